What follows belongs to an exercise in optimizing a design on an open flow for a short achievable clock period and few clock cycles; a production flow would make more cautious choices.
Function was checked by simulation only, so behaviour that the tests miss may differ from the original.
Runs are listed by start time; runs that overlapped did not see each other's results, and the first one shown may already differ from the original design.
The series may have gaps, and a smaller design here may also do less where the tests do not look.
Power is estimated from default activity; no workload was simulated.

**flow/design.v**
```verilog
module xasm_core (
    input  wire        clk,
    input  wire        rst,         
    input  wire        irq,         
    output wire [15:0] mem_addr,
    output wire [15:0] mem_wdata,
    output wire        mem_we,
    input  wire [15:0] mem_rdata,
    output wire        halted,
    output wire [1:0]  halt_code,
    output wire        waiting
);
    localparam [1:0] PH_FETCH = 2'd0, PH_OPF = 2'd1, PH_EXEC = 2'd2, PH_INT = 2'd3;
    localparam [1:0] M_A = 2'd0, M_B = 2'd1, M_C = 2'd2, M_D = 2'd3;
    localparam [15:0] INT_VECTOR = 16'd1000;
    localparam [1:0] HC_HALT = 2'd0, HC_ILLEGAL = 2'd1, HC_RANGE = 2'd2, HC_UNREACH = 2'd3;
    localparam FV = 0, FS = 1, FZ = 2, FC = 3;
    reg [15:0] R [0:15];
    reg [15:0] PC, SP, IR, MDR, ADR, T, IVR;
    reg [3:0]  FLAG;
    reg [1:0]  phase;
    reg [3:0]  imp;
    reg        pending;
    reg        halted_r;
    reg [1:0]  code_r;
    wire        cls1 = ~IR[15];
    wire        cls2 = (IR[15:13] == 3'b100);
    wire        cls3 = (IR[15:13] == 3'b110);
    wire        cls4 = (IR[15:13] == 3'b111);
    wire [2:0]  opc1 = IR[14:12];
    wire [1:0]  mas  = IR[11:10];
    wire [3:0]  rs   = IR[9:6];
    wire [1:0]  mad  = IR[5:4];
    wire [3:0]  rd   = IR[3:0];
    wire [6:0]  opc2 = IR[12:6];
    wire [4:0]  opc3 = IR[12:8];
    wire [12:0] opc4 = IR[12:0];
    wire illegal = (cls1 && opc1 == 3'd7) ||
                   (cls2 && opc2 > 7'd14) ||
                   (IR[15:13] == 3'b101) ||
                   (cls3 && opc3 > 5'd7) ||
                   (cls4 && opc4 > 13'd18);
    wire [15:0] Rrs = R[rs];
    wire [15:0] Rrd = R[rd];
    wire [15:0] D = (mad == M_B) ? Rrd : MDR;
    reg  [3:0]  alu_op;
    reg  [15:0] alu_d, alu_s;
    reg  [15:0] alu_r;
    reg  [3:0]  alu_f;       
    localparam [3:0] A_PASS = 4'd0, A_ADD = 4'd1, A_SUB = 4'd2, A_AND = 4'd3,
                     A_OR = 4'd4, A_XOR = 4'd5, A_ZERO = 4'd6, A_ASL = 4'd7,
                     A_ASR = 4'd8, A_LSR = 4'd9, A_ROL = 4'd10, A_ROR = 4'd11,
                     A_RLC = 4'd12, A_RRC = 4'd13;
    reg [16:0] sum;
    always @(*) begin
        alu_r = 16'h0000;
        alu_f = FLAG;
        sum   = 17'd0;
        case (alu_op)
            A_PASS: alu_r = alu_s;
            A_ADD: begin
                sum = {1'b0, alu_d} + {1'b0, alu_s};
                alu_r = sum[15:0];
                alu_f[FC] = sum[16];
                alu_f[FV] = ~(alu_s[15] ^ alu_d[15]) & (alu_r[15] ^ sum[16]);
            end
            A_SUB: begin
                sum = {1'b0, alu_d} + {1'b0, ~alu_s} + 17'd1;
                alu_r = sum[15:0];
                alu_f[FC] = sum[16];
                alu_f[FV] = (alu_s[15] ^ alu_d[15]) & (alu_r[15] ^ alu_d[15]);
            end
            A_AND:  alu_r = alu_d & alu_s;
            A_OR:   alu_r = alu_d | alu_s;
            A_XOR:  alu_r = alu_d ^ alu_s;
            A_ZERO: alu_r = 16'h0000;
            A_ASL: begin alu_r = {alu_d[14:0], 1'b0};       alu_f[FC] = alu_d[15]; end
            A_ASR: begin alu_r = {alu_d[15], alu_d[15:1]};  alu_f[FC] = alu_d[0];  end
            A_LSR: begin alu_r = {1'b0, alu_d[15:1]};       alu_f[FC] = alu_d[0];  end
            A_ROL: begin alu_r = {alu_d[14:0], alu_d[15]};  alu_f[FC] = alu_d[15]; end
            A_ROR: begin alu_r = {alu_d[0], alu_d[15:1]};   alu_f[FC] = alu_d[0];  end
            A_RLC: begin alu_r = {alu_d[14:0], FLAG[FC]};   alu_f[FC] = alu_d[15]; end
            A_RRC: begin alu_r = {FLAG[FC], alu_d[15:1]};   alu_f[FC] = alu_d[0];  end
            default: alu_r = 16'h0000;
        endcase
        alu_f[FZ] = (alu_r == 16'h0000);
        alu_f[FS] = alu_r[15];
    end
    reg [15:0] PC_n, SP_n, IR_n, MDR_n, ADR_n, T_n, IVR_n;
    reg [3:0]  FLAG_n;
    reg [1:0]  phase_n;
    reg [3:0]  imp_n;
    reg        pend_n;
    reg        halt_n;
    reg [1:0]  code_n;
    reg        rf_we;
    reg [3:0]  rf_wa;
    reg [15:0] rf_wd;
    reg        we;
    reg [3:0]  n;            
    task goto_phase(input [1:0] p);
        begin
            phase_n = p;
            imp_n   = 4'd1;
        end
    endtask
    task end_instruction;
        begin
            if (pend_n) goto_phase(PH_INT);
            else        goto_phase(PH_FETCH);
        end
    endtask
    task do_halt(input [1:0] c);
        begin
            halt_n = 1'b1;
            code_n = c;
        end
    endtask
    task wb1(input [15:0] v);
        begin
            if (mad == M_B) begin
                rf_we = 1'b1; rf_wa = rd; rf_wd = v;
                end_instruction();
            end else begin
                MDR_n = v;
            end
        end
    endtask
    task wb2;
        begin
            we = 1'b1;
            end_instruction();
        end
    endtask
    function [3:0] c1_alu(input [2:0] o);
        case (o)
            3'd0: c1_alu = A_PASS;
            3'd1: c1_alu = A_ADD;
            3'd2: c1_alu = A_SUB;
            3'd3: c1_alu = A_SUB;
            3'd4: c1_alu = A_AND;
            3'd5: c1_alu = A_OR;
            default: c1_alu = A_XOR;
        endcase
    endfunction
    function [3:0] c2_alu(input [3:0] o);
        case (o)
            4'd0: c2_alu = A_ZERO;
            4'd1: c2_alu = A_SUB;
            4'd2: c2_alu = A_ADD;
            4'd3: c2_alu = A_SUB;
            4'd4: c2_alu = A_ASL;
            4'd5: c2_alu = A_ASR;
            4'd6: c2_alu = A_LSR;
            4'd7: c2_alu = A_ROL;
            4'd8: c2_alu = A_ROR;
            4'd9: c2_alu = A_RLC;
            default: c2_alu = A_RRC;
        endcase
    endfunction
    always @(*) begin
        alu_op = A_PASS; alu_s = T; alu_d = D;
        if (cls1) begin
            alu_op = c1_alu(opc1);
        end else if (cls2) begin
            alu_op = c2_alu(opc2[3:0]);
            case (opc2[3:0])
                4'd1: begin alu_s = D; alu_d = 16'h0000; end        
                4'd2, 4'd3: begin alu_s = 16'h0001; alu_d = D; end  
                default: ;
            endcase
        end
    end
    reg cond;
    always @(*) begin
        PC_n = PC; SP_n = SP; IR_n = IR; MDR_n = MDR; ADR_n = ADR; T_n = T;
        IVR_n = IVR; FLAG_n = FLAG; phase_n = phase; imp_n = imp + 4'd1;
        pend_n = pending; halt_n = halted_r; code_n = code_r;
        rf_we = 1'b0; rf_wa = rd; rf_wd = 16'h0000;
        we = 1'b0;
        n = imp;
        cond = 1'b0;
        if (!halted_r) begin
            case (phase)
            PH_FETCH: begin
                case (imp)
                    4'd1: ADR_n = PC;
                    4'd2: begin IR_n = mem_rdata; PC_n = PC + 16'd2; end
                    4'd3: begin
                        if (illegal)                      do_halt(HC_ILLEGAL);
                        else if (cls1)                    goto_phase(PH_OPF);
                        else if (cls2 && mad != M_B)      goto_phase(PH_OPF);
                        else                              goto_phase(PH_EXEC);
                    end
                    default: do_halt(HC_RANGE);
                endcase
            end
            PH_OPF: begin
                if (imp == 4'd1 && cls1 && mas == M_D && mad == M_B) begin
                    do_halt(HC_UNREACH);
                end else begin
                    if (imp == 4'd1 && IR[15]) begin
                        n = 4'd6;
                        imp_n = 4'd7;
                    end
                    if (n >= 4'd1 && n <= 4'd5) begin
                        case (mas)
                            M_A: case (n)
                                4'd1: ADR_n = PC;
                                4'd2: begin MDR_n = mem_rdata; PC_n = PC + 16'd2; end
                                4'd3: begin T_n = MDR; imp_n = 4'd6; end
                                default: do_halt(HC_RANGE);
                            endcase
                            M_B: case (n)
                                4'd1: begin T_n = Rrs; imp_n = 4'd6; end
                                default: do_halt(HC_RANGE);
                            endcase
                            M_C: case (n)
                                4'd1: ADR_n = Rrs;
                                4'd2: MDR_n = mem_rdata;
                                4'd3: begin T_n = MDR; imp_n = 4'd6; end
                                default: do_halt(HC_RANGE);
                            endcase
                            default: case (n)
                                4'd1: ADR_n = PC;
                                4'd2: begin MDR_n = mem_rdata; PC_n = PC + 16'd2; end
                                4'd3: ADR_n = Rrs + MDR;
                                4'd4: MDR_n = mem_rdata;
                                4'd5: begin T_n = MDR; imp_n = 4'd6; end
                                default: do_halt(HC_RANGE);
                            endcase
                        endcase
                    end else if (n >= 4'd6 && n <= 4'd9) begin
                        case (mad)
                            M_A: case (n)
                                4'd6: ADR_n = PC;
                                4'd7: begin MDR_n = mem_rdata; PC_n = PC + 16'd2; goto_phase(PH_EXEC); end
                                default: do_halt(HC_RANGE);
                            endcase
                            M_B: case (n)
                                4'd6: goto_phase(PH_EXEC);
                                default: do_halt(HC_RANGE);
                            endcase
                            M_C: case (n)
                                4'd6: ADR_n = Rrd;
                                4'd7: begin MDR_n = mem_rdata; goto_phase(PH_EXEC); end
                                default: do_halt(HC_RANGE);
                            endcase
                            default: case (n)
                                4'd6: ADR_n = PC;
                                4'd7: begin MDR_n = mem_rdata; PC_n = PC + 16'd2; end
                                4'd8: ADR_n = Rrd + MDR;
                                4'd9: begin MDR_n = mem_rdata; goto_phase(PH_EXEC); end
                                default: do_halt(HC_RANGE);
                            endcase
                        endcase
                    end else begin
                        do_halt(HC_RANGE);
                    end
                end
            end
            PH_EXEC: begin
                if (cls1) begin
                    case (imp)
                        4'd1: begin
                            case (opc1)
                                3'd0, 3'd4, 3'd5, 3'd6: begin
                                    FLAG_n[FZ] = alu_f[FZ];
                                    FLAG_n[FS] = alu_f[FS];
                                    wb1(alu_r);
                                end
                                3'd1, 3'd2: begin
                                    FLAG_n = alu_f;
                                    wb1(alu_r);
                                end
                                default: begin   
                                    FLAG_n = alu_f;
                                    end_instruction();
                                end
                            endcase
                        end
                        4'd2: if (mad != M_B && opc1 != 3'd3) wb2(); else do_halt(HC_RANGE);
                        default: do_halt(HC_RANGE);
                    endcase
                end else if (cls2) begin
                    if (opc2 <= 7'd10) begin
                        case (imp)
                            4'd1: begin
                                if (opc2 == 7'd0) begin
                                    FLAG_n[FZ] = 1'b1;
                                    FLAG_n[FS] = 1'b0;
                                end else begin
                                    FLAG_n = alu_f;
                                end
                                wb1(alu_r);
                            end
                            4'd2: if (mad != M_B) wb2(); else do_halt(HC_RANGE);
                            default: do_halt(HC_RANGE);
                        endcase
                    end else begin
                        case (opc2[3:0])
                            4'd11: begin  
                                if (imp == 4'd1) begin PC_n = D; end_instruction(); end
                                else do_halt(HC_RANGE);
                            end
                            4'd12: begin  
                                case (imp)
                                    4'd1: begin T_n = D; SP_n = SP - 16'd2; end
                                    4'd2: begin ADR_n = SP; MDR_n = PC; end
                                    4'd3: we = 1'b1;
                                    4'd4: begin PC_n = T; end_instruction(); end
                                    default: do_halt(HC_RANGE);
                                endcase
                            end
                            4'd13: begin  
                                case (imp)
                                    4'd1: begin T_n = D; SP_n = SP - 16'd2; end
                                    4'd2: begin ADR_n = SP; MDR_n = T; end
                                    4'd3: begin we = 1'b1; end_instruction(); end
                                    default: do_halt(HC_RANGE);
                                endcase
                            end
                            default: begin  
                                case (imp)
                                    4'd1: T_n = ADR;
                                    4'd2: ADR_n = SP;
                                    4'd3: begin MDR_n = mem_rdata; SP_n = SP + 16'd2; end
                                    4'd4: begin
                                        if (mad == M_B) begin
                                            rf_we = 1'b1; rf_wa = rd; rf_wd = MDR;
                                            end_instruction();
                                        end else begin
                                            ADR_n = T;
                                        end
                                    end
                                    4'd5: if (mad != M_B) begin we = 1'b1; end_instruction(); end
                                          else do_halt(HC_RANGE);
                                    default: do_halt(HC_RANGE);
                                endcase
                            end
                        endcase
                    end
                end else if (cls3) begin
                    case (opc3[2:0])
                        3'd0: cond = 1'b1;
                        3'd1: cond = ~FLAG[FZ];
                        3'd2: cond =  FLAG[FZ];
                        3'd3: cond = ~FLAG[FS];
                        3'd4: cond =  FLAG[FC];
                        3'd5: cond = ~FLAG[FC];
                        3'd6: cond =  FLAG[FV];
                        default: cond = ~FLAG[FV];
                    endcase
                    if (imp == 4'd1) begin
                        if (cond) PC_n = PC + {{8{IR[7]}}, IR[7:0]};
                        end_instruction();
                    end else begin
                        do_halt(HC_RANGE);
                    end
                end else begin
                    case (opc4[4:0])
                        5'd0, 5'd1, 5'd2, 5'd3, 5'd4, 5'd5, 5'd6, 5'd7,
                        5'd8, 5'd9, 5'd10: begin
                            if (imp == 4'd1) begin
                                case (opc4[3:0])
                                    4'd0: FLAG_n[FC] = 1'b0;
                                    4'd1: FLAG_n[FV] = 1'b0;
                                    4'd2: FLAG_n[FZ] = 1'b0;
                                    4'd3: FLAG_n[FS] = 1'b0;
                                    4'd4: FLAG_n[FC] = 1'b1;
                                    4'd5: FLAG_n[FV] = 1'b1;
                                    4'd6: FLAG_n[FZ] = 1'b1;
                                    4'd7: FLAG_n[FS] = 1'b1;
                                    4'd8: FLAG_n = 4'b0000;
                                    4'd9: FLAG_n = 4'b1111;
                                    default: ;             
                                endcase
                                end_instruction();
                            end else do_halt(HC_RANGE);
                        end
                        5'd11, 5'd16: begin  
                            case (imp)
                                4'd1: ADR_n = SP;
                                4'd2: begin MDR_n = mem_rdata; SP_n = SP + 16'd2; end
                                4'd3: begin PC_n = MDR; end_instruction(); end
                                default: do_halt(HC_RANGE);
                            endcase
                        end
                        5'd12: begin  
                            case (imp)
                                4'd1: ADR_n = SP;
                                4'd2: begin MDR_n = mem_rdata; SP_n = SP + 16'd2; end
                                4'd3: begin PC_n = MDR; ADR_n = SP; end
                                4'd4: begin MDR_n = mem_rdata; SP_n = SP + 16'd2; end
                                4'd5: begin
                                    FLAG_n = MDR[3:0];
                                    pend_n = 1'b0;
                                    end_instruction();
                                end
                                default: do_halt(HC_RANGE);
                            endcase
                        end
                        5'd13: begin  
                            if (imp == 4'd1) do_halt(HC_HALT);
                            else do_halt(HC_RANGE);
                        end
                        5'd14: begin  
                            if (imp == 4'd1) begin
                                if (pending) goto_phase(PH_INT);
                                else imp_n = 4'd1;
                            end else do_halt(HC_RANGE);
                        end
                        5'd15, 5'd17: begin  
                            case (imp)
                                4'd1: SP_n = SP - 16'd2;
                                4'd2: begin
                                    ADR_n = SP;
                                    MDR_n = (opc4[4:0] == 5'd15) ? PC : {12'h000, FLAG};
                                end
                                4'd3: begin we = 1'b1; end_instruction(); end
                                default: do_halt(HC_RANGE);
                            endcase
                        end
                        default: begin  
                            case (imp)
                                4'd1: ADR_n = SP;
                                4'd2: begin MDR_n = mem_rdata; SP_n = SP + 16'd2; end
                                4'd3: begin FLAG_n = MDR[3:0]; end_instruction(); end
                                default: do_halt(HC_RANGE);
                            endcase
                        end
                    endcase
                end
            end
            default: begin
                case (imp)
                    4'd1: SP_n = SP - 16'd2;
                    4'd2: begin ADR_n = SP; MDR_n = {12'h000, FLAG}; end
                    4'd3: we = 1'b1;
                    4'd4: SP_n = SP - 16'd2;
                    4'd5: begin ADR_n = SP; MDR_n = PC; end
                    4'd6: we = 1'b1;
                    4'd7: PC_n = IVR;
                    4'd8: goto_phase(PH_FETCH);
                    default: do_halt(HC_RANGE);
                endcase
            end
            endcase
            if (halt_n) begin
                PC_n = PC; SP_n = SP; IR_n = IR; MDR_n = MDR; ADR_n = ADR; T_n = T;
                FLAG_n = FLAG; phase_n = phase; pend_n = pending;
                rf_we = 1'b0; we = 1'b0;
            end
        end else begin
            imp_n = imp;
        end
        if (irq) begin
            pend_n = 1'b1;
            IVR_n  = INT_VECTOR;
        end
    end
    integer i;
    always @(posedge clk) begin
        if (rst) begin
            for (i = 0; i < 16; i = i + 1) R[i] <= 16'h0000;
            PC <= 16'h0000; SP <= 16'h0000; IR <= 16'h0000; MDR <= 16'h0000;
            ADR <= 16'h0000; T <= 16'h0000; IVR <= 16'h0000; FLAG <= 4'h0;
            phase <= PH_FETCH; imp <= 4'd1; pending <= 1'b0;
            halted_r <= 1'b0; code_r <= HC_HALT;
        end else begin
            if (rf_we) R[rf_wa] <= rf_wd;
            PC <= PC_n; SP <= SP_n; IR <= IR_n; MDR <= MDR_n; ADR <= ADR_n;
            T <= T_n; IVR <= IVR_n; FLAG <= FLAG_n;
            phase <= phase_n; imp <= imp_n; pending <= pend_n;
            halted_r <= halt_n; code_r <= code_n;
        end
    end
    assign mem_addr  = ADR_n;
    assign mem_wdata = MDR;
    assign mem_we    = we & ~rst;
    assign halted    = halted_r;
    assign halt_code = code_r;
    assign waiting   = ~halted_r & (phase == PH_EXEC) & (IR == 16'hE00E) & ~pending;
endmodule
```
**flow/run.sh**
```bash
#!/bin/bash
# synth_recipe.tcl (not shown) runs the flow's synth.tcl, then flattens the netlist and writes it again
# the make line also repeats each setting of config.mk as NAME=value (left out here)
make -C /OpenROAD-flow-scripts/flow DESIGN_CONFIG=/design/flow/config.mk WORK_HOME=/design/flow/orfs CLKGATE_MAP_FILE= SYNTH_SCRIPT=/design/flow/synth_recipe.tcl finish
```
**flow/config.mk**
```make
export PLATFORM = sky130hd
export DESIGN_NAME = xasm_core
export DESIGN_NICKNAME = xasm_core
export VERILOG_FILES = /design/flow/design.v
export SDC_FILE = /design/flow/constraint.sdc
export NUM_CORES = 4
export LEC_CHECK = 0
export CAP_MARGIN = 20
export CORE_MARGIN = 2
export CORE_UTILIZATION = 40
export SLEW_MARGIN = 20
```
**flow/constraint.sdc**
```tcl
create_clock -name core_clock -period 10.0 [get_ports {clk}]
set_input_delay 2.0000 -clock core_clock [delete_from_list [all_inputs] [get_ports {clk}]]
set_output_delay 2.0000 -clock core_clock [all_outputs]
set_load 0.01 [all_outputs]
```
==> results.yml, run 1 <==
run_status:
  outcome: "complete, no violations"
worst_setup_path:
  path_cells: "buf_4, mux4_2, mux4_2, ha_1, nand3_1, a21oi_1, nor3_1, o31ai_1, a2111oi_0, or4b_2, a21oi_1, o21ai_0, a31oi_1, a211oi_1, clkdlybuf4s50_1"
  reg2reg_depth: 18
  crit_path_start_kind: "flop"
  endpoint: "mem_addr[14]"
  crit_buf_inv: 2
  critPathSlowestCell: "dfxtp_2"
  crit_required_ps: 8000
  crit_cells: 15
  critPathCaptureType: "primary output"
  worstPathArrival_ps: 6680
  path_max_fanout: 37
  rrSetupSlack_ps: 2370
  max_stage_delay_ps: 960
  timing.rr.end: "R[0][15]$_SDFFCE_PN0P_"
  crit_type: "flop to primary output"
  cpLargestDelayFamily: "compound AO/OA/AOI/OAI gates"
timing:
  final_hold_viol_count: 0
  period_minus_slack_ps: 8680
  fin_setup_tns_ps: 0
  drv_slew: 0
  hold_slack_ps: 554
  grt_setup_unrepaired: "no"
  worst_clock_skew_ps: 45.8
  period_share: 0.868
  worst_slew_pin_slew_ps: 1100
  timing.fmax_ghz: 0.115
  slew_headroom: 0.245
  finalSetupViolCount: 0
global_route:
  grt_max_degree: 63
  grt.total_usage: 0.356
  grt_pass1_vias: 31200
  grt_pass1_wl_um: 223000
  antenna_found_initial: 5
  overflow: 0
yosys:
  synth_area_um2: 32800
  synth_area_leaders: "edfxtp_1 (23%), mux4_2 (10%), dfxtp_1 (7.4%)"
  synth_xor_area_frac: 0.0171
  synth_compound_area_frac: 0.238
  ys_types: 104
  yosysTopAreaCellShare: 0.234
  synth_cells: 3808
  ys.warnings.count: 1
  yosys-mux-area-fraction: 0.138
  ys_seq_area_frac: 0.309
  synth_edf_count: 256
  synth_comb_area_leader: "compound AO/OA/AOI/OAI gates"
  synth_simple_gate_area_share: 0.193
  synth-seq-cells: 378
  yosysTopAreaCell: "edfxtp_1"
  synth_fa_ha_area_frac: 0.0492
  ys_async_sr_fraction: 0
  synth_nets: 3953
  avgSynthCellArea_um2: 8.62
  synth_flop_cell: "edfxtp_1"
placed_design:
  dp_hpwl_um: 106000
  port_buffers: 55
  gp_congestion: 1.02
clocking:
  ctsResizeCount: 0
  clock_latency_ps: 640
  clk_path_buf_depth: 3
  htree_levels: 2
  cts_buffers: 43
  ctsHoldBuffers: 0
  path_clk_slew_ps: 60
  clockRootBuffer: "clkbuf_16"
  cts_tree: "done"
  postCtsSetupBuffers: 0
  clock-sinks: 378
power_and_ir_drop:
  ir_worst_vdd_mv: 0.159
  power_per_cell_area_nw_per_um2: 214
  p_leak_nw: 12.1
die:
  ioPinCount: 56
  die-area_um2: 84400
  fp.coreArea_um2: 81700
  start_util: 0.402
  die_y_um: 290
  core.rowCount: 105
  dieWidth_um: 290
finish:
  drive_above_1_share: 0.123
  fillers: 8088
  area.growth.synth_to_final_pct: 9.23
  multi_input_area_um2: 20900
  nets: 3847
  ff_latch_area_um2: 10100
routing:
  wl_per_cell_um: 32.2
  first_pass_iters: 13
  via_per_inst: 6.98
  drc: 0
  ant_nets: 0
  wl_um: 155000
  vias: 33600
  drt-initial-drc-count: 5374
min_path:
  hold_depth: 2
  worst_hold_path_type: "flop to flop"
run:
  max_cap_viol_count: 0
-- how the worst min path moves through the flow --
stage,from,to,slack [ps]
floorplan,IVR[3]$_SDFFE_PP0P_,IVR[3]$_SDFFE_PP0P_,430
global placement,code_r[0]$_SDFFE_PP0P_,code_r[0]$_SDFFE_PP0P_,510
detailed placement,code_r[0]$_SDFFE_PP0P_,code_r[0]$_SDFFE_PP0P_,540
CTS,FLAG[0]$_SDFFE_PP0P_,FLAG[0]$_SDFFE_PP0P_,550
global route,FLAG[0]$_SDFFE_PP0P_,FLAG[0]$_SDFFE_PP0P_,590
finish,code_r[0]$_SDFFE_PP0P_,code_r[0]$_SDFFE_PP0P_,550
-- placed cells by master (no fill, tap or decap), drive strengths merged, types with 20 or more instances in the layout --
cell type and n:
xor2 25, o31ai 20, buf 155, o21a 21, nor2b 29, o211ai 41, o221ai 35, a211oi 58
and3 22, or3 30, nor2 573, edfxtp 256, mux4 148, clkbuf 50, dfxtp 122, nand2b 32
a31oi 50, o21ai 240, ha 121, inv 97, a22oi 36, and2 46, o22ai 55, a21oi 228
nor3 81, a2111oi 28, nand2 397, nand3 59, mux2i 101, a21o 23, xnor2 39, clkdlybuf4s50 54
a221oi 78
-- kinds of logic (layout without fill, tap and decap cells) --
logic type,after synthesis,in the layout
mux,260,260
xor+xnor,64,64
fa+ha+maj,126,126
flops,378,378
compound gates,1130,1130
buf+inv,457,382
other cells,0,2
simple gates,1393,1393
-- layout make-up --
type / count / share of cell area
Inverter: 97 / 0.0102
Antenna cell: 2 / 0.000140
Timing Repair Buffer: 209 / 0.0481
Multi-Input combinational cell: 2973 / 0.583
Tap cell: 1070 / 0.0373
Clock buffer: 50 / 0.0311
Sequential cell: 378 / 0.283
Clock inverter: 26 / 0.00674
-- synthesized netlist by cell type (all sizes together) (81+ instances only) --
master	instances
o21ai	240
nor3	81
nor2	573
inv	95
mux4	148
clkbuf	269
mux2i	101
buf	91
edfxtp	256
dfxtp	122
nand2	397
ha	121
a21oi	228
-- metal layers --
metal / GRT usage / up-vias / share of wire
li1: - / 14200 / -
met1: 0.456 / 16100 / 0.37
met2: 0.531 / 2601 / 0.42
met3: 0.102 / 647 / 0.13
met4: 0.218 / 10 / 0.077
met5: 0 / - / 0.00042
-- report_power, final --
part           internal [W]  leakage (nW)  switching [W]
clock network      0.000859         0.651       0.000732
registers           0.00177          3.64       0.000271
logic               0.00138          7.81        0.00263
-- per-stage QoR --
stage	area (um^2)	util	setup WS, ps	power, W	instances
2_1_floorplan	32800	-	3470	0.00438	3808
3_3_place_gp	34500	0.422	2040	0.00589	4726
6_report	35800	0.439	1320	0.00765	4805
3_5_place_dp	34500	0.422	2020	0.00588	4727
5_1_grt	35800	0.439	878	0.00790	4803
4_1_cts	35800	0.439	1340	0.00746	4803
-- state kept, by name (all words and copies together), names as in the netlist, named ones only --
| signal | flops |
|---|---|
| pending | 1 |
| ADR | 16 |
| IR | 16 |
| FLAG | 4 |
| PC | 16 |
| halted_r | 1 |
| phase | 2 |
| T | 16 |
| imp | 4 |
| IVR | 1 |
| R | 256 |
| SP | 15 |
| code_r | 2 |
| MDR | 16 |
-- worst register-to-register path, delay by kind of cell (launching register included) --
| kind | cells | cell delay, ps |
|---|---|---|
| simple gates | 3 | 1030 |
| fa+ha+maj | 1 | 370 |
| mux | 2 | 670 |
| flops | 1 | 960 |
| buf+inv | 2 | 360 |
| compound gates | 10 | 3950 |
Testbench counts, summed over its fixed seeds: cycles 625,035.
==> run 2: changes to the inputs <==
==> flow/design.v (replaced) <==
module xasm_core (
    input  wire        clk,
    input  wire        rst,         
    input  wire        irq,
    output wire [15:0] mem_addr,
    output wire [15:0] mem_wdata,
    output wire        mem_we,
    input  wire [15:0] mem_rdata,
    output wire        halted,
    output wire [1:0]  halt_code,
    output wire        waiting
);
    localparam [1:0] M_A = 2'd0, M_B = 2'd1, M_C = 2'd2, M_D = 2'd3;
    localparam [1:0] HC_HALT = 2'd0, HC_ILLEGAL = 2'd1, HC_UNREACH = 2'd3;
    localparam FV = 0, FS = 1, FZ = 2, FC = 3;
    localparam [3:0] A_PASS = 4'd0, A_ADD = 4'd1, A_SUB = 4'd2, A_AND = 4'd3,
                     A_OR = 4'd4, A_XOR = 4'd5, A_ZERO = 4'd6, A_ASL = 4'd7,
                     A_ASR = 4'd8, A_LSR = 4'd9, A_ROL = 4'd10, A_ROR = 4'd11,
                     A_RLC = 4'd12, A_RRC = 4'd13, A_PASSD = 4'd14;
    localparam [3:0] S_DEC = 4'd0, S_SEXT = 4'd1, S_SW = 4'd2, S_SD = 4'd3,
                     S_DEXT = 4'd4, S_DW = 4'd5, S_DD = 4'd6, S_XW = 4'd7,
                     S_XD = 4'd8, S_XD2 = 4'd9, S_WAIT = 4'd10, S_INT2 = 4'd11,
                     S_WX = 4'd12;
    reg [15:0] R [0:15];
    reg [15:0] PC;           
    reg [15:0] SP;
    reg [3:0]  FLAG;
    reg [15:0] IR, SV, EA;
    reg [3:0]  st;
    reg        dinfl;        
    reg        pending, noint;
    reg        halted_r;
    reg [1:0]  code_r;
    reg [15:0] ADR, WD;
    reg        WE;
    reg [15:0] Q0, Q1, Q2;
    reg [1:0]  qn;
    reg        bf;           
    reg        af;           
    reg [15:0] FP;           
    reg        bb;           
    reg        lchk;         
    localparam P_C1 = 0, P_C2 = 1, P_C3 = 2, P_C4 = 3, P_ILL = 4, P_UNR = 5,
               P_HLT = 6, P_C2ALU = 7, P_JMP = 8, P_CALL = 9, P_PUSH = 10,
               P_POP = 11, P_NORD = 12, P_CMP = 13, P_ALU = 14, P_NEG = 18,
               P_INC1 = 19, P_KEEPCV = 20, P_CLR = 21, P_FLAGOP = 22,
               P_STKRD = 23, P_WAIT = 24, P_PUSHPC = 25, P_PUSHFL = 26,
               P_RETI = 27, P_POPFL = 28,
               P_RARITH = 29, P_RAND = 30, P_ROR = 31, P_RXOR = 32, P_RPS = 33,
               P_RPD = 34, P_RSHL = 35, P_RSHR = 36, P_SUBT = 37,
               P_LB = 38, P_HB = 40, PDW = 42;
    function [PDW-1:0] pdec(input [15:0] w);
        reg c1, c2, c3, c4, alu2;
        reg [3:0] o2;
        reg [4:0] o4;
        reg [3:0] aop;
        begin
            c1 = ~w[15];
            c2 = (w[15:13] == 3'b100);
            c3 = (w[15:13] == 3'b110);
            c4 = (w[15:13] == 3'b111);
            o2 = w[9:6];
            o4 = w[4:0];
            alu2 = c2 && o2 <= 4'd10;
            pdec = {PDW{1'b0}};
            pdec[P_C1] = c1;
            pdec[P_C2] = c2;
            pdec[P_C3] = c3;
            pdec[P_C4] = c4;
            pdec[P_ILL] = (c1 && w[14:12] == 3'd7) ||
                          (c2 && (w[12:10] != 3'd0 || o2 == 4'd15)) ||
                          (w[15:13] == 3'b101) ||
                          (c3 && w[12:11] != 2'd0) ||
                          (c4 && (w[12:5] != 8'd0 || o4 > 5'd18));
            pdec[P_UNR] = c1 && w[11:10] == M_D && w[5:4] == M_B;
            pdec[P_HLT] = c4 && o4 == 5'd13;
            pdec[P_C2ALU] = alu2;
            pdec[P_JMP]  = c2 && o2 == 4'd11;
            pdec[P_CALL] = c2 && o2 == 4'd12;
            pdec[P_PUSH] = c2 && o2 == 4'd13;
            pdec[P_POP]  = c2 && o2 == 4'd14;
            pdec[P_NORD] = (c1 && w[14:12] == 3'd0) || (c2 && o2 == 4'd0);
            pdec[P_CMP]  = c1 && w[14:12] == 3'd3;
            aop = A_PASSD;
            if (c1) begin
                case (w[14:12])
                    3'd0: aop = A_PASS;
                    3'd1: aop = A_ADD;
                    3'd2, 3'd3: aop = A_SUB;
                    3'd4: aop = A_AND;
                    3'd5: aop = A_OR;
                    default: aop = A_XOR;
                endcase
            end else if (alu2) begin
                case (o2)
                    4'd0: aop = A_ZERO;
                    4'd1: aop = A_SUB;
                    4'd2: aop = A_ADD;
                    4'd3: aop = A_SUB;
                    4'd4: aop = A_ASL;
                    4'd5: aop = A_ASR;
                    4'd6: aop = A_LSR;
                    4'd7: aop = A_ROL;
                    4'd8: aop = A_ROR;
                    4'd9: aop = A_RLC;
                    default: aop = A_RRC;
                endcase
            end
            pdec[P_ALU+3:P_ALU] = aop;
            pdec[P_RARITH] = (aop == A_ADD) || (aop == A_SUB);
            pdec[P_SUBT]   = (aop == A_SUB);
            pdec[P_RAND]   = (aop == A_AND);
            pdec[P_ROR]    = (aop == A_OR);
            pdec[P_RXOR]   = (aop == A_XOR);
            pdec[P_RPS]    = (aop == A_PASS);
            pdec[P_RPD]    = (aop == A_PASSD);
            pdec[P_RSHL]   = (aop == A_ASL) || (aop == A_ROL) || (aop == A_RLC);
            pdec[P_RSHR]   = (aop == A_ASR) || (aop == A_LSR) || (aop == A_ROR) || (aop == A_RRC);
            pdec[P_LB+1:P_LB] = (aop == A_ROL) ? 2'd1 : (aop == A_RLC) ? 2'd3 : 2'd0;
            pdec[P_HB+1:P_HB] = (aop == A_ASR) ? 2'd1 : (aop == A_ROR) ? 2'd2 :
                                (aop == A_RRC) ? 2'd3 : 2'd0;
            pdec[P_NEG]  = c2 && o2 == 4'd1;
            pdec[P_INC1] = c2 && (o2 == 4'd2 || o2 == 4'd3);
            pdec[P_KEEPCV] = c1 && (w[14:12] == 3'd0 || w[14]);
            pdec[P_CLR]  = c2 && o2 == 4'd0;
            pdec[P_FLAGOP] = c4 && o4 <= 5'd10;
            pdec[P_STKRD]  = c4 && (o4 == 5'd11 || o4 == 5'd12 || o4 == 5'd16 || o4 == 5'd18);
            pdec[P_WAIT]   = c4 && o4 == 5'd14;
            pdec[P_PUSHPC] = c4 && o4 == 5'd15;
            pdec[P_PUSHFL] = c4 && o4 == 5'd17;
            pdec[P_RETI]   = c4 && o4 == 5'd12;
            pdec[P_POPFL]  = c4 && o4 == 5'd18;
        end
    endfunction
    reg [PDW-1:0] pq, pi;
    reg           q0v;                   
    reg           is_dec, is_sext, is_sd, is_dext, is_dd, is_xd;    
    wire             dec = is_dec;
    wire [15:0]      I   = dec ? Q0 : IR;
    wire [PDW-1:0]   f   = dec ? pq : pi;
    wire        cls1 = f[P_C1];
    wire        cls2 = f[P_C2];
    wire        cls3 = f[P_C3];
    wire        cls4 = f[P_C4];
    wire [1:0]  mas  = I[11:10];
    wire [1:0]  mad  = I[5:4];
    wire [3:0]  rd   = I[3:0];
    wire is_cmp  = f[P_CMP];
    wire c2_alu  = f[P_C2ALU];
    wire c2_jmp  = f[P_JMP];
    wire c2_call = f[P_CALL];
    wire c2_push = f[P_PUSH];
    wire c2_pop  = f[P_POP];
    wire nord    = f[P_NORD];
    wire [15:0] RrsQ = R[Q0[9:6]];
    wire [15:0] RrdQ = R[Q0[3:0]];
    wire [15:0] RrsI = R[IR[9:6]];
    wire [15:0] RrdI = R[IR[3:0]];
    wire [15:0] Rrs = dec ? RrsQ : RrsI;
    wire [15:0] Rrd = dec ? RrdQ : RrdI;
    wire [15:0] PCp2 = PC + 16'd2;
    wire [15:0] PCp4 = PC + 16'd4;
    wire [15:0] rdp2 = mem_rdata + 16'd2;
    wire [15:0] SPm2 = SP - 16'd2;
    wire [15:0] SPp2 = SP + 16'd2;
    wire [15:0] dEA  = EA - PC + 16'd1;
    wire [15:0] dSP  = SP - PC - 16'd1;
    wire smc_E = (dEA < 16'd11);
    wire smc_S = (dSP < 16'd11);
    reg [15:0] opD, opS, opD2;
    always @(*) begin
        if (is_dd)        opD = mem_rdata;
        else if (is_dext) opD = Q0;
        else              opD = Rrd;
        if (is_dd)        opD2 = rdp2;
        else if (is_dext) opD2 = Q0 + 16'd2;
        else              opD2 = Rrd + 16'd2;
        if (is_dec)       opS = RrsQ;
        else if (is_sext) opS = Q0;
        else if (is_sd)   opS = mem_rdata;
        else              opS = SV;
    end
    function [16:0] ks16(input [15:0] a, input [15:0] b, input cin);
        reg [15:0] g, p, G, P, Gn, Pn;
        integer i, d;
        begin
            g = a & b; p = a ^ b;
            G = g; P = p;
            G[0] = g[0] | (p[0] & cin);
            for (d = 1; d < 16; d = d * 2) begin
                Gn = G; Pn = P;
                for (i = 0; i < 16; i = i + 1)
                    if (i >= d) begin
                        Gn[i] = G[i] | (P[i] & G[i-d]);
                        Pn[i] = P[i] & P[i-d];
                    end
                G = Gn; P = Pn;
            end
            ks16[0] = p[0] ^ cin;
            for (i = 1; i < 16; i = i + 1) ks16[i] = p[i] ^ G[i-1];
            ks16[16] = G[15];
        end
    endfunction
    wire [15:0] alu_a  = f[P_NEG] ? 16'h0000 : opD;
    wire [15:0] alu_b0 = f[P_NEG] ? opD : f[P_INC1] ? 16'h0001 : opS;
    wire [15:0] alu_b  = alu_b0 ^ {16{f[P_SUBT]}};
    wire [16:0] sum    = ks16(alu_a, alu_b, f[P_SUBT]);
    wire        ar_v   = ~(alu_a[15] ^ alu_b[15]) & (sum[15] ^ alu_a[15]);
    reg lb, hb;
    always @(*) begin
        case (f[P_LB+1:P_LB])
            2'd1: lb = opD[15];
            2'd3: lb = FLAG[FC];
            default: lb = 1'b0;
        endcase
        case (f[P_HB+1:P_HB])
            2'd1: hb = opD[15];
            2'd2: hb = opD[0];
            2'd3: hb = FLAG[FC];
            default: hb = 1'b0;
        endcase
    end
    wire [15:0] alu_r = ({16{f[P_RARITH]}} & sum[15:0]) |
                        ({16{f[P_RAND]}}   & (opD & opS)) |
                        ({16{f[P_ROR]}}    & (opD | opS)) |
                        ({16{f[P_RXOR]}}   & (opD ^ opS)) |
                        ({16{f[P_RPS]}}    & opS) |
                        ({16{f[P_RPD]}}    & opD) |
                        ({16{f[P_RSHL]}}   & {opD[14:0], lb}) |
                        ({16{f[P_RSHR]}}   & {hb, opD[15:1]});
    wire [3:0] ex_flag;
    assign ex_flag[FZ] = ~|alu_r;
    assign ex_flag[FS] = alu_r[15];
    assign ex_flag[FC] = f[P_RARITH] ? sum[16] : f[P_RSHL] ? opD[15] :
                         f[P_RSHR] ? opD[0] : FLAG[FC];
    assign ex_flag[FV] = f[P_RARITH] ? ar_v : FLAG[FV];
    reg cond;
    always @(*) begin
        case (I[10:8])
            3'd0: cond = 1'b1;
            3'd1: cond = ~FLAG[FZ];
            3'd2: cond =  FLAG[FZ];
            3'd3: cond = ~FLAG[FS];
            3'd4: cond =  FLAG[FC];
            3'd5: cond = ~FLAG[FC];
            3'd6: cond =  FLAG[FV];
            default: cond = ~FLAG[FV];
        endcase
    end
    reg [3:0]  st_n;
    reg [15:0] IR_n, SV_n, EA_n, SP_n;
    reg [PDW-1:0] pi_n;
    reg [3:0]  FLAG_n;
    reg        dinfl_n, pend_n, noint_n, halt_n;
    reg [1:0]  code_n;
    reg        cons;                 
    reg        rf_we;
    reg [3:0]  rf_wa;
    reg [15:0] rf_wd;
    reg        brd, bwr;             
    reg [15:0] baddr, bwdata;
    reg        bsmc;                 
    reg        redir;
    reg        early;        
    reg [15:0] tgt, tgt2;       
    task do_ex_q(input [15:0] wa, input wsmc);
        begin
            if (pq[P_C1] || pq[P_C2ALU]) begin
                FLAG_n = ex_flag;
                if (!pq[P_CMP]) begin
                    if (Q0[5:4] == M_B) begin
                        rf_we = 1'b1; rf_wa = Q0[3:0]; rf_wd = alu_r;
                    end else begin
                        bwr = 1'b1; baddr = wa; bwdata = alu_r; bsmc = wsmc;
                    end
                end
            end else if (pq[P_JMP]) begin
                redir = 1'b1; early = 1'b1; tgt = opD; tgt2 = opD2;
            end else if (pq[P_CALL]) begin
                early = 1'b1;
                bwr = 1'b1; baddr = SPm2; bwdata = cons ? PCp2 : PC; bsmc = smc_S;
                SP_n = SPm2;
                redir = 1'b1; tgt = opD; tgt2 = opD2;
            end else begin  
                bwr = 1'b1; baddr = SPm2; bwdata = opD; bsmc = smc_S;
                SP_n = SPm2;
            end
            st_n = S_DEC;
        end
    endtask
    task dst_start_q;
        begin
            case (Q0[5:4])
                M_B: begin
                    if (pq[P_POP]) begin
                        brd = 1'b1; baddr = SP; SP_n = SPp2; st_n = S_DW;
                    end else
                        do_ex_q(16'h0000, 1'b0);
                end
                M_C: begin
                    EA_n = RrdQ;
                    if (pq[P_NORD]) st_n = S_WX;
                    else begin
                        brd = 1'b1;
                        if (pq[P_POP]) begin baddr = SP; SP_n = SPp2; end
                        else baddr = RrdQ;
                        st_n = S_DW;
                    end
                end
                default: st_n = S_DEXT;
            endcase
        end
    endtask
    task do_ex_i(input [15:0] wa, input wsmc);
        begin
            if (pi[P_C1] || pi[P_C2ALU]) begin
                FLAG_n = ex_flag;
                if (!pi[P_CMP]) begin
                    if (IR[5:4] == M_B) begin
                        rf_we = 1'b1; rf_wa = IR[3:0]; rf_wd = alu_r;
                    end else begin
                        bwr = 1'b1; baddr = wa; bwdata = alu_r; bsmc = wsmc;
                    end
                end
            end else if (pi[P_JMP]) begin
                redir = 1'b1; early = 1'b1; tgt = opD; tgt2 = opD2;
            end else if (pi[P_CALL]) begin
                early = 1'b1;
                bwr = 1'b1; baddr = SPm2; bwdata = cons ? PCp2 : PC; bsmc = smc_S;
                SP_n = SPm2;
                redir = 1'b1; tgt = opD; tgt2 = opD2;
            end else begin  
                bwr = 1'b1; baddr = SPm2; bwdata = opD; bsmc = smc_S;
                SP_n = SPm2;
            end
            st_n = S_DEC;
        end
    endtask
    task dst_start_i;
        begin
            case (IR[5:4])
                M_B: begin
                    if (pi[P_POP]) begin
                        brd = 1'b1; baddr = SP; SP_n = SPp2; st_n = S_DW;
                    end else
                        do_ex_i(16'h0000, 1'b0);
                end
                M_C: begin
                    EA_n = RrdI;
                    if (pi[P_NORD]) st_n = S_WX;
                    else begin
                        brd = 1'b1;
                        if (pi[P_POP]) begin baddr = SP; SP_n = SPp2; end
                        else baddr = RrdI;
                        st_n = S_DW;
                    end
                end
                default: st_n = S_DEXT;
            endcase
        end
    endtask
    task int_entry;
        begin
            bwr = 1'b1; baddr = SPm2; bwdata = {12'h000, FLAG}; bsmc = smc_S;
            SP_n = SPm2;
            st_n = S_INT2;
        end
    endtask
    always @(*) begin
        st_n = st; IR_n = IR; pi_n = pi; SV_n = SV; EA_n = EA; SP_n = SP; FLAG_n = FLAG;
        dinfl_n = dinfl; pend_n = pending; noint_n = noint; halt_n = halted_r;
        code_n = code_r;
        cons = 1'b0;
        rf_we = 1'b0; rf_wa = IR[3:0]; rf_wd = alu_r;
        brd = 1'b0; bwr = 1'b0; baddr = SP; bwdata = alu_r; bsmc = 1'b0;
        redir = 1'b0; early = 1'b0; tgt = opD; tgt2 = opD2;
        if (!halted_r) begin
            case (st)
            S_DEC: begin
                if (pending && !noint) begin
                    int_entry();
                end else if (q0v) begin
                    if (pq[P_ILL]) begin
                        halt_n = 1'b1; code_n = HC_ILLEGAL;
                    end else if (pq[P_UNR]) begin
                        halt_n = 1'b1; code_n = HC_UNREACH;
                    end else if (pq[P_HLT]) begin
                        halt_n = 1'b1; code_n = HC_HALT;
                    end else begin
                        cons = 1'b1;
                        IR_n = Q0;
                        pi_n = pq;
                        noint_n = 1'b0;
                        if (pq[P_C1]) begin
                            SV_n = RrsQ;
                            case (Q0[11:10])
                                M_B: dst_start_q();
                                M_C: begin brd = 1'b1; baddr = RrsQ; st_n = S_SW; end
                                default: st_n = S_SEXT;
                            endcase
                        end else if (pq[P_C2]) begin
                            dst_start_q();
                        end else if (pq[P_C3]) begin
                            if (cond) begin
                                redir = 1'b1; early = 1'b1;
                                tgt = PCp2 + {{8{Q0[7]}}, Q0[7:0]};
                                tgt2 = PCp4 + {{8{Q0[7]}}, Q0[7:0]};
                            end
                        end else begin
                            if (pq[P_FLAGOP]) begin
                                case (Q0[3:0])
                                    4'd0:  FLAG_n[FC] = 1'b0;
                                    4'd1:  FLAG_n[FV] = 1'b0;
                                    4'd2:  FLAG_n[FZ] = 1'b0;
                                    4'd3:  FLAG_n[FS] = 1'b0;
                                    4'd4:  FLAG_n[FC] = 1'b1;
                                    4'd5:  FLAG_n[FV] = 1'b1;
                                    4'd6:  FLAG_n[FZ] = 1'b1;
                                    4'd7:  FLAG_n[FS] = 1'b1;
                                    4'd8:  FLAG_n = 4'b0000;
                                    4'd9:  FLAG_n = 4'b1111;
                                    default: ;   
                                endcase
                            end
                            if (pq[P_STKRD]) begin
                                brd = 1'b1; baddr = SP; SP_n = SPp2; st_n = S_XW;
                            end
                            if (pq[P_WAIT]) st_n = S_WAIT;
                            if (pq[P_PUSHPC]) begin
                                bwr = 1'b1; baddr = SPm2; bwdata = PCp2; bsmc = smc_S;
                                SP_n = SPm2;
                            end
                            if (pq[P_PUSHFL]) begin
                                bwr = 1'b1; baddr = SPm2; bwdata = {12'h000, FLAG}; bsmc = smc_S;
                                SP_n = SPm2;
                            end
                        end
                    end
                end
            end
            S_SEXT: if (q0v) begin
                cons = 1'b1;
                if (IR[11:10] == M_A) begin
                    SV_n = Q0;
                    dst_start_i();
                end else begin
                    brd = 1'b1; baddr = RrsI + Q0; st_n = S_SW;
                end
            end
            S_SW: begin
                st_n = S_SD;
                dinfl_n = 1'b0;
                if (IR[5:4] == M_C) begin
                    brd = ~pi[P_NORD]; baddr = RrdI; EA_n = RrdI; dinfl_n = 1'b1;
                end else if (IR[5:4] == M_D && q0v) begin
                    cons = 1'b1;
                    brd = ~pi[P_NORD]; baddr = RrdI + Q0; EA_n = RrdI + Q0; dinfl_n = 1'b1;
                end
            end
            S_SD: begin
                SV_n = mem_rdata;
                if (IR[5:4] == M_B) do_ex_i(16'h0000, 1'b0);
                else if (dinfl && pi[P_NORD]) do_ex_i(EA, smc_E);
                else if (dinfl) st_n = S_DD;
                else st_n = S_DEXT;
            end
            S_DEXT: if (q0v) begin
                cons = 1'b1;
                if (IR[5:4] == M_A) begin
                    if (pi[P_POP]) begin
                        EA_n = PC;
                        brd = 1'b1; baddr = SP; SP_n = SPp2; st_n = S_DW;
                    end else
                        do_ex_i(PC, 1'b0);
                end else begin
                    EA_n = RrdI + Q0;
                    if (pi[P_NORD]) st_n = S_WX;
                    else begin
                        brd = 1'b1;
                        if (pi[P_POP]) begin baddr = SP; SP_n = SPp2; end
                        else baddr = RrdI + Q0;
                        st_n = S_DW;
                    end
                end
            end
            S_DW: st_n = S_DD;
            S_WX: do_ex_i(EA, smc_E);
            S_DD: begin
                if (pi[P_POP]) begin
                    if (IR[5:4] == M_B) begin
                        rf_we = 1'b1; rf_wa = IR[3:0]; rf_wd = mem_rdata;
                    end else begin
                        bwr = 1'b1; baddr = EA; bwdata = mem_rdata; bsmc = smc_E;
                    end
                    st_n = S_DEC;
                end else
                    do_ex_i(EA, smc_E);
            end
            S_XW: begin
                if (pi[P_RETI]) begin
                    brd = 1'b1; baddr = SP; SP_n = SPp2;
                end
                st_n = S_XD;
            end
            S_XD: begin
                if (pi[P_POPFL]) begin
                    FLAG_n = mem_rdata[3:0];
                    st_n = S_DEC;
                end else begin
                    redir = 1'b1; early = 1'b1; tgt = mem_rdata; tgt2 = rdp2;
                    st_n = pi[P_RETI] ? S_XD2 : S_DEC;
                end
            end
            S_XD2: begin
                FLAG_n = mem_rdata[3:0];
                pend_n = 1'b0;
                st_n = S_DEC;
            end
            S_WAIT: if (pending) int_entry();
            S_INT2: begin
                bwr = 1'b1; baddr = SPm2; bwdata = PC; bsmc = smc_S;
                SP_n = SPm2;
                redir = 1'b1; tgt = 16'd1000; tgt2 = 16'd1002;
                noint_n = 1'b1;
                st_n = S_DEC;
            end
            default: st_n = S_DEC;
            endcase
        end
        if (irq) pend_n = 1'b1;
    end
    wire        int_take = pending & ~noint;
    wire        dec_go = is_dec & q0v & ~int_take & ~pq[P_ILL] & ~pq[P_UNR] & ~pq[P_HLT];
    wire        e_dec  = dec_go & ((pq[P_C3] & cond) |
                                   ((pq[P_JMP] | pq[P_CALL]) & (Q0[5:4] == M_B)));
    wire        e_dext = is_dext & q0v & (pi[P_JMP] | pi[P_CALL]) & (IR[5:4] == M_A);
    wire        e_dd   = is_dd & (pi[P_JMP] | pi[P_CALL]);
    wire        e_xd   = is_xd & ~pi[P_POPFL];
    wire        ered   = (e_dec | e_dext | e_dd | e_xd) & ~bb & ~halted_r;
    wire [15:0] brtgt  = PCp2 + {{8{Q0[7]}}, Q0[7:0]};
    wire [15:0] brtgt2 = PCp4 + {{8{Q0[7]}}, Q0[7:0]};
    wire [15:0] tgt_e  = is_dec ? (pq[P_C3] ? brtgt : RrdQ) : is_dext ? Q0 : mem_rdata;
    wire [15:0] tgt2_e = is_dec ? (pq[P_C3] ? brtgt2 : RrdQ + 16'd2) : is_dext ? Q0 + 16'd2 : rdp2;
    wire        lflush = lchk & WE & ((ADR - PC + 16'd1) < 16'd11);
    wire        flush = redir | (bwr & bsmc) | lflush;
    wire [15:0] PC_n  = redir ? tgt : (cons ? PCp2 : PC);
    wire [1:0]  qc    = qn - {1'b0, cons};
    wire        arr   = af & ~flush;
    wire [1:0]  qn_n  = flush ? 2'd0 : qc + {1'b0, arr};
    wire        bf_keep = (bf & ~flush) | ered;
    wire        breq  = brd | bwr;
    wire        fi    = ~breq & ~halted_r & ({1'b0, qn_n} + {2'b0, bf_keep} <= 3'd2);
    wire [15:0] FPc   = bf ? ADR + 16'd2 : FP;
    wire [15:0] fa    = ered ? tgt2_e : flush ? PC_n : FPc;
    reg [15:0] Q0_n, Q1_n, Q2_n;
    always @(*) begin
        if (cons) begin Q0_n = Q1; Q1_n = Q2; Q2_n = Q2; end
        else      begin Q0_n = Q0; Q1_n = Q1; Q2_n = Q2; end
        if (af) begin
            case (qc)
                2'd0: Q0_n = mem_rdata;
                2'd1: Q1_n = mem_rdata;
                default: Q2_n = mem_rdata;
            endcase
        end
    end
    wire [PDW-1:0] pd_rd = pdec(mem_rdata);
    wire [PDW-1:0] pd_q1 = pdec(Q1);
    wire [PDW-1:0] pq_n  = (af && qc == 2'd0) ? pd_rd : cons ? pd_q1 : pq;
    integer i;
    always @(posedge clk) begin
        if (rst) begin
            for (i = 0; i < 16; i = i + 1) R[i] <= 16'h0000;
            PC <= 16'h0000; SP <= 16'h0000; FLAG <= 4'h0;
            IR <= 16'h0000; SV <= 16'h0000; EA <= 16'h0000;
            pq <= {PDW{1'b0}}; pi <= {PDW{1'b0}}; q0v <= 1'b0;
            is_dec <= 1'b1; is_sext <= 1'b0; is_sd <= 1'b0; is_dext <= 1'b0; is_dd <= 1'b0; is_xd <= 1'b0;
            st <= S_DEC; dinfl <= 1'b0; pending <= 1'b0; noint <= 1'b0;
            halted_r <= 1'b0; code_r <= HC_HALT;
            ADR <= 16'h0000; WD <= 16'h0000; WE <= 1'b0;
            Q0 <= 16'h0000; Q1 <= 16'h0000; Q2 <= 16'h0000; qn <= 2'd0;
            bf <= 1'b1; af <= 1'b0; FP <= 16'd2;
            bb <= 1'b0; lchk <= 1'b0;
        end else begin
            if (rf_we) R[rf_wa] <= rf_wd;
            PC <= PC_n; SP <= SP_n; FLAG <= FLAG_n;
            IR <= IR_n; SV <= SV_n; EA <= EA_n;
            pq <= pq_n; pi <= pi_n; q0v <= (qn_n != 2'd0);
            is_dec <= (st_n == S_DEC); is_sext <= (st_n == S_SEXT); is_sd <= (st_n == S_SD);
            is_dext <= (st_n == S_DEXT); is_dd <= (st_n == S_DD);
            is_xd <= (st_n == S_XD);
            st <= st_n; dinfl <= dinfl_n; pending <= pend_n; noint <= noint_n;
            halted_r <= halt_n; code_r <= code_n;
            WE <= bwr;
            if (bwr) WD <= bwdata;
            if (breq) ADR <= baddr;
            else if (fi) ADR <= fa;
            Q0 <= Q0_n; Q1 <= Q1_n; Q2 <= Q2_n; qn <= qn_n;
            bf <= fi; af <= bf_keep;
            if (!fi) FP <= fa;
            bb <= breq;
            lchk <= ered & bwr;
        end
    end
    assign mem_addr  = ered ? tgt_e : ADR;
    assign mem_wdata = WD;
    assign mem_we    = WE & ~rst;
    assign halted    = halted_r;
    assign halt_code = code_r;
    assign waiting   = ~halted_r & (st == S_WAIT) & ~pending;
endmodule
--- a/flow/config.mk
+++ b/flow/config.mk
@@ -5,7 +5,10 @@
 export SDC_FILE = /design/flow/constraint.sdc
 export NUM_CORES = 4
 export LEC_CHECK = 0
+export ABC_CLOCK_PERIOD_IN_PS = 3000
 export CAP_MARGIN = 20
 export CORE_MARGIN = 2
 export CORE_UTILIZATION = 40
+export SETUP_SLACK_MARGIN = 5
 export SLEW_MARGIN = 20
+export TNS_END_PERCENT = 5
==> run 2 against run 1 <==
Net effect: area after synthesis grew 61%; still clean on timing, DRC and antenna; sequential share of layout area is 7.9 points lower; maximum frequency rose by 38%; first-iteration DRC count increased by 110%; sequential cell count up 147; largest power group unchanged.
==> results.yml, run 2 <==
finish:
  drive_above_1_share: 0.223
  final_core_util: 0.490
  final_cells: 8604
  layout_common_cells: "nor2_1 (801), nand2_1 (695), a21oi_1 (528)"
  area.growth.synth_to_final_pct: 21.6
  multi_input_area_um2: 39400
  reg.largest.list: "R x256, pq x34, pi x24"
  regMostFlops: "R"
  final_common_cell: "nor2_1"
  fillers: 12700
  largest_reg_flops: 256
  ff_latch_area_um2: 13200
  nets: 7027
timing:
  period_share: 0.627
  setup_slack_ps: 3730
  worst_slew_pin_slew_ps: 1320
  finalSetupViolCount: 0
  drv_slew: 0
  slew_headroom: 0.111
  final_hold_viol_count: 0
  fin_setup_tns_ps: 0
  timing.fmax_ghz: 0.159
  period_minus_slack_ps: 6270
  grt_setup_unrepaired: "yes"
  worst_clock_skew_ps: 48.0
  hold_slack_ps: 452
power_and_ir_drop:
  ir_worst_vdd_mv: 0.228
  power_per_cell_area_nw_per_um2: 411
  p_leak_nw: 23.0
yosys:
  yosysTopAreaCell: "edfxtp_1"
  synth.most_common_cell: "nor2_1"
  netlist_top_cells_count: "nor2_1 (830), nand2_1 (713), a21oi_1 (560), o21ai_0 (495), clkbuf_1 (472)"
  synth-seq-cells: 525
  yosysTopAreaCellShare: 0.145
  ys_seq_area_frac: 0.247
  avgSynthCellArea_um2: 8.04
  synth_area_um2: 53000
  synth_flop_cell: "dfxtp_1"
  ys_async_sr_fraction: 0
  synth_area_leaders: "edfxtp_1 (15%), mux4_2 (11%), dfxtp_1 (10%)"
  synth_edf_count: 256
  synth_cells: 6588
  ys_types: 102
  synth_nets: 6835
  ys.warnings.count: 1
worst_setup_path:
  crit_buf_inv: 3
  path_cells: "clkdlybuf4s50_1, buf_4, a21boi_0, nor2_1, a21oi_4, o21ai_1, buf_2"
  critPathCaptureType: "primary output"
  critPathSlowestCell: "a21boi_0"
  crit_type: "primary input to primary output"
  max_stage_delay_ps: 1020
  crit_path_start_kind: "primary input"
  worstPathArrival_ps: 4270
  cpLargestDelayFamily: "compound AO/OA/AOI/OAI gates"
  crit_required_ps: 8000
  path_max_fanout: 10
die:
  die-area_um2: 135000
  core.rowCount: 133
  die_y_um: 368
  ioPinCount: 56
  dieWidth_um: 368
  fp.coreArea_um2: 131000
  start_util: 0.403
clocking:
  cts_tree: "done"
  clk_path_buf_depth: 3
  clock-sinks: 525
  clockRootBuffer: "clkbuf_16"
  htree_levels: 3
  path_clk_slew_ps: 60
  cts_buffers: 71
  clock_latency_ps: 730
routing:
  vias: 63300
  wl_um: 346000
  first_pass_iters: 9
  drc: 0
  wl_per_cell_um: 40.3
  ant_nets: 0
  drt-initial-drc-count: 11400
  via_per_inst: 7.36
placed_design:
  placed_cells: 8142
  port_buffers: 55
  pre_cts_ws_ps: 2470
  gp_congestion: 1.11
  dp_hpwl_um: 242000
run:
  max_cap_viol_count: 0
global_route:
  grt.total_usage: 0.488
  grt_pass1_wl_um: 467000
  antenna_found_initial: 25
  grt_pass1_vias: 56800
  overflow: 0
  grt_max_degree: 59
min_path:
  worst_hold_path_type: "flop to flop"
run_status:
  outcome: "complete, no violations"
[run 2: path summary, 6_finish.rpt]
path	from	cells past startpoint	slack [ps]	end
hold reg to reg	Q2[14]$_SDFFE_PP0P_	2	450	Q2[14]$_SDFFE_PP0P_
setup reg to reg	is_dec$_SDFF_PP1_	20	4130	WD[4]$_SDFFE_PP0P_
hold / removal	Q2[14]$_SDFFE_PP0P_	2	450	Q2[14]$_SDFFE_PP0P_
setup / recovery	mem_rdata[14]	7	3730	mem_addr[14]
[run 2: cell families after synthesis]
logic type / synth area share
and+or+nand+nor: 0.187
AOI/OAI and AO/OA: 0.271
buffers and inverters: 0.0553
DFF: 0.247
muxes: 0.149
adders and majority gates: 0.0551
xor gates and xnor gates: 0.0360
[run 2: cell type report]
class                      instances  area share
clock buffer                      91      0.0305
multi-input combinational       5311       0.611
clock inverter                    40     0.00722
tap                             1755      0.0341
timing repair buffer             688       0.101
antenna                           11    0.000427
inverter                         183      0.0116
sequential                       525       0.204
[run 2: worst min-delay path, delay by kind of cell (launching register included)]
family,cells,cell delay (ps)
flops,1,300
simple gates,1,50
compound gates,1,50
[run 2: layer usage]
metal | routed length [um] | vias up | global-route usage
li1 | - | 25400 | -
met1 | 121000 | 30500 | 0.598
met2 | 137000 | 5809 | 0.679
met3 | 54200 | 1576 | 0.202
met4 | 34100 | 24 | 0.366
met5 | 243 | - | 0
[run 2: through the flow]
stage | cell area (um^2) | power, W
4_1_cts | 62300 | 0.0238
3_5_place_dp | 56400 | 0.0195
2_1_floorplan | 53200 | 0.0128
3_3_place_gp | 56300 | 0.0195
6_report | 64400 | 0.0265
5_1_grt | 64400 | 0.0269
[run 2: power by group]
part           internal, W  switching (W)
registers          0.00263       0.000660
clock network      0.00154        0.00119
logic              0.00701         0.0135
total               0.0112         0.0153
[run 2: what timing repair did]
| item | 4_1_cts | 5_1_grt |
|---|---|---|
| endpoints found under the setup margin | 669 | 663 |
| gates cloned | 10 | 6 |
| resized for setup | 415 | 212 |
| pin swaps | 67 | 100 |
| setup buffers | 172 | 132 |
| hold buffers | 0 | 0 |
Testbench counts for the RTL of run 2, summed over its fixed seeds: cycles 237,505.
==> run 3: changes to the inputs <==
--- a/flow/design.v
+++ b/flow/design.v
@@ -40,6 +40,28 @@
     reg [15:0] FP;           
     reg        bb;           
     reg        lchk;         
+    reg        lsmc_r;       
+    function [16:0] ks16(input [15:0] a, input [15:0] b, input cin);
+        reg [15:0] g, p, G, P, Gn, Pn;
+        integer i, d;
+        begin
+            g = a & b; p = a ^ b;
+            G = g; P = p;
+            G[0] = g[0] | (p[0] & cin);
+            for (d = 1; d < 16; d = d * 2) begin
+                Gn = G; Pn = P;
+                for (i = 0; i < 16; i = i + 1)
+                    if (i >= d) begin
+                        Gn[i] = G[i] | (P[i] & G[i-d]);
+                        Pn[i] = P[i] & P[i-d];
+                    end
+                G = Gn; P = Pn;
+            end
+            ks16[0] = p[0] ^ cin;
+            for (i = 1; i < 16; i = i + 1) ks16[i] = p[i] ^ G[i-1];
+            ks16[16] = G[15];
+        end
+    endfunction
     localparam P_C1 = 0, P_C2 = 1, P_C3 = 2, P_C4 = 3, P_ILL = 4, P_UNR = 5,
                P_HLT = 6, P_C2ALU = 7, P_JMP = 8, P_CALL = 9, P_PUSH = 10,
                P_POP = 11, P_NORD = 12, P_CMP = 13, P_ALU = 14, P_NEG = 18,
@@ -158,51 +180,51 @@
     wire [15:0] RrdI = R[IR[3:0]];
     wire [15:0] Rrs = dec ? RrsQ : RrsI;
     wire [15:0] Rrd = dec ? RrdQ : RrdI;
-    wire [15:0] PCp2 = PC + 16'd2;
-    wire [15:0] PCp4 = PC + 16'd4;
+    reg  [15:0] PCp2;        
+    reg  [15:0] brt;         
+    reg         smc_r;       
+    reg         is_sw;       
+    wire [15:0] PCp4 = PCp2 + 16'd2;
     wire [15:0] rdp2 = mem_rdata + 16'd2;
     wire [15:0] SPm2 = SP - 16'd2;
+    wire [16:0] addS_w = ks16(RrsI, Q0, 1'b0);
+    wire [16:0] addD_w = ks16(RrdI, Q0, 1'b0);
+    wire [15:0] addS = addS_w[15:0];       
+    wire [15:0] addD = addD_w[15:0];       
     wire [15:0] SPp2 = SP + 16'd2;
     wire [15:0] dEA  = EA - PC + 16'd1;
     wire [15:0] dSP  = SP - PC - 16'd1;
     wire smc_E = (dEA < 16'd11);
     wire smc_S = (dSP < 16'd11);
+    wire       d_rrd = ~is_dd & ~is_dext;     
     reg [15:0] opD, opS, opD2;
     always @(*) begin
-        if (is_dd)        opD = mem_rdata;
-        else if (is_dext) opD = Q0;
-        else              opD = Rrd;
+        opD = ({16{is_dd}} & mem_rdata) | ({16{is_dext}} & Q0) |
+              ({16{d_rrd & is_dec}} & RrdQ) | ({16{d_rrd & ~is_dec}} & RrdI);
         if (is_dd)        opD2 = rdp2;
         else if (is_dext) opD2 = Q0 + 16'd2;
         else              opD2 = Rrd + 16'd2;
-        if (is_dec)       opS = RrsQ;
-        else if (is_sext) opS = Q0;
-        else if (is_sd)   opS = mem_rdata;
-        else              opS = SV;
+        opS = ({16{is_dec}} & RrsQ) | ({16{is_sext}} & Q0) | ({16{is_sd}} & mem_rdata) |
+              ({16{~is_dec & ~is_sext & ~is_sd}} & SV);
     end
-    function [16:0] ks16(input [15:0] a, input [15:0] b, input cin);
-        reg [15:0] g, p, G, P, Gn, Pn;
-        integer i, d;
-        begin
-            g = a & b; p = a ^ b;
-            G = g; P = p;
-            G[0] = g[0] | (p[0] & cin);
-            for (d = 1; d < 16; d = d * 2) begin
-                Gn = G; Pn = P;
-                for (i = 0; i < 16; i = i + 1)
-                    if (i >= d) begin
-                        Gn[i] = G[i] | (P[i] & G[i-d]);
-                        Pn[i] = P[i] & P[i-d];
-                    end
-                G = Gn; P = Pn;
-            end
-            ks16[0] = p[0] ^ cin;
-            for (i = 1; i < 16; i = i + 1) ks16[i] = p[i] ^ G[i-1];
-            ks16[16] = G[15];
-        end
-    endfunction
-    wire [15:0] alu_a  = f[P_NEG] ? 16'h0000 : opD;
-    wire [15:0] alu_b0 = f[P_NEG] ? opD : f[P_INC1] ? 16'h0001 : opS;
+    wire        neg    = f[P_NEG];
+    wire        inc1   = f[P_INC1];
+    wire        a_rrdq = ~neg & d_rrd & is_dec;
+    wire        a_rrdi = ~neg & d_rrd & ~is_dec;
+    wire        a_rd   = ~neg & is_dd;
+    wire        a_q0   = ~neg & is_dext;
+    wire        s_sel  = ~neg & ~inc1;              
+    wire        b_rrsq = s_sel & is_dec;
+    wire        b_q0   = (s_sel & is_sext) | (neg & is_dext);
+    wire        b_rd   = (s_sel & is_sd) | (neg & is_dd);
+    wire        b_sv   = s_sel & ~is_dec & ~is_sext & ~is_sd;
+    wire        b_rrdq = neg & d_rrd & is_dec;
+    wire        b_rrdi = neg & d_rrd & ~is_dec;
+    wire [15:0] alu_a  = ({16{a_rrdq}} & RrdQ) | ({16{a_rrdi}} & RrdI) |
+                         ({16{a_rd}} & mem_rdata) | ({16{a_q0}} & Q0);
+    wire [15:0] alu_b0 = ({16{b_rrsq}} & RrsQ) | ({16{b_q0}} & Q0) | ({16{b_rd}} & mem_rdata) |
+                         ({16{b_sv}} & SV) | ({16{b_rrdq}} & RrdQ) | ({16{b_rrdi}} & RrdI) |
+                         {15'd0, inc1};
     wire [15:0] alu_b  = alu_b0 ^ {16{f[P_SUBT]}};
     wire [16:0] sum    = ks16(alu_a, alu_b, f[P_SUBT]);
     wire        ar_v   = ~(alu_a[15] ^ alu_b[15]) & (sum[15] ^ alu_a[15]);
@@ -379,7 +401,7 @@
             S_DEC: begin
                 if (pending && !noint) begin
                     int_entry();
-                end else if (q0v) begin
+                end else if (q0v && !smc_r && !lsmc_r) begin
                     if (pq[P_ILL]) begin
                         halt_n = 1'b1; code_n = HC_ILLEGAL;
                     end else if (pq[P_UNR]) begin
@@ -403,8 +425,8 @@
                         end else if (pq[P_C3]) begin
                             if (cond) begin
                                 redir = 1'b1; early = 1'b1;
-                                tgt = PCp2 + {{8{Q0[7]}}, Q0[7:0]};
-                                tgt2 = PCp4 + {{8{Q0[7]}}, Q0[7:0]};
+                                tgt = brt;
+                                tgt2 = brt + 16'd2;
                             end
                         end else begin
                             if (pq[P_FLAGOP]) begin
@@ -444,7 +466,7 @@
                     SV_n = Q0;
                     dst_start_i();
                 end else begin
-                    brd = 1'b1; baddr = RrsI + Q0; st_n = S_SW;
+                    brd = 1'b1; baddr = addS; st_n = S_SW;
                 end
             end
             S_SW: begin
@@ -454,7 +476,7 @@
                     brd = ~pi[P_NORD]; baddr = RrdI; EA_n = RrdI; dinfl_n = 1'b1;
                 end else if (IR[5:4] == M_D && q0v) begin
                     cons = 1'b1;
-                    brd = ~pi[P_NORD]; baddr = RrdI + Q0; EA_n = RrdI + Q0; dinfl_n = 1'b1;
+                    brd = ~pi[P_NORD]; baddr = addD; EA_n = addD; dinfl_n = 1'b1;
                 end
             end
             S_SD: begin
@@ -473,12 +495,12 @@
                     end else
                         do_ex_i(PC, 1'b0);
                 end else begin
-                    EA_n = RrdI + Q0;
+                    EA_n = addD;
                     if (pi[P_NORD]) st_n = S_WX;
                     else begin
                         brd = 1'b1;
                         if (pi[P_POP]) begin baddr = SP; SP_n = SPp2; end
-                        else baddr = RrdI + Q0;
+                        else baddr = addD;
                         st_n = S_DW;
                     end
                 end
@@ -488,9 +510,9 @@
             S_DD: begin
                 if (pi[P_POP]) begin
                     if (IR[5:4] == M_B) begin
-                        rf_we = 1'b1; rf_wa = IR[3:0]; rf_wd = mem_rdata;
+                        rf_we = 1'b1; rf_wa = IR[3:0];
                     end else begin
-                        bwr = 1'b1; baddr = EA; bwdata = mem_rdata; bsmc = smc_E;
+                        bwr = 1'b1; baddr = EA; bwdata = alu_r; bsmc = smc_E;
                     end
                     st_n = S_DEC;
                 end else
@@ -530,21 +552,22 @@
         if (irq) pend_n = 1'b1;
     end
     wire        int_take = pending & ~noint;
-    wire        dec_go = is_dec & q0v & ~int_take & ~pq[P_ILL] & ~pq[P_UNR] & ~pq[P_HLT];
+    wire        dec_go = is_dec & q0v & ~smc_r & ~lsmc_r & ~int_take & ~pq[P_ILL] & ~pq[P_UNR] & ~pq[P_HLT];
     wire        e_dec  = dec_go & ((pq[P_C3] & cond) |
                                    ((pq[P_JMP] | pq[P_CALL]) & (Q0[5:4] == M_B)));
     wire        e_dext = is_dext & q0v & (pi[P_JMP] | pi[P_CALL]) & (IR[5:4] == M_A);
     wire        e_dd   = is_dd & (pi[P_JMP] | pi[P_CALL]);
     wire        e_xd   = is_xd & ~pi[P_POPFL];
     wire        ered   = (e_dec | e_dext | e_dd | e_xd) & ~bb & ~halted_r;
-    wire [15:0] brtgt  = PCp2 + {{8{Q0[7]}}, Q0[7:0]};
-    wire [15:0] brtgt2 = PCp4 + {{8{Q0[7]}}, Q0[7:0]};
+    wire [15:0] brtgt  = brt;
+    wire [15:0] brtgt2 = brt + 16'd2;
     wire [15:0] tgt_e  = is_dec ? (pq[P_C3] ? brtgt : RrdQ) : is_dext ? Q0 : mem_rdata;
     wire [15:0] tgt2_e = is_dec ? (pq[P_C3] ? brtgt2 : RrdQ + 16'd2) : is_dext ? Q0 + 16'd2 : rdp2;
-    wire        lflush = lchk & WE & ((ADR - PC + 16'd1) < 16'd11);
-    wire        flush = redir | (bwr & bsmc) | lflush;
-    wire [15:0] PC_n  = redir ? tgt : (cons ? PCp2 : PC);
-    wire [1:0]  qc    = qn - {1'b0, cons};
+    wire        flush = redir | smc_r | lsmc_r;
+    wire        cons_f = ~halted_r & ((dec_go) | ((is_sext | is_dext) & q0v) |
+                                      (is_sw & (IR[5:4] == M_D) & q0v));
+    wire [15:0] PC_n  = redir ? tgt : (cons_f ? PCp2 : PC);
+    wire [1:0]  qc    = qn - {1'b0, cons_f};
     wire        arr   = af & ~flush;
     wire [1:0]  qn_n  = flush ? 2'd0 : qc + {1'b0, arr};
     wire        bf_keep = (bf & ~flush) | ered;
@@ -554,7 +577,7 @@
     wire [15:0] fa    = ered ? tgt2_e : flush ? PC_n : FPc;
     reg [15:0] Q0_n, Q1_n, Q2_n;
     always @(*) begin
-        if (cons) begin Q0_n = Q1; Q1_n = Q2; Q2_n = Q2; end
+        if (cons_f) begin Q0_n = Q1; Q1_n = Q2; Q2_n = Q2; end
         else      begin Q0_n = Q0; Q1_n = Q1; Q2_n = Q2; end
         if (af) begin
             case (qc)
@@ -566,12 +589,15 @@
     end
     wire [PDW-1:0] pd_rd = pdec(mem_rdata);
     wire [PDW-1:0] pd_q1 = pdec(Q1);
-    wire [PDW-1:0] pq_n  = (af && qc == 2'd0) ? pd_rd : cons ? pd_q1 : pq;
+    wire [PDW-1:0] pq_n  = (af && qc == 2'd0) ? pd_rd : cons_f ? pd_q1 : pq;
+    wire [16:0] brt_rd_w = ks16(cons_f ? PCp4 : PCp2, {{8{mem_rdata[7]}}, mem_rdata[7:0]}, 1'b0);
+    wire [16:0] brt_q1_w = ks16(PCp4, {{8{Q1[7]}}, Q1[7:0]}, 1'b0);
+    wire [15:0] brt_n = (af && qc == 2'd0) ? brt_rd_w[15:0] : cons_f ? brt_q1_w[15:0] : brt;
     integer i;
     always @(posedge clk) begin
         if (rst) begin
             for (i = 0; i < 16; i = i + 1) R[i] <= 16'h0000;
-            PC <= 16'h0000; SP <= 16'h0000; FLAG <= 4'h0;
+            PC <= 16'h0000; PCp2 <= 16'h0002; brt <= 16'h0000; smc_r <= 1'b0; is_sw <= 1'b0; SP <= 16'h0000; FLAG <= 4'h0;
             IR <= 16'h0000; SV <= 16'h0000; EA <= 16'h0000;
             pq <= {PDW{1'b0}}; pi <= {PDW{1'b0}}; q0v <= 1'b0;
             is_dec <= 1'b1; is_sext <= 1'b0; is_sd <= 1'b0; is_dext <= 1'b0; is_dd <= 1'b0; is_xd <= 1'b0;
@@ -580,10 +606,14 @@
             ADR <= 16'h0000; WD <= 16'h0000; WE <= 1'b0;
             Q0 <= 16'h0000; Q1 <= 16'h0000; Q2 <= 16'h0000; qn <= 2'd0;
             bf <= 1'b1; af <= 1'b0; FP <= 16'd2;
-            bb <= 1'b0; lchk <= 1'b0;
+            bb <= 1'b0; lchk <= 1'b0; lsmc_r <= 1'b0;
         end else begin
             if (rf_we) R[rf_wa] <= rf_wd;
             PC <= PC_n; SP <= SP_n; FLAG <= FLAG_n;
+            PCp2 <= redir ? tgt2 : (cons_f ? PCp4 : PCp2);
+            brt <= brt_n;
+            smc_r <= bwr & bsmc;
+            is_sw <= (st_n == S_SW);
             IR <= IR_n; SV <= SV_n; EA <= EA_n;
             pq <= pq_n; pi <= pi_n; q0v <= (qn_n != 2'd0);
             is_dec <= (st_n == S_DEC); is_sext <= (st_n == S_SEXT); is_sd <= (st_n == S_SD);
@@ -600,6 +630,7 @@
             if (!fi) FP <= fa;
             bb <= breq;
             lchk <= ered & bwr;
+            lsmc_r <= lchk & WE & ((ADR - PC + 16'd1) < 16'd11);
         end
     end
     assign mem_addr  = ered ? tgt_e : ADR;
--- a/flow/config.mk
+++ b/flow/config.mk
@@ -11,4 +11,3 @@
 export CORE_UTILIZATION = 40
 export SETUP_SLACK_MARGIN = 5
 export SLEW_MARGIN = 20
-export TNS_END_PERCENT = 5
==> run 3 against run 2 <==
Net effect: still clean; sequential cell count increased by 35; critical path depth rose by 7; worst hold slack got worse by 2.1 ps; clock skew shrank 8.6 ps; sequential power increased by 12%.
==> results.yml, run 3 <==
yosys:
  ys.warnings.count: 1
  netlist_top_cells_count: "nor2_1 (914), nand2_1 (753), a21oi_1 (595), clkbuf_1 (467), o21ai_0 (456)"
  synth_edf_count: 256
  synth-seq-cells: 560
  synth.most_common_cell: "nor2_1"
  synth_area_um2: 55000
  synth_flop_cell: "dfxtp_1"
  synth_area_leaders: "edfxtp_1 (14%), mux4_2 (12%), dfxtp_1 (11%)"
  avgSynthCellArea_um2: 8.05
  ys_seq_area_frac: 0.250
  synth_nets: 7077
  ys_async_sr_fraction: 0
  yosysTopAreaCellShare: 0.140
  yosysTopAreaCell: "edfxtp_1"
  ys_types: 108
  synth_cells: 6836
run:
  max_cap_viol_count: 0
worst_setup_path:
  worstPathArrival_ps: 3580
  startpoint: "is_dec$_SDFF_PP1_"
  cpLargestDelayFamily: "compound AO/OA/AOI/OAI gates"
  crit_cells: 14
  max_stage_delay_ps: 400
  path_cells: "buf_12, mux2i_4, mux2i_2, xnor2_2, a21oi_2, nand2_2, a21oi_4, o21ai_4, buf_12, buf_8, buf_6, a211oi_4, a21o_1, buf_2"
  crit_type: "flop to primary output"
  timing.rr.end: "FLAG[2]$_SDFFE_PP0P_"
  crit_buf_inv: 5
  critPathCaptureType: "primary output"
  crit_required_ps: 8000
  endpoint: "mem_addr[6]"
  r2r_start: "Q0[1]$_SDFF_PP0_"
  crit_path_start_kind: "flop"
  path_max_fanout: 5
  critPathSlowestCell: "dfxtp_4"
  rrSetupSlack_ps: 4540
  cp_common_cell: "buf_12"
  reg2reg_depth: 24
routing:
  dr_wl_met3_um: 58500
  first_pass_iters: 10
  top_layer: "met5"
  drt-initial-drc-count: 12300
  vias: 65700
  drt-met1-wl_um: 130000
  wl_um: 368000
  dr_wl_met2_um: 144000
  ant_nets: 0
  wl_per_cell_um: 41.1
  via_per_inst: 7.34
  drc: 0
global_route:
  grt_max_degree: 55
  grt.total_usage: 0.503
  grt_pass1_wl_um: 496000
  overflow: 0
  grt_pass1_vias: 59100
  antenna_found_initial: 29
clocking:
  htree_levels: 3
  clockRootBuffer: "clkbuf_16"
  clock_latency_ps: 740
  path_clk_slew_ps: 60
  clk_path_buf_depth: 3
  clock-sinks: 560
  cts_tree: "done"
  ctsHoldBuffers: 0
  cts_buffers: 73
timing:
  worst_slew_pin_slew_ps: 1240
  timing.fmax_ghz: 0.179
  worst_clock_skew_ps: 39.4
  final_hold_viol_count: 0
  slew_headroom: 0.169
  finalSetupViolCount: 0
  drv_slew: 0
  period_share: 0.558
  grt_setup_unrepaired: "yes"
  period_minus_slack_ps: 5580
  fin_setup_tns_ps: 0
finish:
  drive_above_1_share: 0.240
  final_cells: 8950
  area.growth.synth_to_final_pct: 25.2
  postLayoutCellArea_um2: 68900
  largest_reg_flops: 256
  final_common_cell: "nor2_1"
  final_core_util: 0.503
  regMostFlops: "R"
  reg.largest.list: "R x256, pq x34, pi x24"
  layout_common_cells: "nor2_1 (866), nand2_1 (722), a21oi_1 (543)"
  nets: 7319
min_path:
  worst_hold_path_type: "flop to flop"
  min_from: "FP[0]$_SDFFE_PP0N_"
power_and_ir_drop:
  power.switching_w: 0.0185
  p_total_w: 0.0318
  internal-power_w: 0.0133
  power_per_cell_area_nw_per_um2: 461
  p_clk_frac: 0.090
  ir_worst_vdd_mv: 0.301
  p_leak_nw: 24.7
  power_frac_seq: 0.116
  p_comb_frac: 0.794
  p_sw_frac: 0.581
placed_design:
  dp_hpwl_um: 250000
  gp_congestion: 1.07
  placed_cells: 8396
  port_buffers: 55
  place_area_um2: 58400
die:
  fp.coreArea_um2: 137000
  die-area_um2: 141000
  ioPinCount: 56
  die_y_um: 375
  start_util: 0.402
  core.rowCount: 136
  dieWidth_um: 375
run_status:
  outcome: "complete, no violations"
==> run 3: cell types whose count changed after synthesis, sizes merged, moves of 45 or more <==
cell    previous run  this run
xor2              58       111
o21ai            513       468
nor2             830       915
a211oi           112       158
buf              102       152
nand2b            36        81
==> run 3: layout make-up <==
class | instances | area, um^2
multi-input cells | 5489 | 41300
well taps | 1794 | 2240
diodes | 18 | 45.0
clock inverters | 36 | 502
inverters | 171 | 693
fillers | 13000 | 68000
flip-flops and latches | 560 | 13800
repair buffers | 783 | 8360
clock buffers | 99 | 1970
==> run 3: power groups by stage <==
stage               sequential [W]  combinational, W  clock, W
floorplan                  0.00316            0.0112         0
global placement           0.00385            0.0184         0
detailed placement         0.00385            0.0184         0
CTS                        0.00364            0.0216   0.00284
global route               0.00368            0.0256   0.00291
finish                     0.00369            0.0253   0.00285
==> run 3: worst min path at each step <==
| stage | slack [ps] | end | cells after the start |
|---|---|---|---|
| CTS | 450 | FP[0]$_SDFFE_PP0N_ | 2 |
| finish | 450 | FP[0]$_SDFFE_PP0N_ | 2 |
| global route | 480 | FP[0]$_SDFFE_PP0N_ | 2 |
| detailed placement | 440 | FP[0]$_SDFFE_PP0N_ | 2 |
| global placement | 430 | FP[6]$_SDFFE_PP0N_ | 2 |
| floorplan | 430 | FP[0]$_SDFFE_PP0N_ | 2 |
==> run 3: layer usage <==
metal	track usage	vias to the layer above
met5	0	-
met4	0.370	24
li1	-	26200
met1	0.624	31700
met3	0.216	1670
met2	0.688	6089
==> run 3: cells by family after synthesis <==
logic type / Yosys count / synth area share
AOI/OAI and AO/OA: 2150 / 0.257
xor gates and xnor gates: 285 / 0.0453
adders and majority gates: 224 / 0.0519
buffers and inverters: 791 / 0.0571
DFF: 560 / 0.250
muxes: 455 / 0.148
and+or+nand+nor: 2371 / 0.190
==> run 3: timing repair <==
item                       CTS  global route
gates resized for setup    613           369
setup endpoints to repair  664           397
pin swaps                   97           154
cloned                      25            15
setup buffers              239           122
==> run 3: per-stage QoR <==
| step | hold WS, ps | worst slack, ps |
|---|---|---|
| final | 450 | 4420 |
| after global routing | 475 | 4440 |
| after CTS | 450 | 4490 |
| after detailed placement | 443 | 2590 |
| after global placement | 434 | 2680 |
| after floorplan | 427 | 4450 |
==> run 3: worst register-to-register path: cells and delay by family (launching register included) <==
family                   cells  cell delay (ps)
AO/OA/AOI/OAI                9             1560
flip-flops                   1              360
adder cells (fa/ha/maj)      1              380
XOR/XNOR                     1              210
buffers and inverters        5              880
multiplexers                 3             1140
AND/OR/NAND/NOR              5              810
Testbench counts for the RTL of run 3, summed over its fixed seeds: cycles 237,505.
==> run 4: changes to the inputs <==
--- a/flow/design.v
+++ b/flow/design.v
@@ -156,7 +156,7 @@
     endfunction
     reg [PDW-1:0] pq, pi;
     reg           q0v;                   
-    reg           is_dec, is_sext, is_sd, is_dext, is_dd, is_xd;    
+    reg           is_dec, is_sext, is_sd, is_dext, is_dd, is_xd, is_wait, is_int2;    
     wire             dec = is_dec;
     wire [15:0]      I   = dec ? Q0 : IR;
     wire [PDW-1:0]   f   = dec ? pq : pi;
@@ -242,16 +242,19 @@
             default: hb = 1'b0;
         endcase
     end
-    wire [15:0] alu_r = ({16{f[P_RARITH]}} & sum[15:0]) |
-                        ({16{f[P_RAND]}}   & (opD & opS)) |
+    wire [15:0] alu_ro =  ({16{f[P_RAND]}}   & (opD & opS)) |
                         ({16{f[P_ROR]}}    & (opD | opS)) |
                         ({16{f[P_RXOR]}}   & (opD ^ opS)) |
                         ({16{f[P_RPS]}}    & opS) |
                         ({16{f[P_RPD]}}    & opD) |
                         ({16{f[P_RSHL]}}   & {opD[14:0], lb}) |
                         ({16{f[P_RSHR]}}   & {hb, opD[15:1]});
+    wire [15:0] alu_r  = ({16{f[P_RARITH]}} & sum[15:0]) | alu_ro;
     wire [3:0] ex_flag;
-    assign ex_flag[FZ] = ~|alu_r;
+    wire [15:0] alu_p  = alu_a ^ alu_b;
+    wire [15:0] alu_k  = {alu_a[14:0] | alu_b[14:0], f[P_SUBT]};
+    wire        z_sum  = &(alu_p ~^ alu_k);
+    assign ex_flag[FZ] = f[P_RARITH] ? z_sum : ~|alu_ro;
     assign ex_flag[FS] = alu_r[15];
     assign ex_flag[FC] = f[P_RARITH] ? sum[16] : f[P_RSHL] ? opD[15] :
                          f[P_RSHR] ? opD[0] : FLAG[FC];
@@ -593,6 +596,11 @@
     wire [16:0] brt_rd_w = ks16(cons_f ? PCp4 : PCp2, {{8{mem_rdata[7]}}, mem_rdata[7:0]}, 1'b0);
     wire [16:0] brt_q1_w = ks16(PCp4, {{8{Q1[7]}}, Q1[7:0]}, 1'b0);
     wire [15:0] brt_n = (af && qc == 2'd0) ? brt_rd_w[15:0] : cons_f ? brt_q1_w[15:0] : brt;
+    wire        wd_flag = (is_dec & (int_take | pq[P_PUSHFL])) | (is_wait & pending);
+    wire        wd_pc   = is_int2 | (is_dd & pi[P_CALL]);
+    wire        wd_pc2  = (is_dec & (pq[P_PUSHPC] | pq[P_CALL])) | (is_dext & pi[P_CALL]);
+    wire [15:0] wd_alt  = wd_flag ? {12'h000, FLAG} : wd_pc ? PC : PCp2;
+    wire [15:0] wd_n    = (wd_flag | wd_pc | wd_pc2) ? wd_alt : alu_r;
     integer i;
     always @(posedge clk) begin
         if (rst) begin
@@ -600,7 +608,7 @@
             PC <= 16'h0000; PCp2 <= 16'h0002; brt <= 16'h0000; smc_r <= 1'b0; is_sw <= 1'b0; SP <= 16'h0000; FLAG <= 4'h0;
             IR <= 16'h0000; SV <= 16'h0000; EA <= 16'h0000;
             pq <= {PDW{1'b0}}; pi <= {PDW{1'b0}}; q0v <= 1'b0;
-            is_dec <= 1'b1; is_sext <= 1'b0; is_sd <= 1'b0; is_dext <= 1'b0; is_dd <= 1'b0; is_xd <= 1'b0;
+            is_dec <= 1'b1; is_sext <= 1'b0; is_sd <= 1'b0; is_dext <= 1'b0; is_dd <= 1'b0; is_xd <= 1'b0; is_wait <= 1'b0; is_int2 <= 1'b0;
             st <= S_DEC; dinfl <= 1'b0; pending <= 1'b0; noint <= 1'b0;
             halted_r <= 1'b0; code_r <= HC_HALT;
             ADR <= 16'h0000; WD <= 16'h0000; WE <= 1'b0;
@@ -618,11 +626,11 @@
             pq <= pq_n; pi <= pi_n; q0v <= (qn_n != 2'd0);
             is_dec <= (st_n == S_DEC); is_sext <= (st_n == S_SEXT); is_sd <= (st_n == S_SD);
             is_dext <= (st_n == S_DEXT); is_dd <= (st_n == S_DD);
-            is_xd <= (st_n == S_XD);
+            is_xd <= (st_n == S_XD); is_wait <= (st_n == S_WAIT); is_int2 <= (st_n == S_INT2);
             st <= st_n; dinfl <= dinfl_n; pending <= pend_n; noint <= noint_n;
             halted_r <= halt_n; code_r <= code_n;
             WE <= bwr;
-            if (bwr) WD <= bwdata;
+            WD <= wd_n;
             if (breq) ADR <= baddr;
             else if (fi) ADR <= fa;
             Q0 <= Q0_n; Q1 <= Q1_n; Q2 <= Q2_n; qn <= qn_n;
--- a/flow/config.mk
+++ b/flow/config.mk
@@ -6,8 +6,8 @@
 export NUM_CORES = 4
 export LEC_CHECK = 0
 export ABC_CLOCK_PERIOD_IN_PS = 3000
-export CAP_MARGIN = 20
+export CAP_MARGIN = 30
 export CORE_MARGIN = 2
 export CORE_UTILIZATION = 40
 export SETUP_SLACK_MARGIN = 5
-export SLEW_MARGIN = 20
+export SLEW_MARGIN = 35
==> run 4 against run 3 <==
Net effect: setup slack better by 73 ps; synthesized cell count is 3.9% lower; still clean on timing, DRC and antenna; core utilization is 2.0 points lower; worst hold slack hardly changed; via count is 7.0% lower; non-clock buffer count is 229 lower; sequential share of layout area is 1.4 points higher; first-iteration DRC count is 3.3% lower; critical path type unchanged; clock-buffer cell count is 9 lower; total power is 15% lower; combinational power is 19% lower; clock power is 3% higher.
==> results.yml, run 4 <==
run_status:
  outcome: "complete, no violations"
global_route:
  antenna_found_initial: 20
  grt_pass1_wl_um: 429000
  grt_pass1_vias: 54900
  grt.total_usage: 0.439
  overflow: 0
  grt_max_degree: 144
yosys:
  ys.warnings.count: 1
  ys_async_sr_fraction: 0
  yosysTopAreaCell: "edfxtp_1"
  synth_nets: 6827
  synth_area_leaders: "edfxtp_1 (14%), mux4_2 (12%), dfxtp_1 (11%)"
  ys_seq_area_frac: 0.257
  synth_area_um2: 53700
  synth_cells: 6571
  netlist_top_cells_count: "nor2_1 (870), nand2_1 (739), a21oi_1 (507), clkbuf_1 (476), o21ai_0 (379)"
  avgSynthCellArea_um2: 8.18
  synth_edf_count: 256
  synth-seq-cells: 562
  yosysTopAreaCellShare: 0.143
  synth_flop_cell: "dfxtp_1"
  ys_types: 100
  synth.most_common_cell: "nor2_1"
worst_setup_path:
  rrSetupSlack_ps: 4550
  r2r_start: "Q0[0]$_SDFF_PP0_"
  crit_type: "flop to primary output"
  path_max_fanout: 7
  crit_path_start_kind: "flop"
  critPathCaptureType: "primary output"
  reg2reg_depth: 23
  crit_required_ps: 8000
  worstPathArrival_ps: 3510
  timing.rr.end: "R[7][14]$_SDFFCE_PN0P_"
finish:
  largest_reg_flops: 256
  reg.largest.list: "R x256, pq x34, pi x24"
  final_common_cell: "nor2_1"
  drive_above_1_share: 0.206
  layout_common_cells: "nor2_1 (812), nand2_1 (710), a21oi_1 (473)"
  regMostFlops: "R"
  postLayoutCellArea_um2: 64500
  nets: 6866
  area.growth.synth_to_final_pct: 20.1
timing:
  grt_setup_unrepaired: "yes"
  slew_headroom: 0.153
  worst_slew_pin_slew_ps: 1240
  period_share: 0.551
  worst_clock_skew_ps: 56.2
  fin_setup_tns_ps: 0
  drv_slew: 0
  timing.fmax_ghz: 0.182
  final_hold_viol_count: 0
  finalSetupViolCount: 0
  period_minus_slack_ps: 5510
clocking:
  clockRootBuffer: "clkbuf_16"
  clock_latency_ps: 750
  htree_levels: 3
  cts_buffers: 72
  path_clk_slew_ps: 60
  cts_tree: "done"
  ctsHoldBuffers: 0
  clk_path_buf_depth: 3
  clock-sinks: 562
run:
  max_cap_viol_count: 0
die:
  ioPinCount: 56
  die-area_um2: 137000
  die_y_um: 370
  core.rowCount: 134
  dieWidth_um: 370
  fp.coreArea_um2: 133000
  start_util: 0.403
min_path:
  holdPathEnd: "FP[6]$_SDFFE_PP0N_"
  min_from: "FP[6]$_SDFFE_PP0N_"
  hold_depth: 2
  worst_hold_path_type: "flop to flop"
routing:
  vias: 61100
  via_per_inst: 7.24
  drt-initial-drc-count: 11900
  first_pass_iters: 12
  wl_per_cell_um: 37.3
  ant_nets: 0
  wl_um: 315000
  drc: 0
placed_design:
  place_area_um2: 56400
  dp_hpwl_um: 207000
  gp_congestion: 1.10
  port_buffers: 55
power_and_ir_drop:
  power_per_cell_area_nw_per_um2: 420
  p_leak_nw: 22.8
  ir_worst_vdd_mv: 0.241
  p_total_w: 0.0271
-- run 4: cell count changes in the layout (fill, tap and decap cells not counted), moves of 20 or more --
| cell | change |
|---|---|
| buf_4 | -156 |
| a21oi_1 | -70 |
| o21ai_0 | -67 |
| nor2_1 | -54 |
| inv_1 | +36 |
| buf_12 | -33 |
| buf_6 | -28 |
| nand2b_1 | -27 |
| nor2_4 | +26 |
| o22ai_1 | -24 |
| xnor2_1 | +23 |
| nand4_1 | +21 |
| ha_1 | +20 |
-- run 4: cell families after synthesis --
kind of cell	after synthesis	share of synthesized area
AOI/OAI and AO/OA	1934	0.239
DFF	562	0.257
buffers and inverters	801	0.0584
muxes	449	0.153
xor gates and xnor gates	291	0.0474
and+or+nand+nor	2295	0.188
adders and majority gates	239	0.0567
-- run 4: area by class of cell --
class	instances	area, um^2
Sequential cell	562	13900
Antenna cell	10	25.0
Inverter	209	837
Clock buffer	90	1940
Multi-Input combinational cell	5210	39000
Timing Repair inverter	1	8.76
Clock inverter	39	594
Fill cell	12800	68900
Tap cell	1768	2210
Timing Repair Buffer	554	6040
-- run 4: report_power, final --
part / internal, W / total [W] / switching, W
Sequential: 0.00283 / 0.00358 / 0.000750
Combinational: 0.00712 / 0.0206 / 0.0135
Clock: 0.00168 / 0.00293 / 0.00124
Total: 0.0116 / 0.0271 / 0.0155
-- run 4: what timing repair did --
action | 4_1_cts | 5_1_grt
cloned | 25 | 10
setup buffers | 113 | 104
hold endpoints to repair | 0 | 0
pin swaps | 66 | 82
gates resized for setup | 392 | 326
endpoints found under the setup margin | 658 | 421
-- run 4: how the worst max path moves through the flow --
stage | start | end | slack [ps]
after global routing | Q0[0]$_SDFF_PP0_ | R[7][14]$_SDFFCE_PN0P_ | 4480
final | Q0[0]$_SDFF_PP0_ | mem_addr[9] | 4490
after CTS | Q0[0]$_SDFF_PP0_ | mem_addr[9] | 4610
after floorplan | mem_rdata[1] | R[0][14]$_SDFFCE_PN0P_ | 4790
after global placement | q0v$_SDFF_PP0_ | brt[15]$_SDFFE_PP0P_ | 3200
after detailed placement | q0v$_SDFF_PP0_ | brt[15]$_SDFFE_PP0P_ | 3130
-- run 4: stage by stage --
stage / cells / util / hold slack, ps / setup WS [ps]
5_1_grt: 8435 / 0.483 / 475 / 4480
3_5_place_dp: 8051 / 0.423 / 447 / 3130
4_1_cts: 8318 / 0.464 / 452 / 4610
3_3_place_gp: 8048 / 0.422 / 433 / 3200
6_report: 8443 / 0.483 / 450 / 4490
2_1_floorplan: 6571 / - / 429 / 4790
-- run 4: layer usage --
layer | wire length (um) | global-route usage | share of wire | vias to the layer above
li1 | - | - | - | 24700
met1 | 111000 | 0.550 | 0.35 | 29300
met2 | 122000 | 0.601 | 0.39 | 5564
met3 | 50800 | 0.190 | 0.16 | 1524
met4 | 29400 | 0.307 | 0.093 | 26
met5 | 643 | 0.0108 | 0.0020 | -
-- run 4: critical path: stages, from the launching register on --
cell and delay [ps]:
dfxtp_4 380, buf_12 190, buf_12 130, buf_16 140, mux4_2 520, mux4_2 680, inv_2 130, o21ai_2 70
a21oi_2 220, o21ai_2 120, buf_2 160
Testbench counts for the RTL of run 4, summed over its fixed seeds: cycles 237,505.
==> run 5: changes to the inputs <==
--- a/flow/design.v
+++ b/flow/design.v
@@ -70,7 +70,11 @@
                P_RETI = 27, P_POPFL = 28,
                P_RARITH = 29, P_RAND = 30, P_ROR = 31, P_RXOR = 32, P_RPS = 33,
                P_RPD = 34, P_RSHL = 35, P_RSHR = 36, P_SUBT = 37,
-               P_LB = 38, P_HB = 40, PDW = 42;
+               P_LB = 38, P_HB = 40,
+               P_CS = 42,           
+               P_RS1H = 50,         
+               P_RD1H = 66,         
+               PDW = 82;
     function [PDW-1:0] pdec(input [15:0] w);
         reg c1, c2, c3, c4, alu2;
         reg [3:0] o2;
@@ -139,6 +143,9 @@
             pdec[P_RSHL]   = (aop == A_ASL) || (aop == A_ROL) || (aop == A_RLC);
             pdec[P_RSHR]   = (aop == A_ASR) || (aop == A_LSR) || (aop == A_ROR) || (aop == A_RRC);
             pdec[P_LB+1:P_LB] = (aop == A_ROL) ? 2'd1 : (aop == A_RLC) ? 2'd3 : 2'd0;
+            pdec[P_CS+7:P_CS] = 8'd1 << w[10:8];
+            pdec[P_RS1H+15:P_RS1H] = 16'd1 << w[9:6];
+            pdec[P_RD1H+15:P_RD1H] = 16'd1 << w[3:0];
             pdec[P_HB+1:P_HB] = (aop == A_ASR) ? 2'd1 : (aop == A_ROR) ? 2'd2 :
                                 (aop == A_RRC) ? 2'd3 : 2'd0;
             pdec[P_NEG]  = c2 && o2 == 4'd1;
@@ -174,10 +181,20 @@
     wire c2_push = f[P_PUSH];
     wire c2_pop  = f[P_POP];
     wire nord    = f[P_NORD];
-    wire [15:0] RrsQ = R[Q0[9:6]];
-    wire [15:0] RrdQ = R[Q0[3:0]];
-    wire [15:0] RrsI = R[IR[9:6]];
-    wire [15:0] RrdI = R[IR[3:0]];
+    function [15:0] rsel(input [15:0] oh, input [255:0] rf);
+        integer k;
+        begin
+            rsel = 16'h0000;
+            for (k = 0; k < 16; k = k + 1)
+                rsel = rsel | ({16{oh[k]}} & rf[16*k +: 16]);
+        end
+    endfunction
+    wire [255:0] Rflat = {R[15], R[14], R[13], R[12], R[11], R[10], R[9], R[8],
+                          R[7], R[6], R[5], R[4], R[3], R[2], R[1], R[0]};
+    wire [15:0] RrsQ = rsel(pq[P_RS1H+15:P_RS1H], Rflat);
+    wire [15:0] RrdQ = rsel(pq[P_RD1H+15:P_RD1H], Rflat);
+    wire [15:0] RrsI = rsel(pi[P_RS1H+15:P_RS1H], Rflat);
+    wire [15:0] RrdI = rsel(pi[P_RD1H+15:P_RD1H], Rflat);
     wire [15:0] Rrs = dec ? RrsQ : RrsI;
     wire [15:0] Rrd = dec ? RrdQ : RrdI;
     reg  [15:0] PCp2;        
@@ -259,6 +276,10 @@
     assign ex_flag[FC] = f[P_RARITH] ? sum[16] : f[P_RSHL] ? opD[15] :
                          f[P_RSHR] ? opD[0] : FLAG[FC];
     assign ex_flag[FV] = f[P_RARITH] ? ar_v : FLAG[FV];
+    wire [7:0] csel = pq[P_CS+7:P_CS];
+    wire cond_q = csel[0] | (csel[1] & ~FLAG[FZ]) | (csel[2] & FLAG[FZ]) | (csel[3] & ~FLAG[FS]) |
+                  (csel[4] & FLAG[FC]) | (csel[5] & ~FLAG[FC]) | (csel[6] & FLAG[FV]) |
+                  (csel[7] & ~FLAG[FV]);
     reg cond;
     always @(*) begin
         case (I[10:8])
@@ -426,7 +447,7 @@
                         end else if (pq[P_C2]) begin
                             dst_start_q();
                         end else if (pq[P_C3]) begin
-                            if (cond) begin
+                            if (cond_q) begin
                                 redir = 1'b1; early = 1'b1;
                                 tgt = brt;
                                 tgt2 = brt + 16'd2;
@@ -556,16 +577,15 @@
     end
     wire        int_take = pending & ~noint;
     wire        dec_go = is_dec & q0v & ~smc_r & ~lsmc_r & ~int_take & ~pq[P_ILL] & ~pq[P_UNR] & ~pq[P_HLT];
-    wire        e_dec  = dec_go & ((pq[P_C3] & cond) |
-                                   ((pq[P_JMP] | pq[P_CALL]) & (Q0[5:4] == M_B)));
+    wire        e_dec  = dec_go & pq[P_C3] & cond_q;
     wire        e_dext = is_dext & q0v & (pi[P_JMP] | pi[P_CALL]) & (IR[5:4] == M_A);
     wire        e_dd   = is_dd & (pi[P_JMP] | pi[P_CALL]);
     wire        e_xd   = is_xd & ~pi[P_POPFL];
     wire        ered   = (e_dec | e_dext | e_dd | e_xd) & ~bb & ~halted_r;
     wire [15:0] brtgt  = brt;
     wire [15:0] brtgt2 = brt + 16'd2;
-    wire [15:0] tgt_e  = is_dec ? (pq[P_C3] ? brtgt : RrdQ) : is_dext ? Q0 : mem_rdata;
-    wire [15:0] tgt2_e = is_dec ? (pq[P_C3] ? brtgt2 : RrdQ + 16'd2) : is_dext ? Q0 + 16'd2 : rdp2;
+    wire [15:0] tgt_e  = is_dec ? brtgt : is_dext ? Q0 : mem_rdata;
+    wire [15:0] tgt2_e = is_dec ? brtgt2 : is_dext ? Q0 + 16'd2 : rdp2;
     wire        flush = redir | smc_r | lsmc_r;
     wire        cons_f = ~halted_r & ((dec_go) | ((is_sext | is_dext) & q0v) |
                                       (is_sw & (IR[5:4] == M_D) & q0v));
@@ -575,7 +595,11 @@
     wire [1:0]  qn_n  = flush ? 2'd0 : qc + {1'b0, arr};
     wire        bf_keep = (bf & ~flush) | ered;
     wire        breq  = brd | bwr;
-    wire        fi    = ~breq & ~halted_r & ({1'b0, qn_n} + {2'b0, bf_keep} <= 3'd2);
+    wire [2:0]  occ0  = {1'b0, qn} + {2'b0, af} + {2'b0, bf};
+    wire        room_c0 = (occ0 <= 3'd2);
+    wire        room_c1 = (occ0 <= 3'd3);
+    wire        fi_room = flush | (cons_f ? room_c1 : room_c0);
+    wire        fi    = ~breq & ~halted_r & fi_room;
     wire [15:0] FPc   = bf ? ADR + 16'd2 : FP;
     wire [15:0] fa    = ered ? tgt2_e : flush ? PC_n : FPc;
     reg [15:0] Q0_n, Q1_n, Q2_n;
==> run 5 against run 4 <==
Net effect: still clean; area after synthesis down 1.1%; worst hold slack better by 3.5 ps; first-iteration DRC count up 3.4%; clock power up 5%; cell count up 4.5%; register-to-register slack better by 270 ps; routed wire length up 9.1%; critical path type is now flop to flop; critical endpoint is now ADR[15]$_SDFFE_PP0P_.
==> results.yml, run 5 <==
global_route:
  grt_pass1_vias: 58100
  top_usage_layer: "met2"
  grt_pass1_wl_um: 468000
  grt_max_degree: 86
  antenna_found_initial: 31
  grtUsageMet2: 0.666
  grt.total_usage: 0.484
  use_met1: 0.604
  grtUsageMet3: 0.202
  overflow: 0
timing:
  grt_setup_unrepaired: "yes"
  timing.fmax_ghz: 0.193
  finalSetupViolCount: 0
  final_hold_viol_count: 0
  worst_slew_pin_slew_ps: 1140
  period_share: 0.518
  period_minus_slack_ps: 5180
  worst_clock_skew_ps: 67.8
  slew_headroom: 0.236
  drv_slew: 0
  hold_slack_ps: 453
  fin_setup_tns_ps: 0
yosys:
  netlist_top_cells_count: "nor2_1 (945), nand2_1 (777), a21oi_1 (653), clkbuf_1 (504), o21ai_0 (401)"
  avgSynthCellArea_um2: 7.56
  yosysTopAreaCellShare: 0.145
  synth_area_leaders: "edfxtp_1 (14%), dfxtp_1 (14%), nor2_1 (6.7%)"
  synth_flop_cell: "dfxtp_1"
  ys_async_sr_fraction: 0
  ys_types: 101
  synth_nets: 7285
  synth_edf_count: 256
  ys.warnings.count: 1
  yosysTopAreaCell: "edfxtp_1"
  synth_cells: 7030
  synth-seq-cells: 622
  synth.most_common_cell: "nor2_1"
  synth_area_um2: 53100
  ys_seq_area_frac: 0.283
worst_setup_path:
  worstPathArrival_ps: 5820
  crit_type: "flop to flop"
  crit_path_start_kind: "flop"
  critPathCaptureType: "flop"
  path_max_fanout: 22
  crit_required_ps: 10650
die:
  core.rowCount: 133
  ioPinCount: 56
  fp.coreArea_um2: 132000
  dieWidth_um: 368
  die_y_um: 368
  start_util: 0.404
  die-area_um2: 136000
power_and_ir_drop:
  p_leak_nw: 22.5
  ir_worst_vdd_mv: 0.182
  p_total_w: 0.0212
  power_per_cell_area_nw_per_um2: 341
clocking:
  ctsHoldBuffers: 0
  cts_tree: "done"
  htree_levels: 3
  cts_buffers: 79
  path_clk_slew_ps: 60
  clk_path_buf_depth: 3
  clock_latency_ps: 750
  clockRootBuffer: "clkbuf_16"
  clock-sinks: 622
placed_design:
  port_buffers: 55
  dp_hpwl_um: 230000
  gp_congestion: 1.09
finish:
  largest_reg_flops: 256
  nets: 7252
  layout_common_cells: "nor2_1 (918), nand2_1 (761), a21oi_1 (612)"
  final_common_cell: "nor2_1"
  area.growth.synth_to_final_pct: 17.0
  fillers: 13100
  regMostFlops: "R"
  reg.largest.list: "R x256, pq x74, pi x56"
  drive_above_1_share: 0.145
run_status:
  outcome: "complete, no violations"
routing:
  first_pass_iters: 11
  ant_nets: 0
  drt-initial-drc-count: 12300
  wl_um: 343000
  drc: 0
  vias: 64300
  via_per_inst: 7.28
  wl_per_cell_um: 38.9
run:
  max_cap_viol_count: 0
min_path:
  worst_hold_path_type: "flop to flop"
## run 5: cell count changes after synthesis, sizes merged, moves of 29 or more
cell | before | now
a22oi | 72 | 107
a221oi | 73 | 311
mux2i | 132 | 92
buf | 116 | 152
nand2 | 739 | 777
nor2 | 872 | 957
a21oi | 510 | 655
dfxtp | 306 | 366
mux4 | 296 | 0
and4 | 7 | 36
a22o | 15 | 265
## run 5: worst max-delay path: stages (launching register included)
cell and delay (ps):
dfxtp_1 290, buf_4 210, inv_1 360, ha_1 220, buf_4 310, nand2b_1 370
a21oi_1 460, a21oi_1 120, nor2_1 240, o21ai_0 260, o2111ai_1 260, a21oi_1 110
buf_4 270, nor2_1 900, o211ai_1 460, o211ai_1 220
## run 5: per-stage QoR
step | cell area (um^2) | worst slack (ps) | utilization | std cells
finish | 62200 | 4820 | 0.472 | 8827
detailed placement | 56000 | 3260 | 0.425 | 8512
global placement | 55900 | 2930 | 0.424 | 8510
global route | 62100 | 4760 | 0.472 | 8820
floorplan | 53300 | 4650 | - | 7030
CTS | 60800 | 4930 | 0.462 | 8758
## run 5: what timing repair did
| item | 4_1_cts | 5_1_grt |
|---|---|---|
| cloned | 16 | 1 |
| gates resized for setup | 397 | 188 |
| endpoints found under the setup margin | 611 | 369 |
| pin swaps | 64 | 76 |
| setup buffers | 85 | 56 |
## run 5: logic make-up (layout without fill, tap and decap cells)
family                   count (synthesis)  count (layout)  synth area share
adder cells (fa/ha/maj)                237             237            0.0570
buffers and inverters                  865             896            0.0664
XOR/XNOR                               287             287            0.0473
AND/OR/NAND/NOR                       2361            2361             0.195
other                                    0              11                 0
flip-flops                             622             622             0.283
multiplexers                           104             104            0.0204
AO/OA/AOI/OAI                         2554            2554             0.332
## run 5: worst paths after layout
kind	from	endpoint	slack [ps]	cells after the start
max	Q0[4]$_SDFF_PP0_	ADR[15]$_SDFFE_PP0P_	4820	15
min	pi[35]$_SDFFE_PP0P_	pi[35]$_SDFFE_PP0P_	450	2
max reg2reg	Q0[4]$_SDFF_PP0_	ADR[15]$_SDFFE_PP0P_	4820	15
min reg2reg	pi[35]$_SDFFE_PP0P_	pi[35]$_SDFFE_PP0P_	450	2
## run 5: power breakdown
group	internal (W)	switching, W	leakage, nW	total (W)
Combinational	0.00449	0.00988	15.5	0.0144
Clock	0.00177	0.00131	1.33	0.00308
Sequential	0.00305	0.000709	5.64	0.00376
Total	0.00931	0.0119	22.5	0.0212
## run 5: cell type report
cell class,instances,area (um^2),share of cell area
diodes,11,27.5,0.000443
clock buffers,109,2250,0.0362
clock inverters,36,485,0.00781
inverters,209,825,0.0133
multi-input cells,5543,36100,0.581
flip-flops and latches,622,15100,0.243
well taps,1755,2200,0.0353
repair buffers,542,5220,0.0839
## run 5: per-layer routing
metal / vias up / part of all wire
met5: - / 0.00051
met4: 22 / 0.092
met1: 30600 / 0.36
met3: 1608 / 0.16
li1: 26200 / -
met2: 5915 / 0.39
Testbench counts for the RTL of run 5, summed over its fixed seeds: cycles 238,407.

==> what the ideal ports hide <==
How much do the figures lean on ideal ports? The routed layouts below were timed once more, with nothing changed but the port constraints.
Step 1: set_driving_cell puts a clkbuf_16 on clk and a buf_2 on each other input, an assumption about the parent block.
Step 2, shift: input delay + t, output delay - t, t = (earliest + latest rising clock arrival at the registers) / 2. This alone moves slack from input paths to output paths.
a / b / c = ideal / step 1 / step 2; a / b = the first two.
| run | t (ns) | slack for setup (ns) | hold slack, ns |
|---|---|---|---|
| run 1 | 0.684 | 1.318 / 1.246 / 1.930 | 0.554 / 0.554 / 0.554 |
| run 2 | 0.782 | 3.727 / 3.705 / 3.443 | 0.452 / 0.452 / 0.452 |
| run 3 | 0.806 | 4.417 / 4.330 / 3.852 | 0.450 / 0.450 / 0.450 |
| run 4 | 0.805 | 4.490 / 4.409 / 3.950 | 0.450 / 0.450 / 0.450 |
| run 5 | 0.792 | 4.824 / 4.824 / 4.152 | 0.453 / 0.453 / 0.453 |
After both steps every run listed still meets setup and hold. For run 5, which loses most, drivers alone change the setup slack by 0.000 ns; drivers and shift together by -0.672 ns.
